Background: an optimization exercise with open tools, aiming at small area. Do not read the settings as production practice. RTL that was checked went through simulation tests only; none was proved equivalent to the original. Order is by start time. A run may have started before the one above it ended, and the first run may already hold edits. Some runs may be left out. An edit can pass the tests and still lose a function that they never use. Only the layout flow was run in run 4; the RTL was not checked for function there. No activity file was given, so power comes from the tool's default toggle rates.

`flow/run.sh`:
```
#!/bin/bash
# synth_recipe.tcl (not shown) runs the flow's synth.tcl, then flattens the netlist and writes it again
# the make line also repeats each setting of config.mk as NAME=value (left out here)
make -C /OpenROAD-flow-scripts/flow DESIGN_CONFIG=/design/flow/config.mk WORK_HOME=/design/flow/orfs CLKGATE_MAP_FILE= SYNTH_SCRIPT=/design/flow/synth_recipe.tcl finish
```
`flow/constraint.sdc`:
```
create_clock -name core_clock -period 10.0 [get_ports {clk}]
set_input_delay 2.0000 -clock core_clock [delete_from_list [all_inputs] [get_ports {clk}]]
set_output_delay 2.0000 -clock core_clock [all_outputs]
set_load 0.01 [all_outputs]
```
`flow/design.v`:
```
module ivt_remote_core (
  input  wire        clk,
  input  wire        rst,           
  input  wire        req_valid,
  output wire        req_ready,
  input  wire [31:0] req_word,
  output wire        resp_valid,
  output wire [31:0] resp_stat,
  output wire [31:0] resp_result,
  input  wire [9:0]  pk_addr,
  output wire [7:0]  pk_data
);
  localparam [3:0] OP_REV    = 4'h1;
  localparam [3:0] OP_ENCT   = 4'h2;
  localparam [3:0] OP_ENCF   = 4'h3;
  localparam [3:0] OP_ENCP   = 4'h4;
  localparam [3:0] OP_ENCI   = 4'h5;
  localparam [3:0] OP_PCLR   = 4'h6;
  localparam [3:0] OP_PXOR   = 4'h7;
  localparam [3:0] OP_PFOLD  = 4'h8;
  localparam [3:0] OP_BUILD  = 4'h9;
  localparam [3:0] OP_ENCODE = 4'hA;
  localparam [3:0] OP_SEND   = 4'hB;
  localparam [3:0] OP_FWR    = 4'hC;
  localparam [3:0] OP_FRD    = 4'hD;
  localparam [3:0] OP_PRD    = 4'hE;
  localparam [3:0] C_NONE         = 4'h0;
  localparam [3:0] C_PWR_MISSING  = 4'h1;
  localparam [3:0] C_PWR_CONFLICT = 4'h2;
  localparam [3:0] C_TEMP_MISSING = 4'h3;
  localparam [3:0] C_TEMP_RANGE   = 4'h4;
  localparam [3:0] C_FAN_MISSING  = 4'h5;
  localparam [3:0] C_FAN_UNRECOG  = 4'h6;
  localparam [3:0] C_REV_WIDTH    = 4'h8;
  localparam [3:0] C_INDEX_RANGE  = 4'h9;
  localparam [3:0] C_UNWRITTEN    = 4'hA;
  localparam [3:0] C_RSVD         = 4'hB;
  localparam [3:0] C_ILLEGAL_OP   = 4'hC;
  reg  [3:0]   cnt;         
  reg  [7:0]   fd [0:12];   
  reg  [12:0]  fv;          
  reg  [7:0]   pd [0:12];   
  reg          pv;
  reg  [7:0]   pacc;
  reg  [3:0]   cause;       
  reg          serr;
  reg  [7:0]   res;         
  reg          res_p;       
  reg          pend;        
  reg          cpy;         
  reg          armed;       
  wire [3:0] cnt_nx = (cnt == 4'd12) ? 4'd0 : cnt + 4'd1;   
  wire [12:0] fv_log;
  genvar gb;
  generate
    for (gb = 0; gb < 13; gb = gb + 1) begin : g_fv
      assign fv_log[gb] = fv[12 - gb];    
    end
  endgenerate
  assign resp_valid  = pend & ~cpy & (cnt == 4'd12);
  assign resp_stat   = {12'd0, serr, fv_log, pv, cause, |cause};
  assign resp_result = {20'd0,
                        res_p & res[4], res_p & ~res[7],
                        res_p & (res[4] | res[3]), res_p & ~res[4],
                        res};
  wire [3:0] pk_q  = pk_addr[9:6];
  wire [4:0] pk_df = {1'b0, cnt} - {1'b0, pk_q};
  wire [3:0] pk_s  = pk_df[4] ? pk_df[3:0] + 4'd13 : pk_df[3:0];
  wire [7:0] pk_grp = pd[pk_s];
  wire       pk_bit = pk_grp[pk_addr[5:3]];
  wire       pk_j0  = (pk_addr[9:2] == 8'd0);
  wire       pk_j1  = (pk_addr[9:2] == 8'd1);
  wire       pk_hi  = pk_addr[2] & (pk_addr[9:3] != 7'd0) & pk_bit;   
  reg  [7:0] pk_b0, pk_b1;
  always @* begin
    if (pk_j0)      begin pk_b0 = 8'h10; pk_b1 = 8'h0E; end
    else if (pk_j1) begin pk_b0 = 8'h08; pk_b1 = 8'h07; end
    else if (pk_hi) begin pk_b0 = 8'h46; pk_b1 = 8'h05; end
    else            begin pk_b0 = 8'hC2; pk_b1 = 8'h01; end
  end
  assign pk_data = pk_addr[1] ? 8'h00 : (pk_addr[0] ? pk_b1 : pk_b0);
  wire [31:0] w       = req_word;
  wire [3:0]  op      = w[31:28];
  wire [1:0]  pwr_sel = w[27:26];
  wire        ion     = w[25];
  wire [2:0]  fan_sel = w[24:22];
  wire        temp_v  = w[21];
  wire [7:0]  temp    = w[7:0];
  wire [3:0]  k_cnt   = w[11:8];
  wire [3:0]  idx     = w[11:8];
  wire [7:0]  pidx    = w[7:0];
  reg [31:0] rsvd_mask;
  always @* begin
    case (op)
      OP_REV, OP_FWR:                          rsvd_mask = 32'h0FFFF000;
      OP_ENCT, OP_ENCF, OP_ENCP, OP_ENCI,
      OP_BUILD, OP_SEND:                       rsvd_mask = 32'h001FFF00;
      OP_PCLR, OP_PFOLD, OP_ENCODE:            rsvd_mask = 32'h0FFFFFFF;
      OP_PXOR, OP_PRD:                         rsvd_mask = 32'h0FFFFF00;
      OP_FRD:                                  rsvd_mask = 32'h0FFFF0FF;
      default:                                 rsvd_mask = 32'h00000000;
    endcase
  end
  wire illegal_op = (op == 4'h0) || (op == 4'hF);
  wire rsvd_bad   = |(w & rsvd_mask);
  wire signed [7:0] t_s      = temp;
  wire              sentinel = (temp == 8'd10);
  wire              temp_ok  = sentinel || (t_s >= 8'sd18 && t_s <= 8'sd32);
  wire [3:0]        t_off    = sentinel ? 4'd0 : (temp[3:0] - 4'd1);
  wire [3:0]        temp_code = {t_off[0], t_off[1], t_off[2], t_off[3]};
  reg [2:0] fan_code;
  always @* begin
    case (fan_sel)
      3'b001:  fan_code = 3'd2;
      3'b010:  fan_code = 3'd6;
      3'b011:  fan_code = 3'd5;
      3'b100:  fan_code = 3'd7;
      default: fan_code = 3'd0;
    endcase
  end
  wire       fan_missing = (fan_sel == 3'b000);
  wire       fan_unrecog = (fan_sel >= 3'b101);
  wire [7:0] fan_byte    = {4'h8, fan_code, 1'b0};
  wire       power_on   = (pwr_sel == 2'b10);
  wire [7:0] power_byte = power_on ? 8'h88 : 8'h84;
  wire [7:0] ion_byte   = ion ? 8'h2F : 8'h0F;
  wire [7:0] b4 = power_on ? {temp_code, 4'h0} : 8'h00;
  wire [7:0] b6 = power_on ? fan_byte : 8'h80;
  wire [7:0] bacc = 8'h55 ^ 8'h5A ^ 8'hF3 ^ 8'h08 ^ b4 ^ power_byte ^ b6 ^
                    8'h18 ^ 8'h10 ^ 8'h01 ^ 8'h00 ^ ion_byte;
  wire [7:0] b12 = {4'h8, bacc[3:0] ^ bacc[7:4]};
  reg [7:0] build_byte;     
  always @* begin
    case (cnt_nx)
      4'd0:    build_byte = 8'h55;
      4'd1:    build_byte = 8'h5A;
      4'd2:    build_byte = 8'hF3;
      4'd3:    build_byte = 8'h08;
      4'd4:    build_byte = b4;
      4'd5:    build_byte = power_byte;
      4'd6:    build_byte = b6;
      4'd7:    build_byte = 8'h18;
      4'd8:    build_byte = 8'h10;
      4'd9:    build_byte = 8'h01;
      4'd10:   build_byte = 8'h00;
      4'd11:   build_byte = ion_byte;
      default: build_byte = b12;
    endcase
  end
  reg [3:0] build_cause;
  always @* begin
    if (pwr_sel == 2'b00)                  build_cause = C_PWR_MISSING;
    else if (pwr_sel == 2'b11)             build_cause = C_PWR_CONFLICT;
    else if (power_on && !temp_v)          build_cause = C_TEMP_MISSING;
    else if (power_on && !temp_ok)         build_cause = C_TEMP_RANGE;
    else if (power_on && fan_missing)      build_cause = C_FAN_MISSING;
    else if (power_on && fan_unrecog)      build_cause = C_FAN_UNRECOG;
    else                                   build_cause = C_NONE;
  end
  wire [7:0] pr_grp = pd[12];
  wire       pr_bit = pr_grp[pidx[3:1]];
  reg  [7:0] prd_lo;
  always @* begin
    if (pidx == 8'd0)                              prd_lo = 8'h10;
    else if (pidx == 8'd1)                         prd_lo = 8'h08;
    else if (pidx[0] && pidx[7:1] != 7'd0 && pr_bit) prd_lo = 8'h46;
    else                                           prd_lo = 8'hC2;
  end
  wire [3:0] cnt_nx2 = (cnt_nx == 4'd12) ? 4'd0 : cnt_nx + 4'd1;
  wire       armed_nx = armed | (cnt == 4'd12);
  wire [3:0] pr_q   = pidx[7:4];
  wire       pr_hit = (cnt_nx2 == pr_q) || (pr_q == 4'd13 && cnt_nx2 == 4'd0);
  wire       tap_hit = (cnt_nx2 == idx);
  wire fv_all  = &fv;
  reg [3:0] x_cause;
  reg [7:0] x_res;
  reg       x_res_p;
  reg       x_hold;        
  always @* begin
    x_cause = C_NONE;
    x_res   = 8'd0;
    x_res_p = 1'b0;
    x_hold  = 1'b0;
    if (illegal_op) begin
      x_cause = C_ILLEGAL_OP;
    end else if (rsvd_bad) begin
      x_cause = C_RSVD;
    end else begin
      case (op)
        OP_REV: begin
          if (k_cnt > 4'd8) x_cause = C_REV_WIDTH;
          else begin
            x_hold = 1'b1;
          end
        end
        OP_ENCT: begin
          if (!temp_ok) x_cause = C_TEMP_RANGE;
          else          x_res = {4'd0, temp_code};
        end
        OP_ENCF: begin
          if (fan_missing)      x_cause = C_FAN_MISSING;
          else if (fan_unrecog) x_cause = C_FAN_UNRECOG;
          else                  x_res = fan_byte;
        end
        OP_ENCP: begin
          if (pwr_sel == 2'b00)      x_cause = C_PWR_MISSING;
          else if (pwr_sel == 2'b11) x_cause = C_PWR_CONFLICT;
          else                       x_res = power_byte;
        end
        OP_ENCI:  x_res = ion_byte;
        OP_PCLR:  x_res = 8'd0;
        OP_PXOR:  x_res = pacc ^ w[7:0];
        OP_PFOLD: x_res = {4'd0, pacc[3:0] ^ pacc[7:4]};
        OP_BUILD: begin
          if (build_cause != C_NONE) x_cause = build_cause;
          else begin
            x_res = b12;
          end
        end
        OP_ENCODE: begin
          if (!fv_all) x_cause = C_UNWRITTEN;
          else begin
            x_res = 8'd211;
          end
        end
        OP_SEND: begin
          if (build_cause != C_NONE) x_cause = build_cause;
          else begin
            x_res = 8'd211;
          end
        end
        OP_FWR: begin
          if (idx > 4'd12) x_cause = C_INDEX_RANGE;
          else             ;
        end
        OP_FRD: begin
          if (idx > 4'd12)   x_cause = C_INDEX_RANGE;
          else begin
            if (!fv[12])     x_cause = C_UNWRITTEN;
            else             x_res = fd[12];
          end
        end
        OP_PRD: begin
          if (pidx > 8'd210) x_cause = C_INDEX_RANGE;
          else if (!pv)      x_cause = C_UNWRITTEN;
          else begin
            x_res   = prd_lo;
            x_res_p = 1'b1;
          end
        end
        default: x_cause = C_ILLEGAL_OP;
      endcase
    end
  end
  reg go_nx;
  always @* begin
    go_nx = 1'b1;
    if (!illegal_op && !rsvd_bad) begin
      case (op)
        OP_REV:    if (k_cnt <= 4'd8) go_nx = armed_nx && (cnt_nx == k_cnt);
        OP_BUILD,
        OP_SEND:   if (build_cause == C_NONE) go_nx = armed_nx && (cnt_nx == 4'd11);
        OP_ENCODE: if (fv_all) go_nx = (cnt_nx == 4'd11);
        OP_FWR,
        OP_FRD:    if (idx <= 4'd12) go_nx = tap_hit;
        OP_PRD:    if (pidx <= 8'd210 && pv) go_nx = pr_hit;
        default:   ;
      endcase
    end
  end
  reg  rdy;
  wire waiting = req_valid & ~pend;
  assign req_ready = rdy;
  wire accept  = req_valid & rdy;
  wire ok      = (x_cause == C_NONE);
  wire is_build = (op == OP_BUILD) || (op == OP_SEND);
  wire is_enc   = (op == OP_ENCODE) || (op == OP_SEND);
  wire wr_build = waiting && !illegal_op && !rsvd_bad && is_build &&
                  build_cause == C_NONE;
  wire wr_fwr   = accept && ok && op == OP_FWR;
  always @(posedge clk) begin
    if (rst) begin
      cnt   <= 4'd0;
      rdy   <= 1'b0;
      pend  <= 1'b0;
      cpy   <= 1'b0;
      armed <= 1'b0;
      pv    <= 1'b0;
      pacc  <= 8'h00;
      cause <= C_NONE;
      serr  <= 1'b0;
    end else begin
      cnt <= cnt_nx;
      rdy <= waiting & ~accept & go_nx;
      if (accept) begin
        pend  <= 1'b1;
        armed <= 1'b0;
        cause <= x_cause;
        if (!ok) serr <= 1'b1;
        if (ok && is_enc) begin
          cpy <= 1'b1;
          pv  <= 1'b1;
        end
        if (ok && op == OP_PCLR) pacc <= 8'h00;
        if (ok && op == OP_PXOR) pacc <= pacc ^ w[7:0];
      end else begin
        if (resp_valid) pend <= 1'b0;
        if (cpy && cnt == 4'd11) cpy <= 1'b0;
        if (waiting && cnt == 4'd12) armed <= 1'b1;
      end
    end
  end
  always @(posedge clk) begin
    if (accept) begin
      if (!x_hold) begin
        res   <= ok ? x_res : 8'd0;
        res_p <= ok & x_res_p;
      end else
        res_p <= 1'b0;
    end else if (waiting && x_hold) begin
      if (cnt == 4'd12)
        res <= 8'd0;
      else if (armed && cnt < k_cnt)
        res <= {res[6:0], w[cnt[2:0]]};
    end
  end
  wire [7:0] f_in = wr_fwr ? w[7:0] : wr_build ? build_byte : fd[12];
  wire       v_in = wr_fwr | wr_build | fv[12];
  wire [7:0] p_in = cpy ? {fd[12][1], fd[12][2], fd[12][3], fd[12][4],
                           fd[12][5], fd[12][6], fd[12][7], fd[0][0]}
                        : pd[12];
  integer s;
  always @(posedge clk) begin
    fd[0] <= f_in;
    pd[0] <= p_in;
    for (s = 1; s < 13; s = s + 1) begin
      fd[s] <= fd[s-1];
      pd[s] <= pd[s-1];
    end
  end
  always @(posedge clk) begin
    if (rst) fv <= 13'd0;
    else     fv <= {fv[11:0], v_in};
  end
endmodule
```
`flow/config.mk`:
```
export PLATFORM = sky130hd
export DESIGN_NAME = ivt_remote_core
export DESIGN_NICKNAME = ivt_remote_core
export VERILOG_FILES = /design/flow/design.v
export SDC_FILE = /design/flow/constraint.sdc
export NUM_CORES = 4
export LEC_CHECK = 0
export ABC_AREA = 1
export CAP_MARGIN = 20
export CORE_MARGIN = 2
export CORE_UTILIZATION = 40
export SLEW_MARGIN = 20
```
==> impl_metrics.env, run 1 <==
export IMPL_synth_area_mux_share_pct=0.443
export IMPL_startpoint_type="input pin"
export IMPL_drive_above_1_share_pct=7.03
export IMPL_period_needed_ns=8.39
export IMPL_cts_setup_buffers=0
export IMPL_die_w_um=163
export IMPL_synth_edf_count=9
export IMPL_cp_max_fo=19
export IMPL_cp_data_arrival_time_ns=6.39
export IMPL_synth_comb_area_leader="simple AND/OR/NAND/NOR gates"
export IMPL_worst_slew_pin_slew_ns=0.923
export IMPL_rsz0062_at_grt="false"
export IMPL_clock_latency_ns=0.54
export IMPL_core_area_sq_um=25000
export IMPL_antenna_found_initial=0
export IMPL_synth_area_per_cell_sq_um=8.05
export IMPL_cts_buffer_depth=3
export IMPL_setup_ws_ns=1.61
export IMPL_place_congestion=0.925
export IMPL_crit_type="in -> out"
export IMPL_async_flop_share_pct=0
export IMPL_firstDrtPassIters=5
export IMPL_initial_core_util_pct=40.6
export IMPL_status="timing/DRC/antenna clean"
export IMPL_wire_per_inst_um=16.2
export IMPL_crit_start="pk_addr[6]"
export IMPL_rows=58
export IMPL_grt_pass1_wl_um=43200
export IMPL_cts_tree="built"
export IMPL_yosysWarnings=3
export IMPL_leakage_nw=5.35
export IMPL_grt_use_total_pct=20.7
export IMPL_gr_total_overflow=0
export IMPL_ant_nets=0
export IMPL_fin_skew_ns=0.0202
export IMPL_synthSimpleGateAreaFrac_pct=26.3
export IMPL_vias=8410
export IMPL_finalSetupViolations=0
export IMPL_drc=0
export IMPL_io_buffers=85
export IMPL_ir_worst_vdd_uv=119
export IMPL_cp_required_ns=8.00
export IMPL_fin_area_sq_um=12100
export IMPL_worstSetupEndpointType="output port"
export IMPL_die_y_um=163
export IMPL_fin_crit_sh_pct=83.9
export IMPL_cts_buffers=26
export IMPL_cts_clk_slew_worst_paths_ns=0.07
export IMPL_r2r_end="rdy"
export IMPL_first_global_vias=8064
export IMPL_cts_htree_levels=1
export IMPL_via_per_inst=4.92
export IMPL_synth_adder_area_share_pct=3.15
export IMPL_yosys_most_used_dff="dfxtp_1"
export IMPL_r2r_slack_ns=6.91
export IMPL_synth_compound_area_share_pct=8.78
export IMPL_place_hpwl_um=21400
export IMPL_dr_first_iter_drc_count=448
export IMPL_regToRegStartpoint="cnt[0]"
export IMPL_cts_hold_buf=0
export IMPL_dpl_cell_count=1663
export IMPL_setup_tns_ns=0
export IMPL_clockRootBuffer="clkbuf_16"
export IMPL_maxSlewViolCount=0
export IMPL_grt_max_degree=26
export IMPL_synth_area_sq_um=10200
export IMPL_ys_ff_latch=252
export IMPL_cts_resized_gates=0
export IMPL_max_freq_mhz=119
export IMPL_synth_cell_types=55
export IMPL_cp_endpoint="pk_data[7]"
export IMPL_hold_violations=0
export IMPL_io_pins=119
export IMPL_total_power_w=0.00232
export IMPL_finalWirelength_um=27700
export IMPL_place_area_sq_um=11200
export IMPL_synth_xor_area_share_pct=1.38
export IMPL_synth_seq_area_share_pct=50.5
export IMPL_finalNonFillerCells=1710
export IMPL_synthCells=1262
export IMPL_drv_cap=0
export IMPL_die_area_sq_um=26700
export IMPL_slew_headroom_pct=37.9
export IMPL_hp_class="reg -> reg"
export IMPL_reg2reg_depth=15
export IMPL_cts_sinks=252
export IMPL_n_antenna_cell=0
export IMPL_p_per_area_nw_per_um2=192
export IMPL_place_ws_ns=1.64
export IMPL_syn_to_final_growth_pct=19.0
export IMPL_nets=1431
-- registers in the layout (all words and copies together) (netlist names) --
signal / cells
armed: 1
cause: 4
cnt: 4
cpy: 1
fd: 104
fv: 13
pacc: 8
pd: 104
pend: 1
pv: 1
rdy: 1
res: 8
res_p: 1
serr: 1
-- stage by stage --
step	hold WS, ns	utilization [%]
final	0.320	48.3
after global routing	0.327	48.3
after CTS	0.323	48.3
after detailed placement	0.312	44.8
after global placement	0.311	44.8
after floorplan	0.310	-
-- worst min-delay path by stage --
stage              from         to  slack, ns  cells past startpoint
2_1_floorplan  fd[9][0]  fd[10][0]       0.31                      0
3_3_place_gp   fd[9][3]  fd[10][3]       0.31                      0
3_5_place_dp   fd[2][3]   fd[3][3]       0.31                      0
4_1_cts        fd[1][7]   fd[2][7]       0.32                      0
5_1_grt        fd[1][7]   fd[2][7]       0.33                      0
6_report       fd[1][7]   fd[2][7]       0.32                      0
-- worst max-delay path, cell delays in order --
cell and delay [ns]:
clkdlybuf4s50_1 0.49, ha_1 0.14, inv_1 0.06, fa_1 0.42, inv_1 0.11, nor2_1 0.06, nor2_2 0.21, nand3_1 0.11
nand2_1 0.33, clkinv_1 0.55, nand4_1 0.41, nand3_1 0.11, nor2_1 0.12, nand2_1 0.06, o21bai_1 0.16, nand2_1 0.07
nand2_1 0.05, nand3_1 0.09, nand3_1 0.15, nand2_1 0.07, nor2_1 0.08, clkdlybuf4s50_1 0.54
-- power breakdown --
part | switching, W | internal (W)
clock | 0.000396 | 0.000563
combinational | 0.000233 | 0.000112
sequential | 0.00000421 | 0.00101
total | 0.000633 | 0.00169
-- metal layers --
metal / GRT usage [%] / part of all wire [%]
met4: 7.64 / 3.7
met3: 3.61 / 5.4
met1: 26.6 / 44
met5: 0 / 0
met2: 35.0 / 47
-- cell usage after synthesis, drive strengths merged (2+ instances only) --
cell type | n | area, sq um
a2111oi | 2 | 17.5
a211oi | 6 | 45.0
a21oi | 35 | 179
a221oi | 4 | 35.0
a31oi | 4 | 25.0
a41oi | 2 | 17.5
buf | 41 | 308
clkbuf | 7 | 26.3
clkinv | 4 | 15.0
dfxtp | 243 | 4860
edfxtp | 9 | 270
ha | 24 | 300
inv | 161 | 604
mux2 | 4 | 45.0
nand2 | 301 | 1150
nand3 | 74 | 403
nand4 | 41 | 257
nor2 | 158 | 662
nor3 | 22 | 110
nor4 | 4 | 25.0
o2111ai | 5 | 43.8
o211ai | 7 | 52.6
o21ai | 60 | 334
o21bai | 5 | 37.5
o22ai | 5 | 45.0
o311ai | 2 | 17.5
or2 | 4 | 25.0
xnor2 | 4 | 35.0
xor2 | 12 | 105
-- area by class of cell --
| cell class | count | area, sq um |
|---|---|---|
| multi-input combinational | 829 | 4190 |
| clock inverter | 13 | 143 |
| sequential | 252 | 5130 |
| fill | 2486 | 12900 |
| inverter | 165 | 619 |
| tap | 330 | 413 |
| clock buffer | 34 | 721 |
| timing repair buffer | 87 | 866 |
-- cells in the final DEF (no fill, tap or decap), types with 12 or more instances in the layout --
cell and count:
nor2_1 142, inv_1 155, nor3_1 22, nand3_1 69, ha_1 24, clkdlybuf4s50_1 85
clkbuf_16 26, nor2_2 12, dfxtp_1 243, o21ai_0 49, a21oi_1 34, xor2_1 12
conb_1 33, nand4_1 41, nand2_1 297
-- cells by family (layout without fill, tap and decap cells) --
family                   after synthesis  count (layout)
flip-flops                           252             252
XOR/XNOR                              16              16
adder cells (fa/ha/maj)               25              25
buffers and inverters                213             299
AND/OR/NAND/NOR                      609             609
AO/OA/AOI/OAI                        142             142
multiplexers                           4               4
other                                  1              33
==> run 2, diff against run 1 <==
--- a/flow/config.mk
+++ b/flow/config.mk
@@ -9,4 +9,5 @@
 export CAP_MARGIN = 20
 export CORE_MARGIN = 2
 export CORE_UTILIZATION = 40
+export CTS_BUF_LIST = sky130_fd_sc_hd__clkbuf_8
 export SLEW_MARGIN = 20
==> impl_metrics.env, run 2 <==
export IMPL_max_freq_mhz=119
export IMPL_period_needed_ns=8.38
export IMPL_clockRootBuffer="clkbuf_8"
export IMPL_yosys_most_used_dff="dfxtp_1"
export IMPL_antenna_found_initial=0
export IMPL_final_common_cell="nand2_1"
export IMPL_slowest_stage="clkinv_1"
export IMPL_drv_cap=0
export IMPL_nFillCells=2485
export IMPL_grt_use_total_pct=21.0
export IMPL_gr_total_overflow=0
export IMPL_worst_slew_pin_slew_ns=0.919
export IMPL_clock_latency_ns=0.56
export IMPL_fin_util_pct=48.2
export IMPL_worstSetupEndpointType="output port"
export IMPL_cp_max_fo=19
export IMPL_p_seq_share_pct=44.9
export IMPL_fin_crit_sh_pct=83.8
export IMPL_p_sw_share_pct=28.7
export IMPL_grt_max_degree=26
export IMPL_initial_core_util_pct=40.6
export IMPL_ant_nets=0
export IMPL_synthCells=1262
export IMPL_vias=8442
export IMPL_finalWirelength_um=27800
export IMPL_synth_area_per_cell_sq_um=8.05
export IMPL_die_y_um=163
export IMPL_critical_path_top_delay_family="simple AND/OR/NAND/NOR gates"
export IMPL_worst_path_buf_inv=5
export IMPL_async_flop_share_pct=0
export IMPL_slew_headroom_pct=38.2
export IMPL_power_frac_comb_pct=15.2
export IMPL_drive_above_1_share_pct=8.25
export IMPL_path_cells="clkdlybuf4s50_1, ha_1, inv_1, fa_1, inv_1, nor2_1, nor2_2, nand3_1, nand2_1, clkinv_1, nand4_1, nand3_1, nor3_1, nand2_1, nand2_1, nand3_1, nand3_1, nand2_1, nand3_1, nand2_1, nor2_1, clkdlybuf4s50_1"
export IMPL_power_internal_w=0.00162
export IMPL_place_hpwl_um=21400
export IMPL_synth_top_area_share_pct=47.9
export IMPL_rows=58
export IMPL_core_area_sq_um=25000
export IMPL_place_ws_ns=1.64
export IMPL_most_common_layout_cells="nand2_1 (297), dfxtp_1 (243), inv_1 (166)"
export IMPL_cts_clk_slew_worst_paths_ns=0.06
export IMPL_regArea_sq_um=5130
export IMPL_cp_required_ns=8.00
export IMPL_setup_tns_ns=0
export IMPL_dr_first_iter_drc_count=511
export IMPL_status="timing/DRC/antenna clean"
export IMPL_n_antenna_cell=0
export IMPL_synth_area_top_cells="dfxtp_1 (48%), nand2_1 (11%), inv_1 (5.7%), nor2_1 (5.2%), nand3_1 (3.4%)"
export IMPL_synth_seq_area_share_pct=50.5
export IMPL_startpoint_type="input pin"
export IMPL_finalSetupViolations=0
export IMPL_p_switching_w=0.000649
export IMPL_p_per_area_nw_per_um2=188
export IMPL_cts_hold_buf=0
export IMPL_place_congestion=0.925
export IMPL_crit_type="in -> out"
export IMPL_cts_resized_gates=0
export IMPL_ir_worst_vdd_uv=123
export IMPL_grt_pass1_wl_um=43600
export IMPL_cp_data_arrival_time_ns=6.38
export IMPL_hp_class="reg -> reg"
export IMPL_synth_edf_count=9
export IMPL_nets=1446
export IMPL_setup_ws_ns=1.62
export IMPL_multi_input_area_sq_um=4190
export IMPL_cp_slowest_stage_delay_ns=0.56
export IMPL_io_pins=119
export IMPL_cts_sinks=252
export IMPL_rsz0062_at_grt="false"
export IMPL_via_per_inst=4.86
export IMPL_first_global_vias=8207
export IMPL_cts_tree="built"
export IMPL_drc=0
export IMPL_io_buffers=85
export IMPL_hold_violations=0
export IMPL_yosys_area_top_type="dfxtp_1"
export IMPL_synth_most_common_cell="nand2_1"
export IMPL_yosysWarnings=3
export IMPL_die_area_sq_um=26700
export IMPL_leakage_nw=5.41
export IMPL_synth_area_sq_um=10200
export IMPL_synth_cell_types=55
export IMPL_syn_to_final_growth_pct=18.8
export IMPL_cts_buffer_depth=3
export IMPL_firstDrtPassIters=6
export IMPL_cts_htree_levels=2
export IMPL_maxSlewViolCount=0
export IMPL_fin_skew_ns=0.0250
export IMPL_cts_buffers=41
export IMPL_ys_ff_latch=252
export IMPL_reg_top3="fd x104, pd x104, fv x13"
export IMPL_clkPwrFrac_pct=39.8
export IMPL_wire_per_inst_um=16.0
export IMPL_die_w_um=163
export IMPL_cts_setup_buffers=0
export IMPL_synth_common_cells="nand2_1 (297), dfxtp_1 (243), inv_1 (155), nor2_1 (142), nand3_1 (69)"
run 2: worst paths after layout:
| kind | from | endpoint | slack [ns] | cells after the start |
|---|---|---|---|---|
| setup reg to reg | cnt[1] | rdy | 6.90 | 15 |
| hold reg to reg | fd[9][1] | fd[10][1] | 0.32 | 0 |
| setup / recovery | pk_addr[6] | pk_data[7] | 1.62 | 22 |
| hold / removal | fd[9][1] | fd[10][1] | 0.32 | 0 |
run 2: cell families (layout without fill, tap and decap cells):
| logic type | after synthesis | after routing | share of synthesized area (%) |
|---|---|---|---|
| adder cells (fa/ha/maj) | 25 | 25 | 3.15 |
| AO/OA/AOI/OAI | 142 | 142 | 8.78 |
| AND/OR/NAND/NOR | 609 | 609 | 26.3 |
| XOR/XNOR | 16 | 16 | 1.38 |
| other | 1 | 33 | 0.0369 |
| buffers and inverters | 213 | 325 | 9.38 |
| multiplexers | 4 | 4 | 0.443 |
| flip-flops | 252 | 252 | 50.5 |
run 2: final cells by class:
type                       instances  area share (%)
tap                              330            3.42
sequential                       252            42.6
multi-input combinational        829            34.8
clock inverter                    26            1.61
clock buffer                      47            5.36
inverter                         165            5.13
timing repair buffer              87            7.17
run 2: metal layers:
layer  part of all wire [%]  GRT usage (%)  vias up  wire length, um
met4                    2.7           7.60        0              741
met2                     47           35.2      291            13000
met1                     44           26.6     3855            12300
li1                       -              -     4241                -
met5                      0              0        -                0
met3                    6.5           4.44       55             1800
run 2: through the flow:
stage               hold WS, ns  total power, W  cells  instance area [sq um]
floorplan                 0.310         0.00129   1294                  10300
global placement          0.311         0.00138   1663                  11200
detailed placement        0.312         0.00138   1663                  11200
CTS                       0.324         0.00228   1736                  12100
global route              0.329         0.00238   1736                  12100
finish                    0.321         0.00226   1736                  12100
run 2: power by group through the flow:
stage                     clock, W  sequential [W]  combinational, W
after floorplan                  0         0.00104          0.000250
after global placement           0         0.00104          0.000340
after detailed placement         0         0.00104          0.000341
after CTS                 0.000923         0.00102          0.000342
after global routing      0.000975         0.00102          0.000389
final                     0.000902         0.00102          0.000345
run 2: worst register-to-register path, delay by kind of cell, from the launching register on:
family,cells,cell delay (ns)
AOI/OAI and AO/OA,4,0.67
adders and majority gates,1,0.24
buffers and inverters,2,0.26
DFF,1,0.59
and+or+nand+nor,8,1.32
==> run 3, diff against run 2 <==
--- a/flow/config.mk
+++ b/flow/config.mk
@@ -9,5 +9,5 @@
 export CAP_MARGIN = 20
 export CORE_MARGIN = 2
 export CORE_UTILIZATION = 40
-export CTS_BUF_LIST = sky130_fd_sc_hd__clkbuf_8
+export CTS_BUF_LIST = sky130_fd_sc_hd__clkbuf_4
 export SLEW_MARGIN = 20
==> impl_metrics.env, run 3 <==
export IMPL_first_global_vias=8338
export IMPL_wl_met1_um=12400
export IMPL_die_y_um=163
export IMPL_die_w_um=163
export IMPL_cts_resized_gates=0
export IMPL_yosysWarnings=3
export IMPL_total_power_w=0.00221
export IMPL_dpl_cell_count=1663
export IMPL_drv_cap=0
export IMPL_cts_sinks=252
export IMPL_setup_tns_ns=0
export IMPL_wl_met2_um=13100
export IMPL_maxSlewViolCount=0
export IMPL_regToRegStartpoint="cnt[1]"
export IMPL_cp_max_fo=19
export IMPL_place_congestion=0.925
export IMPL_worstSetupEndpointType="output port"
export IMPL_cts_tree="built"
export IMPL_ys_ff_latch=252
export IMPL_hp_class="reg -> reg"
export IMPL_period_needed_ns=8.36
export IMPL_synth_area_top_cells="dfxtp_1 (48%), nand2_1 (11%), inv_1 (5.7%), nor2_1 (5.2%), nand3_1 (3.4%)"
export IMPL_clock_latency_ns=0.71
export IMPL_cts_buffer_depth=3
export IMPL_firstDrtPassIters=8
export IMPL_fin_crit_sh_pct=83.6
export IMPL_gr_total_overflow=0
export IMPL_cts_buffers=61
export IMPL_clockRootBuffer="clkbuf_4"
export IMPL_max_freq_mhz=120
export IMPL_place_area_sq_um=11200
export IMPL_yosys_most_used_dff="dfxtp_1"
export IMPL_finalWirelength_um=27900
export IMPL_fin_skew_ns=0.0531
export IMPL_leakage_nw=5.39
export IMPL_vias=8607
export IMPL_dr_wl_met3_um=1600
export IMPL_slew_headroom_pct=40.0
export IMPL_crit_type="in -> out"
export IMPL_nets=1466
export IMPL_cts_clk_slew_worst_paths_ns=0.06
export IMPL_place_hpwl_um=21400
export IMPL_cts_hold_buf=0
export IMPL_p_sw_share_pct=28.6
export IMPL_cts_htree_levels=2
export IMPL_grt_pass1_wl_um=43700
export IMPL_r2r_slack_ns=6.91
export IMPL_grt_max_degree=26
export IMPL_clkPwrFrac_pct=38.3
export IMPL_dr_first_iter_drc_count=442
export IMPL_min_to="fd[12][5]"
export IMPL_cp_data_arrival_time_ns=6.36
export IMPL_hold_violations=0
export IMPL_fin_area_sq_um=12000
export IMPL_finalNonFillerCells=1770
export IMPL_initial_core_util_pct=40.6
export IMPL_p_seq_share_pct=46.1
export IMPL_most_common_layout_cells="nand2_1 (297), dfxtp_1 (243), inv_1 (155)"
export IMPL_synth_top_area_share_pct=47.9
export IMPL_power_frac_comb_pct=15.6
export IMPL_drc=0
export IMPL_core_area_sq_um=25000
export IMPL_rsz0062_at_grt="false"
export IMPL_min_path_cells=0
export IMPL_reg2reg_depth=15
export IMPL_synth_edf_count=9
export IMPL_rows=58
export IMPL_final_common_cell="nand2_1"
export IMPL_hold_start="fd[11][5]"
export IMPL_synth_area_per_cell_sq_um=8.05
export IMPL_antenna_found_initial=1
export IMPL_cp_required_ns=8.00
export IMPL_worst_slew_pin_slew_ns=0.898
export IMPL_status="timing/DRC/antenna clean"
export IMPL_grt_use_total_pct=21.0
export IMPL_reg_top3="fd x104, pd x104, fv x13"
export IMPL_drive_above_1_share_pct=10.1
export IMPL_io_pins=119
export IMPL_via_per_inst=4.86
export IMPL_p_switching_w=0.000630
export IMPL_p_per_area_nw_per_um2=184
export IMPL_die_area_sq_um=26700
export IMPL_synth_cell_types=55
export IMPL_finalSetupViolations=0
export IMPL_synth_seq_area_share_pct=50.5
export IMPL_synth_most_common_cell="nand2_1"
export IMPL_syn_to_final_growth_pct=18.3
export IMPL_yosys_area_top_type="dfxtp_1"
export IMPL_ir_worst_vdd_uv=113
export IMPL_startpoint_type="input pin"
export IMPL_power_internal_w=0.00158
export IMPL_r2r_end="rdy"
export IMPL_io_buffers=85
export IMPL_async_flop_share_pct=0
export IMPL_wire_per_inst_um=15.8
export IMPL_cts_setup_buffers=0
export IMPL_synthCells=1262
export IMPL_dr_max_layer_used="met4"
export IMPL_synth_common_cells="nand2_1 (297), dfxtp_1 (243), inv_1 (155), nor2_1 (142), nand3_1 (69)"
export IMPL_synth_area_sq_um=10200
export IMPL_ant_nets=0
==> run 3: worst max-delay path, stage by stage <==
cell             delay, ns
clkdlybuf4s50_1       0.49
ha_1                  0.14
inv_1                 0.06
fa_1                  0.42
inv_1                 0.11
nor2_1                0.06
nor2_2                0.21
nand3_1               0.11
nand2_1               0.33
clkinv_1              0.55
nand4_1               0.41
nand3_1               0.11
nor3_1                0.19
nand2_1               0.09
nand2_1               0.06
nand3_1               0.09
nand3_1               0.09
nand2_1               0.05
nand3_1               0.13
nand2_1               0.07
nor2_1                0.08
clkdlybuf4s50_1       0.54
==> run 3: through the flow <==
stage	util [%]	worst slack, ns	hold slack (ns)
6_report	48.0	1.64	0.285
4_1_cts	48.0	1.64	0.284
5_1_grt	48.0	1.12	0.316
3_3_place_gp	44.8	1.74	0.311
2_1_floorplan	-	3.58	0.310
3_5_place_dp	44.8	1.64	0.312
==> run 3: kinds of logic (layout without fill, tap and decap cells) <==
| group | count (synthesis) | in the layout | synth area share [%] |
|---|---|---|---|
| compound gates | 142 | 142 | 8.78 |
| flops | 252 | 252 | 50.5 |
| fa+ha+maj | 25 | 25 | 3.15 |
| simple gates | 609 | 609 | 26.3 |
| buf+inv | 213 | 358 | 9.38 |
| mux | 4 | 4 | 0.443 |
| other cells | 1 | 34 | 0.0369 |
| xor+xnor | 16 | 16 | 1.38 |
==> run 3: area by class of cell <==
type                            instances  area, sq um
Fill cell                            2535        13000
Sequential cell                       252         5130
Multi-Input combinational cell        829         4190
Timing Repair Buffer                   87          866
Clock buffer                           87          653
Inverter                              165          619
Tap cell                              330          413
Clock inverter                         19          136
Antenna cell                            1         2.50
==> run 3: power by group through the flow <==
stage | clock network, W | registers (W) | logic [W]
floorplan | 0 | 0.00104 | 0.000250
global placement | 0 | 0.00104 | 0.000340
detailed placement | 0 | 0.00104 | 0.000341
CTS | 0.000873 | 0.00102 | 0.000342
global route | 0.000925 | 0.00102 | 0.000389
finish | 0.000844 | 0.00102 | 0.000345
==> run 3: worst max path at each step <==
| stage | startpoint | endpoint | slack (ns) |
|---|---|---|---|
| 6_report | pk_addr[6] | pk_data[7] | 1.64 |
| 5_1_grt | pk_addr[6] | pk_data[7] | 1.12 |
| 4_1_cts | pk_addr[6] | pk_data[7] | 1.64 |
| 3_5_place_dp | pk_addr[6] | pk_data[7] | 1.64 |
| 3_3_place_gp | pk_addr[6] | pk_data[7] | 1.74 |
| 2_1_floorplan | pk_addr[6] | pk_data[2] | 3.58 |
==> run 3: layer usage <==
| metal | track usage, % | vias to the layer above |
|---|---|---|
| li1 | - | 4321 |
| met1 | 26.4 | 3948 |
| met2 | 34.9 | 286 |
| met3 | 4.42 | 52 |
| met4 | 9.25 | 0 |
| met5 | 0 | - |
==> run 4, diff against run 3 <==
--- a/flow/design.v
+++ b/flow/design.v
@@ -129,22 +129,36 @@
   wire [7:0] bacc = 8'h55 ^ 8'h5A ^ 8'hF3 ^ 8'h08 ^ b4 ^ power_byte ^ b6 ^
                     8'h18 ^ 8'h10 ^ 8'h01 ^ 8'h00 ^ ion_byte;
   wire [7:0] b12 = {4'h8, bacc[3:0] ^ bacc[7:4]};
-  reg [7:0] build_byte;     
+  wire is_enc_x = (op == OP_ENCT) || (op == OP_ENCF) || (op == OP_ENCP) ||
+                  (op == OP_ENCI);
+  reg  [3:0] bsel;
   always @* begin
-    case (cnt_nx)
-      4'd0:    build_byte = 8'h55;
-      4'd1:    build_byte = 8'h5A;
-      4'd2:    build_byte = 8'hF3;
-      4'd3:    build_byte = 8'h08;
-      4'd4:    build_byte = b4;
-      4'd5:    build_byte = power_byte;
-      4'd6:    build_byte = b6;
-      4'd7:    build_byte = 8'h18;
-      4'd8:    build_byte = 8'h10;
-      4'd9:    build_byte = 8'h01;
-      4'd10:   build_byte = 8'h00;
-      4'd11:   build_byte = ion_byte;
-      default: build_byte = b12;
+    case (op)
+      OP_ENCT: bsel = 4'd13;
+      OP_ENCF: bsel = 4'd14;
+      OP_ENCP: bsel = 4'd5;
+      OP_ENCI: bsel = 4'd11;
+      default: bsel = cnt_nx;     
+    endcase
+  end
+  reg [7:0] bb;
+  always @* begin
+    case (bsel)
+      4'd0:    bb = 8'h55;
+      4'd1:    bb = 8'h5A;
+      4'd2:    bb = 8'hF3;
+      4'd3:    bb = 8'h08;
+      4'd4:    bb = b4;
+      4'd5:    bb = power_byte;
+      4'd6:    bb = b6;
+      4'd7:    bb = 8'h18;
+      4'd8:    bb = 8'h10;
+      4'd9:    bb = 8'h01;
+      4'd10:   bb = 8'h00;
+      4'd11:   bb = ion_byte;
+      4'd12:   bb = b12;
+      4'd13:   bb = {4'd0, temp_code};
+      default: bb = fan_byte;
     endcase
   end
   reg [3:0] build_cause;
@@ -163,24 +177,25 @@
   always @* begin
     if (pidx == 8'd0)                              prd_lo = 8'h10;
     else if (pidx == 8'd1)                         prd_lo = 8'h08;
-    else if (pidx[0] && pidx[7:1] != 7'd0 && pr_bit) prd_lo = 8'h46;
+    else if (pidx[0] && pr_bit)                    prd_lo = 8'h46;
     else                                           prd_lo = 8'hC2;
   end
-  wire [3:0] cnt_nx2 = (cnt_nx == 4'd12) ? 4'd0 : cnt_nx + 4'd1;
-  wire       armed_nx = armed | (cnt == 4'd12);
-  wire [3:0] pr_q   = pidx[7:4];
-  wire       pr_hit = (cnt_nx2 == pr_q) || (pr_q == 4'd13 && cnt_nx2 == 4'd0);
-  wire       tap_hit = (cnt_nx2 == idx);
-  wire fv_all  = &fv;
+  wire fv_all = &fv;
   reg [3:0] x_cause;
   reg [7:0] x_res;
   reg       x_res_p;
   reg       x_hold;        
+  reg       x_now;
+  reg       x_arm;
+  reg [3:0] x_tap;
   always @* begin
     x_cause = C_NONE;
-    x_res   = 8'd0;
+    x_res   = bb;
     x_res_p = 1'b0;
     x_hold  = 1'b0;
+    x_now   = 1'b1;
+    x_arm   = 1'b0;
+    x_tap   = 4'd12;
     if (illegal_op) begin
       x_cause = C_ILLEGAL_OP;
     end else if (rsvd_bad) begin
@@ -189,53 +204,55 @@
       case (op)
         OP_REV: begin
           if (k_cnt > 4'd8) x_cause = C_REV_WIDTH;
+          else if (k_cnt == 4'd0) x_res = 8'd0;
           else begin
             x_hold = 1'b1;
+            x_now  = 1'b0;
+            x_arm  = 1'b1;
+            x_tap  = k_cnt;
           end
         end
-        OP_ENCT: begin
-          if (!temp_ok) x_cause = C_TEMP_RANGE;
-          else          x_res = {4'd0, temp_code};
-        end
+        OP_ENCT: if (!temp_ok) x_cause = C_TEMP_RANGE;
         OP_ENCF: begin
           if (fan_missing)      x_cause = C_FAN_MISSING;
           else if (fan_unrecog) x_cause = C_FAN_UNRECOG;
-          else                  x_res = fan_byte;
         end
         OP_ENCP: begin
           if (pwr_sel == 2'b00)      x_cause = C_PWR_MISSING;
           else if (pwr_sel == 2'b11) x_cause = C_PWR_CONFLICT;
-          else                       x_res = power_byte;
         end
-        OP_ENCI:  x_res = ion_byte;
+        OP_ENCI:  ;
         OP_PCLR:  x_res = 8'd0;
         OP_PXOR:  x_res = pacc ^ w[7:0];
         OP_PFOLD: x_res = {4'd0, pacc[3:0] ^ pacc[7:4]};
-        OP_BUILD: begin
+        OP_BUILD, OP_SEND: begin
           if (build_cause != C_NONE) x_cause = build_cause;
           else begin
-            x_res = b12;
+            x_now = 1'b0;
+            x_arm = 1'b1;
+            if (op == OP_SEND) x_res = 8'd211;
           end
         end
         OP_ENCODE: begin
           if (!fv_all) x_cause = C_UNWRITTEN;
           else begin
             x_res = 8'd211;
-          end
-        end
-        OP_SEND: begin
-          if (build_cause != C_NONE) x_cause = build_cause;
-          else begin
-            x_res = 8'd211;
+            x_now = 1'b0;
           end
         end
         OP_FWR: begin
           if (idx > 4'd12) x_cause = C_INDEX_RANGE;
-          else             ;
+          else begin
+            x_res = 8'd0;
+            x_now = 1'b0;
+            x_tap = idx;
+          end
         end
         OP_FRD: begin
           if (idx > 4'd12)   x_cause = C_INDEX_RANGE;
           else begin
+            x_now = 1'b0;
+            x_tap = idx;
             if (!fv[12])     x_cause = C_UNWRITTEN;
             else             x_res = fd[12];
           end
@@ -246,28 +263,24 @@
           else begin
             x_res   = prd_lo;
             x_res_p = 1'b1;
+            x_now   = 1'b0;
+            x_tap   = (pidx[7:4] == 4'd13) ? 4'd0 : pidx[7:4];
           end
         end
         default: x_cause = C_ILLEGAL_OP;
       endcase
     end
   end
-  reg go_nx;
+  reg [3:0] cnt_nx2;
   always @* begin
-    go_nx = 1'b1;
-    if (!illegal_op && !rsvd_bad) begin
-      case (op)
-        OP_REV:    if (k_cnt <= 4'd8) go_nx = armed_nx && (cnt_nx == k_cnt);
-        OP_BUILD,
-        OP_SEND:   if (build_cause == C_NONE) go_nx = armed_nx && (cnt_nx == 4'd11);
-        OP_ENCODE: if (fv_all) go_nx = (cnt_nx == 4'd11);
-        OP_FWR,
-        OP_FRD:    if (idx <= 4'd12) go_nx = tap_hit;
-        OP_PRD:    if (pidx <= 8'd210 && pv) go_nx = pr_hit;
-        default:   ;
-      endcase
-    end
+    case (cnt)
+      4'd11:   cnt_nx2 = 4'd0;
+      4'd12:   cnt_nx2 = 4'd1;
+      default: cnt_nx2 = cnt + 4'd2;
+    endcase
   end
+  wire go_nx = x_now ||
+               ((armed || cnt == 4'd12 || !x_arm) && cnt_nx2 == x_tap);
   reg  rdy;
   wire waiting = req_valid & ~pend;
   assign req_ready = rdy;
@@ -312,19 +325,12 @@
   end
   always @(posedge clk) begin
     if (accept) begin
-      if (!x_hold) begin
-        res   <= ok ? x_res : 8'd0;
-        res_p <= ok & x_res_p;
-      end else
-        res_p <= 1'b0;
-    end else if (waiting && x_hold) begin
-      if (cnt == 4'd12)
-        res <= 8'd0;
-      else if (armed && cnt < k_cnt)
-        res <= {res[6:0], w[cnt[2:0]]};
-    end
+      if (!x_hold) res <= ok ? x_res : 8'd0;
+      res_p <= ok & x_res_p;
+    end else if (waiting)
+      res <= {(cnt_nx == 4'd0) ? 7'd0 : res[6:0], w[cnt_nx[2:0]]};
   end
-  wire [7:0] f_in = wr_fwr ? w[7:0] : wr_build ? build_byte : fd[12];
+  wire [7:0] f_in = wr_fwr ? w[7:0] : wr_build ? bb : fd[12];
   wire       v_in = wr_fwr | wr_build | fv[12];
   wire [7:0] p_in = cpy ? {fd[12][1], fd[12][2], fd[12][3], fd[12][4],
                            fd[12][5], fd[12][6], fd[12][7], fd[0][0]}
==> flow/flow/run.sh (new file) <==
#!/bin/bash
# Own layout flow: the standard flow (standard.sh) with three changes in
# how the layout is made:
#  - synthesis maps the logic with an area-oriented ABC script
#    (flow/abc_area.script, used in place of ORFS's abc_area.script; the
#    rest of the synthesis, and so every register and its name, is the
#    standard one);
#  - port buffering uses the smallest buffer cell (every port still gets
#    its buffer);
#  - clock tree synthesis uses the options in flow/cts_args.txt.
# Each step's full output goes to a log file in this folder (synth.log,
# layout.log); ORFS's own per-step logs stay under orfs/logs/.
set -euo pipefail
W=$(pwd)

rm -rf "$W/scripts_area"
cp -r "$FLOW_HOME/scripts" "$W/scripts_area"
cp "$W/flow/abc_area.script" "$W/scripts_area/abc_area.script"

SCRIPTS_DIR="$W/scripts_area" bash "$W/standard.sh" synth > "$W/synth.log" 2>&1

export BUFFER_PORTS_ARGS="-buffer_cell sky130_fd_sc_hd__buf_1"
if [[ -s "$W/flow/cts_args.txt" ]]; then
  export CTS_ARGS="$(cat "$W/flow/cts_args.txt")"
fi
bash "$W/standard.sh" > "$W/layout.log" 2>&1
==> flow/flow/abc_area.script (new file) <==
strash
&get -n
&st
&b
&dch
&nf -R 1000 -p -F 8 -A 4 -a
&put
==> flow/flow/cts_args.txt (new file) <==
-sink_clustering_enable -repair_clock_nets -dont_use_dummy_load
==> flow/standard.sh (new file) <==
#!/bin/bash
# synth_recipe.tcl (not shown) runs the flow's synth.tcl, then flattens the netlist and writes it again
# the make line also repeats each setting of config.mk as NAME=value (left out here)
make -C /OpenROAD-flow-scripts/flow DESIGN_CONFIG=/design/flow/config.mk WORK_HOME=/design/flow/orfs CLKGATE_MAP_FILE= SYNTH_SCRIPT=/design/flow/synth_recipe.tcl "${@:-finish}"
--- a/flow/config.mk
+++ b/flow/config.mk
@@ -9,5 +9,4 @@
 export CAP_MARGIN = 20
 export CORE_MARGIN = 2
 export CORE_UTILIZATION = 40
-export CTS_BUF_LIST = sky130_fd_sc_hd__clkbuf_4
 export SLEW_MARGIN = 20
removed: flow/run.sh
==> impl_metrics.env, run 4 <==
export IMPL_io_pins=119
export IMPL_period_needed_ns=8.27
export IMPL_reg_top3="fd x104, pd x104, fv x13"
export IMPL_die_y_um=154
export IMPL_synth_xor_area_share_pct=2.54
export IMPL_initial_core_util_pct=40.9
export IMPL_ys_ff_latch=252
export IMPL_io_buffers=85
export IMPL_cp_data_arrival_time_ns=6.27
export IMPL_die_w_um=154
export IMPL_worst_slew_pin_slew_ns=1.08
export IMPL_synthCells=881
export IMPL_place_congestion=0.931
export IMPL_startpoint_type="input pin"
export IMPL_n_antenna_cell=0
export IMPL_synth_edf_count=9
export IMPL_dr_first_iter_drc_count=760
export IMPL_synth_comb_area_leader="simple AND/OR/NAND/NOR gates"
export IMPL_synth_area_sq_um=8960
export IMPL_place_hpwl_um=16500
export IMPL_grt_pass1_wl_um=35100
export IMPL_cts_resized_gates=0
export IMPL_clockRootBuffer="clkbuf_16"
export IMPL_status="timing/DRC/antenna clean"
export IMPL_antenna_found_initial=0
export IMPL_yosys_area_top_type="dfxtp_1"
export IMPL_place_ws_ns=1.67
export IMPL_async_flop_share_pct=0
export IMPL_cts_hold_buf=0
export IMPL_worstSetupEndpointType="output port"
export IMPL_fin_skew_ns=0.0421
export IMPL_die_area_sq_um=23600
export IMPL_synth_adder_area_share_pct=1.90
export IMPL_most_common_layout_cells="dfxtp_1 (243), nor2_1 (94), buf_1 (85)"
export IMPL_ant_nets=0
export IMPL_synth_compound_area_share_pct=15.2
export IMPL_r2r_slack_ns=5.93
export IMPL_grt_use_total_pct=18.4
export IMPL_yosys_most_used_dff="dfxtp_1"
export IMPL_cts_setup_buffers=0
export IMPL_wire_per_inst_um=17.7
export IMPL_setup_ws_ns=1.73
export IMPL_leakage_nw=3.71
export IMPL_cts_buffer_depth=3
export IMPL_synth_common_cells="dfxtp_1 (243), nor2_1 (94), nand2_1 (72), o21ai_0 (45), a21oi_1 (39)"
export IMPL_finalSetupViolations=0
export IMPL_crit_type="in -> out"
export IMPL_fin_crit_sh_pct=82.7
export IMPL_via_per_inst=5.46
export IMPL_cts_clk_slew_worst_paths_ns=0.06
export IMPL_synth_cell_types=59
export IMPL_dpl_cell_count=1249
export IMPL_synth_most_common_cell="dfxtp_1"
export IMPL_drc=0
export IMPL_p_per_area_nw_per_um2=204
export IMPL_synth_area_per_cell_sq_um=10.2
export IMPL_clock_latency_ns=0.52
export IMPL_nets=1054
export IMPL_cp_max_fo=8
export IMPL_synth_top_area_share_pct=54.3
export IMPL_cts_htree_levels=1
export IMPL_syn_to_final_growth_pct=13.3
export IMPL_ir_worst_vdd_uv=140
export IMPL_hold_violations=0
export IMPL_max_freq_mhz=121
export IMPL_cts_buffers=24
export IMPL_maxSlewViolCount=0
export IMPL_core_area_sq_um=21900
export IMPL_synth_seq_area_share_pct=57.3
export IMPL_cts_sinks=252
export IMPL_cts_tree="built"
export IMPL_synth_area_mux_share_pct=2.24
export IMPL_hp_class="reg -> reg"
export IMPL_yosysWarnings=3
export IMPL_final_common_cell="dfxtp_1"
export IMPL_firstDrtPassIters=6
export IMPL_drive_above_1_share_pct=3.72
export IMPL_rows=54
export IMPL_grt_max_degree=36
export IMPL_vias=6961
export IMPL_drv_cap=0
export IMPL_finalNonFillerCells=1274
export IMPL_setup_tns_ns=0
export IMPL_finalWirelength_um=22500
export IMPL_synthSimpleGateAreaFrac_pct=16.9
export IMPL_synth_area_top_cells="dfxtp_1 (54%), nor2_1 (3.9%), edfxtp_1 (3.0%), nand2_1 (3.0%), buf_4 (2.9%)"
export IMPL_rsz0062_at_grt="false"
export IMPL_gr_total_overflow=0
export IMPL_first_global_vias=6393
export IMPL_slew_headroom_pct=27.5
export IMPL_cp_required_ns=8.00
run 4: cell types whose count changed after synthesis, sizes merged, moves of 11 or more:
cell and delta:
ha -12, nand3 -39, clkinv +19, o21ai -15
a22oi +18, xnor2 +19, nand4 -31, nand2 -229
nand2b +15, nor2 -64, a222oi +21, inv -161
nor2b +27, a31oi +11
run 4: metrics by stage:
step / utilization [%] / total power [W] / cell area, sq um / hold slack, ns
CTS: 46.3 / 0.00207 / 10100 / 0.296
global placement: 43.6 / 0.00133 / 9530 / 0.310
floorplan: - / 0.00124 / 9080 / 0.310
detailed placement: 43.6 / 0.00133 / 9530 / 0.312
global route: 46.4 / 0.00215 / 10100 / 0.297
finish: 46.4 / 0.00207 / 10100 / 0.292
run 4: worst max-delay path, cell delays in order:
cell,delay [ns]
buf_1,0.11
ha_1,0.16
clkinv_1,0.09
fa_1,0.40
a21o_1,0.17
a21oi_1,0.32
mux2i_1,0.53
nand2b_1,0.23
nor3_1,0.87
a222oi_1,0.16
nand4_1,0.16
o22ai_1,0.12
o211ai_1,0.19
o21ai_0,0.10
o21ai_0,0.24
nand3_1,0.13
and3_1,0.19
buf_1,0.12
run 4: worst paths after layout:
| check | from | to | cells after the start |
|---|---|---|---|
| max reg2reg | cnt[1] | res[7] | 16 |
| min | fd[4][3] | fd[5][3] | 0 |
| min reg2reg | fd[4][3] | fd[5][3] | 0 |
| max | pk_addr[6] | pk_data[7] | 18 |
run 4: metal layers:
metal | track usage [%] | part of all wire (%)
met5 | 0 | 0
met4 | 5.02 | 2.3
met3 | 3.07 | 8.4
met2 | 29.5 | 45
met1 | 26.0 | 44
run 4: cell families after synthesis:
kind of cell | Yosys count
other | 1
xor gates and xnor gates | 26
DFF | 252
AOI/OAI and AO/OA | 201
buffers and inverters | 58
and+or+nand+nor | 316
adders and majority gates | 13
muxes | 14
run 4: power by group:
group | internal, W | switching, W
logic | 0.0000906 | 0.000200
registers | 0.00102 | 0.00000740
clock network | 0.000420 | 0.000327
total | 0.00153 | 0.000534
run 4: cell type report:
| cell class | instances | area, sq um |
|---|---|---|
| multi-input combinational | 603 | 3600 |
| sequential | 252 | 5130 |
| tap | 280 | 350 |
| inverter | 23 | 86.3 |
| timing repair buffer | 92 | 372 |
| fill | 2125 | 11700 |
| clock buffer | 24 | 601 |
==> run 5, diff against run 4 <==
--- a/flow/design.v
+++ b/flow/design.v
@@ -49,6 +49,7 @@
   reg          pend;        
   reg          cpy;         
   reg          armed;       
+  reg          rdy;         
   wire [3:0] cnt_nx = (cnt == 4'd12) ? 4'd0 : cnt + 4'd1;   
   wire [12:0] fv_log;
   genvar gb;
@@ -57,6 +58,7 @@
       assign fv_log[gb] = fv[12 - gb];    
     end
   endgenerate
+  assign req_ready   = rdy;
   assign resp_valid  = pend & ~cpy & (cnt == 4'd12);
   assign resp_stat   = {12'd0, serr, fv_log, pv, cause, |cause};
   assign resp_result = {20'd0,
@@ -70,7 +72,7 @@
   wire       pk_bit = pk_grp[pk_addr[5:3]];
   wire       pk_j0  = (pk_addr[9:2] == 8'd0);
   wire       pk_j1  = (pk_addr[9:2] == 8'd1);
-  wire       pk_hi  = pk_addr[2] & (pk_addr[9:3] != 7'd0) & pk_bit;   
+  wire       pk_hi  = pk_addr[2] & pk_bit;                  
   reg  [7:0] pk_b0, pk_b1;
   always @* begin
     if (pk_j0)      begin pk_b0 = 8'h10; pk_b1 = 8'h0E; end
@@ -129,8 +131,6 @@
   wire [7:0] bacc = 8'h55 ^ 8'h5A ^ 8'hF3 ^ 8'h08 ^ b4 ^ power_byte ^ b6 ^
                     8'h18 ^ 8'h10 ^ 8'h01 ^ 8'h00 ^ ion_byte;
   wire [7:0] b12 = {4'h8, bacc[3:0] ^ bacc[7:4]};
-  wire is_enc_x = (op == OP_ENCT) || (op == OP_ENCF) || (op == OP_ENCP) ||
-                  (op == OP_ENCI);
   reg  [3:0] bsel;
   always @* begin
     case (op)
@@ -175,102 +175,68 @@
   wire       pr_bit = pr_grp[pidx[3:1]];
   reg  [7:0] prd_lo;
   always @* begin
-    if (pidx == 8'd0)                              prd_lo = 8'h10;
-    else if (pidx == 8'd1)                         prd_lo = 8'h08;
-    else if (pidx[0] && pr_bit)                    prd_lo = 8'h46;
-    else                                           prd_lo = 8'hC2;
+    if (pidx == 8'd0)                prd_lo = 8'h10;
+    else if (pidx == 8'd1)           prd_lo = 8'h08;
+    else if (pidx[0] && pr_bit)      prd_lo = 8'h46;
+    else                             prd_lo = 8'hC2;
   end
   wire fv_all = &fv;
-  reg [3:0] x_cause;
   reg [7:0] x_res;
-  reg       x_res_p;
-  reg       x_hold;        
-  reg       x_now;
-  reg       x_arm;
+  always @* begin
+    case (op)
+      OP_PXOR:                 x_res = pacc ^ w[7:0];
+      OP_PFOLD:                x_res = {4'd0, pacc[3:0] ^ pacc[7:4]};
+      OP_ENCODE, OP_SEND:      x_res = 8'd211;
+      OP_FRD:                  x_res = fd[12];
+      OP_PRD:                  x_res = prd_lo;
+      OP_REV, OP_PCLR, OP_FWR: x_res = 8'd0;
+      default:                 x_res = bb;      
+    endcase
+  end
+  reg [3:0] op_cause;
+  always @* begin
+    case (op)
+      OP_REV:    op_cause = (k_cnt > 4'd8) ? C_REV_WIDTH : C_NONE;
+      OP_ENCT:   op_cause = temp_ok ? C_NONE : C_TEMP_RANGE;
+      OP_ENCF:   op_cause = fan_missing ? C_FAN_MISSING :
+                            fan_unrecog ? C_FAN_UNRECOG : C_NONE;
+      OP_ENCP:   op_cause = (pwr_sel == 2'b00) ? C_PWR_MISSING :
+                            (pwr_sel == 2'b11) ? C_PWR_CONFLICT : C_NONE;
+      OP_BUILD,
+      OP_SEND:   op_cause = build_cause;
+      OP_ENCODE: op_cause = fv_all ? C_NONE : C_UNWRITTEN;
+      OP_FWR:    op_cause = (idx > 4'd12) ? C_INDEX_RANGE : C_NONE;
+      OP_FRD:    op_cause = (idx > 4'd12) ? C_INDEX_RANGE :
+                            !fv[12] ? C_UNWRITTEN : C_NONE;
+      OP_PRD:    op_cause = (pidx > 8'd210) ? C_INDEX_RANGE :
+                            !pv ? C_UNWRITTEN : C_NONE;
+      default:   op_cause = C_NONE;
+    endcase
+  end
+  wire [3:0] x_cause = illegal_op ? C_ILLEGAL_OP :
+                       rsvd_bad   ? C_RSVD : op_cause;
+  wire       ok      = (x_cause == C_NONE);
   reg [3:0] x_tap;
+  reg       x_wait;
+  reg       x_arm;
   always @* begin
-    x_cause = C_NONE;
-    x_res   = bb;
-    x_res_p = 1'b0;
-    x_hold  = 1'b0;
-    x_now   = 1'b1;
-    x_arm   = 1'b0;
-    x_tap   = 4'd12;
-    if (illegal_op) begin
-      x_cause = C_ILLEGAL_OP;
-    end else if (rsvd_bad) begin
-      x_cause = C_RSVD;
-    end else begin
-      case (op)
-        OP_REV: begin
-          if (k_cnt > 4'd8) x_cause = C_REV_WIDTH;
-          else if (k_cnt == 4'd0) x_res = 8'd0;
-          else begin
-            x_hold = 1'b1;
-            x_now  = 1'b0;
-            x_arm  = 1'b1;
-            x_tap  = k_cnt;
-          end
-        end
-        OP_ENCT: if (!temp_ok) x_cause = C_TEMP_RANGE;
-        OP_ENCF: begin
-          if (fan_missing)      x_cause = C_FAN_MISSING;
-          else if (fan_unrecog) x_cause = C_FAN_UNRECOG;
-        end
-        OP_ENCP: begin
-          if (pwr_sel == 2'b00)      x_cause = C_PWR_MISSING;
-          else if (pwr_sel == 2'b11) x_cause = C_PWR_CONFLICT;
-        end
-        OP_ENCI:  ;
-        OP_PCLR:  x_res = 8'd0;
-        OP_PXOR:  x_res = pacc ^ w[7:0];
-        OP_PFOLD: x_res = {4'd0, pacc[3:0] ^ pacc[7:4]};
-        OP_BUILD, OP_SEND: begin
-          if (build_cause != C_NONE) x_cause = build_cause;
-          else begin
-            x_now = 1'b0;
-            x_arm = 1'b1;
-            if (op == OP_SEND) x_res = 8'd211;
-          end
-        end
-        OP_ENCODE: begin
-          if (!fv_all) x_cause = C_UNWRITTEN;
-          else begin
-            x_res = 8'd211;
-            x_now = 1'b0;
-          end
-        end
-        OP_FWR: begin
-          if (idx > 4'd12) x_cause = C_INDEX_RANGE;
-          else begin
-            x_res = 8'd0;
-            x_now = 1'b0;
-            x_tap = idx;
-          end
-        end
-        OP_FRD: begin
-          if (idx > 4'd12)   x_cause = C_INDEX_RANGE;
-          else begin
-            x_now = 1'b0;
-            x_tap = idx;
-            if (!fv[12])     x_cause = C_UNWRITTEN;
-            else             x_res = fd[12];
-          end
-        end
-        OP_PRD: begin
-          if (pidx > 8'd210) x_cause = C_INDEX_RANGE;
-          else if (!pv)      x_cause = C_UNWRITTEN;
-          else begin
-            x_res   = prd_lo;
-            x_res_p = 1'b1;
-            x_now   = 1'b0;
-            x_tap   = (pidx[7:4] == 4'd13) ? 4'd0 : pidx[7:4];
-          end
-        end
-        default: x_cause = C_ILLEGAL_OP;
-      endcase
-    end
+    x_tap  = 4'd12;
+    x_wait = 1'b1;
+    x_arm  = 1'b0;
+    case (op)
+      OP_REV:    begin x_tap = k_cnt; x_arm = 1'b1;
+                       if (k_cnt == 4'd0) x_wait = 1'b0; end
+      OP_BUILD,
+      OP_SEND:   x_arm = 1'b1;
+      OP_ENCODE: ;
+      OP_FWR,
+      OP_FRD:    x_tap = idx;
+      OP_PRD:    x_tap = (pidx[7:4] == 4'd13) ? 4'd0 : pidx[7:4];
+      default:   x_wait = 1'b0;
+    endcase
   end
+  wire x_err = illegal_op || rsvd_bad || (op_cause != C_NONE &&
+               !(op == OP_FRD && idx <= 4'd12));    
   reg [3:0] cnt_nx2;
   always @* begin
     case (cnt)
@@ -279,17 +245,12 @@
       default: cnt_nx2 = cnt + 4'd2;
     endcase
   end
-  wire go_nx = x_now ||
+  wire go_nx = x_err || !x_wait ||
                ((armed || cnt == 4'd12 || !x_arm) && cnt_nx2 == x_tap);
-  reg  rdy;
   wire waiting = req_valid & ~pend;
-  assign req_ready = rdy;
   wire accept  = req_valid & rdy;
-  wire ok      = (x_cause == C_NONE);
-  wire is_build = (op == OP_BUILD) || (op == OP_SEND);
   wire is_enc   = (op == OP_ENCODE) || (op == OP_SEND);
-  wire wr_build = waiting && !illegal_op && !rsvd_bad && is_build &&
-                  build_cause == C_NONE;
+  wire wr_build = waiting && ok && (op == OP_BUILD || op == OP_SEND);
   wire wr_fwr   = accept && ok && op == OP_FWR;
   always @(posedge clk) begin
     if (rst) begin
@@ -323,10 +284,11 @@
       end
     end
   end
+  wire rev_hold = (op == OP_REV) && (k_cnt != 4'd0);
   always @(posedge clk) begin
     if (accept) begin
-      if (!x_hold) res <= ok ? x_res : 8'd0;
-      res_p <= ok & x_res_p;
+      if (!(ok && rev_hold)) res <= ok ? x_res : 8'd0;
+      res_p <= ok && op == OP_PRD;
     end else if (waiting)
       res <= {(cnt_nx == 4'd0) ? 7'd0 : res[6:0], w[cnt_nx[2:0]]};
   end
==> flow/flow/cts_args.txt (replaced) <==
-sink_clustering_enable -repair_clock_nets -dont_use_dummy_load -buf_list sky130_fd_sc_hd__clkbuf_8
==> impl_metrics.env, run 5 <==
export IMPL_cts_buffers=39
export IMPL_finalSetupViolations=0
export IMPL_place_hpwl_um=15200
export IMPL_place_congestion=0.920
export IMPL_syn_to_final_growth_pct=12.4
export IMPL_setup_tns_ns=0
export IMPL_grt_use_total_pct=18.0
export IMPL_cts_buffer_depth=3
export IMPL_rows=54
export IMPL_slowest_stage="nor3_1"
export IMPL_maxSlewViolCount=0
export IMPL_cp_required_ns=8.00
export IMPL_antenna_found_initial=0
export IMPL_initial_core_util_pct=40.5
export IMPL_cp_max_fo=8
export IMPL_clkPwrFrac_pct=34.3
export IMPL_nets=1018
export IMPL_drv_cap=0
export IMPL_p_switching_w=0.000513
export IMPL_cts_clk_slew_worst_paths_ns=0.06
export IMPL_power_internal_w=0.00144
export IMPL_fin_crit_sh_pct=82.6
export IMPL_die_y_um=152
export IMPL_power_frac_comb_pct=13.1
export IMPL_most_common_layout_cells="dfxtp_1 (243), buf_1 (85), nand2_1 (76)"
export IMPL_grt_max_degree=36
export IMPL_dpl_cell_count=1199
export IMPL_worstSetupEndpointType="output port"
export IMPL_max_freq_mhz=121
export IMPL_synth_area_top_cells="dfxtp_1 (56%), nand2_1 (3.3%), edfxtp_1 (3.1%), buf_4 (3.0%), nor2_1 (3.0%)"
export IMPL_synthCells=835
export IMPL_hold_start="fd[3][0]"
export IMPL_finalNonFillerCells=1238
export IMPL_core_area_sq_um=21600
export IMPL_grt_pass1_wl_um=33600
export IMPL_reg_top3="fd x104, pd x104, fv x13"
export IMPL_io_pins=119
export IMPL_die_w_um=152
export IMPL_cts_tree="built"
export IMPL_clock_latency_ns=0.52
export IMPL_period_needed_ns=8.26
export IMPL_fin_area_sq_um=9830
export IMPL_synth_seq_area_share_pct=58.7
export IMPL_yosys_area_top_type="dfxtp_1"
export IMPL_synth_most_common_cell="dfxtp_1"
export IMPL_cts_hold_buf=0
export IMPL_rsz0062_at_grt="false"
export IMPL_cp_slowest_stage_delay_ns=0.91
export IMPL_synth_cell_types=53
export IMPL_ys_ff_latch=252
export IMPL_worst_path_buf_inv=3
export IMPL_drive_above_1_share_pct=4.80
export IMPL_startpoint_type="input pin"
export IMPL_place_area_sq_um=9300
export IMPL_cts_sinks=252
export IMPL_worst_slew_pin_slew_ns=1.08
export IMPL_finalWirelength_um=21100
export IMPL_async_flop_share_pct=0
export IMPL_die_area_sq_um=23100
export IMPL_synth_top_area_share_pct=55.6
export IMPL_status="timing/DRC/antenna clean"
export IMPL_io_buffers=85
export IMPL_via_per_inst=5.33
export IMPL_hp_class="reg -> reg"
export IMPL_first_global_vias=6307
export IMPL_hold_violations=0
export IMPL_cts_htree_levels=2
export IMPL_drc=0
export IMPL_yosysWarnings=3
export IMPL_vias=6599
export IMPL_leakage_nw=3.68
export IMPL_final_common_cell="dfxtp_1"
export IMPL_firstDrtPassIters=9
export IMPL_path_cells="buf_1, ha_1, clkinv_1, fa_1, a21o_1, a21oi_1, nand3_1, xnor2_1, or2_0, nor3_1, a22oi_1, nand4_1, o22ai_1, o211ai_1, o21ai_0, o21ai_0, nand3_1, a21oi_1, buf_1"
export IMPL_synth_area_per_cell_sq_um=10.5
export IMPL_cts_setup_buffers=0
export IMPL_clockRootBuffer="clkbuf_8"
export IMPL_yosys_most_used_dff="dfxtp_1"
export IMPL_fin_util_pct=45.5
export IMPL_cts_resized_gates=0
export IMPL_ant_nets=0
export IMPL_p_seq_share_pct=52.6
export IMPL_slew_headroom_pct=27.2
export IMPL_p_sw_share_pct=26.2
export IMPL_dr_first_iter_drc_count=518
export IMPL_p_per_area_nw_per_um2=199
export IMPL_regToRegStartpoint="fv[2]"
export IMPL_wire_per_inst_um=17.0
export IMPL_synth_edf_count=9
export IMPL_synth_area_sq_um=8750
export IMPL_crit_type="in -> out"
export IMPL_ir_worst_vdd_uv=133
export IMPL_n_antenna_cell=0
export IMPL_cp_data_arrival_time_ns=6.26
export IMPL_gr_total_overflow=0
export IMPL_critical_path_top_delay_family="simple AND/OR/NAND/NOR gates"
export IMPL_synth_common_cells="dfxtp_1 (243), nand2_1 (76), nor2_1 (70), a21oi_1 (40), buf_4 (35)"
export IMPL_crit_start="pk_addr[6]"
export IMPL_fin_skew_ns=0.0514
## run 5: cell count changes after synthesis, sizes merged, moves of 5 or more
cell,delta
nor2,-24
o211ai,+6
xnor2,-11
clkinv,-8
a31oi,-13
xor2,+11
nor2b,+5
or3,+5
mux2i,+9
a222oi,-7
o21ai,-11
## run 5: path summary, 6_finish.rpt
check	end	slack [ns]	depth (start not counted)
max	pk_data[2]	1.74	19
min reg2reg	fd[4][0]	0.31	0
min	fd[4][0]	0.31	0
max reg2reg	pacc[2]	6.36	12
## run 5: per-layer routing
metal	share of wire [%]	global-route usage, %	vias up
met1	45	24.8	3084
li1	-	-	3189
met5	0	0	-
met4	2.2	6.76	0
met2	44	28.1	286
met3	8.2	3.71	40
## run 5: area by class of cell
| type | count | area, sq um |
|---|---|---|
| timing repair buffer | 87 | 334 |
| sequential | 252 | 5130 |
| inverter | 15 | 56.3 |
| tap | 280 | 350 |
| clock buffer | 39 | 537 |
| fill | 2086 | 11800 |
| multi-input combinational | 565 | 3420 |
## run 5: per-stage QoR
step	setup slack (ns)	hold WS [ns]	power, W
3_5_place_dp	1.74	0.312	0.00130
2_1_floorplan	2.72	0.310	0.00122
4_1_cts	1.72	0.319	0.00197
5_1_grt	1.30	0.311	0.00205
6_report	1.74	0.311	0.00196
3_3_place_gp	1.88	0.310	0.00130
## run 5: cell families after synthesis
group | count (synthesis) | share of synthesized area, %
compound gates | 170 | 13.0
xor+xnor | 26 | 2.60
fa+ha+maj | 13 | 1.95
buf+inv | 50 | 3.65
flops | 252 | 58.7
mux | 24 | 3.45
other cells | 1 | 0.0429
simple gates | 299 | 16.6
## run 5: worst reg2reg max path, cell delays in order, from the launching register on
cell      delay [ns]
dfxtp_1         0.34
and4_1          0.19
nand3_1         0.09
nor3_1          0.24
nor3_1          0.09
nor4_1          0.28
nand2_1         0.13
nor4_1          0.39
nand2b_1        0.20
nand2b_1        0.38
nor2b_1         0.88
nor2_1          0.09
a211oi_1        0.25
## run 5: power groups by stage
stage	clock network (W)	logic, W	registers [W]
finish	0.000672	0.000256	0.00103
floorplan	0	0.000173	0.00105
detailed placement	0	0.000249	0.00105
global route	0.000735	0.000282	0.00103
global placement	0	0.000249	0.00105
CTS	0.000693	0.000251	0.00103
==> run 6, diff against run 5 <==
==> flow/flow/cts_args.txt (replaced) <==
-sink_clustering_enable -repair_clock_nets -dont_use_dummy_load -buf_list sky130_fd_sc_hd__clkbuf_4
==> impl_metrics.env, run 6 <==
export IMPL_hp_class="reg -> reg"
export IMPL_cts_hold_buf=0
export IMPL_die_area_sq_um=23100
export IMPL_rows=54
export IMPL_first_global_vias=6504
export IMPL_synthCells=835
export IMPL_nets=1038
export IMPL_firstDrtPassIters=7
export IMPL_clockRootBuffer="clkbuf_4"
export IMPL_io_buffers=85
export IMPL_worstSetupEndpointType="output port"
export IMPL_core_area_sq_um=21600
export IMPL_grt_use_total_pct=18.2
export IMPL_cts_htree_levels=2
export IMPL_n_antenna_cell=0
export IMPL_crit_type="in -> out"
export IMPL_reg2reg_depth=12
export IMPL_synth_most_common_cell="dfxtp_1"
export IMPL_final_common_cell="dfxtp_1"
export IMPL_antenna_found_initial=0
export IMPL_cp_max_fo=8
export IMPL_r2r_end="pacc[2]"
export IMPL_finalSetupViolations=0
export IMPL_io_pins=119
export IMPL_synth_edf_count=9
export IMPL_status="timing/DRC/antenna clean"
export IMPL_most_common_layout_cells="dfxtp_1 (243), buf_1 (85), nand2_1 (76)"
export IMPL_initial_core_util_pct=40.5
export IMPL_grt_pass1_wl_um=34200
export IMPL_setup_tns_ns=0
export IMPL_gr_total_overflow=0
export IMPL_cts_buffer_depth=3
export IMPL_nFillCells=2113
export IMPL_fin_skew_ns=0.0446
export IMPL_via_per_inst=5.33
export IMPL_cts_tree="built"
export IMPL_synth_area_per_cell_sq_um=10.5
export IMPL_slew_headroom_pct=25.8
export IMPL_ir_worst_vdd_uv=94.9
export IMPL_maxSlewViolCount=0
export IMPL_dr_first_iter_drc_count=543
export IMPL_finalNonFillerCells=1258
export IMPL_place_hpwl_um=15200
export IMPL_drv_cap=0
export IMPL_synth_top_area_share_pct=55.6
export IMPL_worst_slew_pin_slew_ns=1.10
export IMPL_syn_to_final_growth_pct=11.3
export IMPL_ant_nets=0
export IMPL_fin_crit_sh_pct=82.9
export IMPL_rsz0062_at_grt="false"
export IMPL_r2r_slack_ns=6.31
export IMPL_max_freq_mhz=121
export IMPL_synth_area_sq_um=8750
export IMPL_cts_sinks=252
export IMPL_cp_required_ns=8.00
export IMPL_synth_area_top_cells="dfxtp_1 (56%), nand2_1 (3.3%), edfxtp_1 (3.1%), buf_4 (3.0%), nor2_1 (3.0%)"
export IMPL_place_congestion=0.920
export IMPL_clock_latency_ns=0.67
export IMPL_cts_resized_gates=0
export IMPL_reg_top3="fd x104, pd x104, fv x13"
export IMPL_vias=6709
export IMPL_regToRegStartpoint="fv[5]"
export IMPL_wire_per_inst_um=17.0
export IMPL_startpoint_type="input pin"
export IMPL_finalWirelength_um=21400
export IMPL_synth_seq_area_share_pct=58.7
export IMPL_ys_ff_latch=252
export IMPL_die_w_um=152
export IMPL_async_flop_share_pct=0
export IMPL_cts_clk_slew_worst_paths_ns=0.06
export IMPL_dpl_cell_count=1199
export IMPL_cts_buffers=59
export IMPL_crit_start="pk_addr[6]"
export IMPL_leakage_nw=3.67
export IMPL_period_needed_ns=8.29
export IMPL_grt_max_degree=36
export IMPL_drive_above_1_share_pct=6.75
export IMPL_die_y_um=152
export IMPL_drc=0
export IMPL_cts_setup_buffers=0
export IMPL_yosys_most_used_dff="dfxtp_1"
export IMPL_yosysWarnings=3
export IMPL_synth_common_cells="dfxtp_1 (243), nand2_1 (76), nor2_1 (70), a21oi_1 (40), buf_4 (35)"
export IMPL_hold_violations=0
export IMPL_cp_data_arrival_time_ns=6.29
export IMPL_p_per_area_nw_per_um2=193
export IMPL_synth_cell_types=53
export IMPL_yosys_area_top_type="dfxtp_1"
export IMPL_cp_endpoint="pk_data[2]"
==> run 6: cells by family after synthesis <==
group	after synthesis	share of synthesized area [%]
buffers and inverters	50	3.65
AND/OR/NAND/NOR	299	16.6
AO/OA/AOI/OAI	170	13.0
multiplexers	24	3.45
flip-flops	252	58.7
XOR/XNOR	26	2.60
other	1	0.0429
adder cells (fa/ha/maj)	13	1.95
==> run 6: final cells by class <==
| class | count | area, sq um | share of cell area (%) |
|---|---|---|---|
| timing repair buffer | 87 | 334 | 3.43 |
| inverter | 15 | 56.3 | 0.578 |
| multi-input combinational | 565 | 3420 | 35.1 |
| sequential | 252 | 5130 | 52.7 |
| tap | 280 | 350 | 3.60 |
| clock buffer | 59 | 443 | 4.55 |
==> run 6: routing by layer <==
metal / global-route usage (%) / part of all wire, % / routed length [um] / vias to the layer above
met3: 4.25 / 7.5 / 1600 / 41
met1: 24.7 / 46 / 9750 / 3140
met2: 28.3 / 45 / 9530 / 289
li1: - / - / - / 3239
met5: 0 / 0 / 0 / -
met4: 7.08 / 2.3 / 495 / 0
==> run 6: power by group <==
| part | total, W | switching, W | internal (W) | leakage (nW) |
|---|---|---|---|---|
| registers | 0.00103 | 0.00000887 | 0.00102 | 2.05 |
| logic | 0.000256 | 0.000177 | 0.0000789 | 1.35 |
| clock network | 0.000596 | 0.000330 | 0.000266 | 0.271 |
| total | 0.00188 | 0.000516 | 0.00137 | 3.67 |
==> run 6: worst min-delay path by stage <==
| stage | startpoint | to | cells past startpoint |
|---|---|---|---|
| floorplan | fd[9][0] | fd[10][0] | 0 |
| global placement | fd[3][3] | fd[4][3] | 0 |
| detailed placement | fd[9][7] | fd[10][7] | 0 |
| CTS | fd[2][7] | fd[3][7] | 0 |
| global route | fd[2][7] | fd[3][7] | 0 |
| finish | fd[11][3] | fd[12][3] | 0 |
==> run 6: through the flow <==
stage	utilization [%]	hold slack (ns)	total power (W)	instance area, sq um	setup slack [ns]
2_1_floorplan	-	0.310	0.00122	8870	2.72
3_3_place_gp	43.0	0.310	0.00130	9300	1.88
3_5_place_dp	43.0	0.312	0.00130	9300	1.74
4_1_cts	45.0	0.316	0.00190	9740	1.73
5_1_grt	45.0	0.315	0.00198	9740	1.30
6_report	45.0	0.303	0.00188	9740	1.71
==> run 6: critical path: stages <==
cell and delay (ns):
buf_1 0.11, ha_1 0.18, clkinv_1 0.07, fa_1 0.40, a21o_1 0.17, a21oi_1 0.32, nand3_1 0.15, xnor2_1 0.21
or2_0 0.32, nor3_1 0.92, a22oi_1 0.22, nand4_1 0.15, o22ai_1 0.10, o211ai_1 0.17, o21ai_0 0.10, o21ai_0 0.27
nand3_1 0.11, a21oi_1 0.15, buf_1 0.17
==> run 7, diff against run 6 <==
==> flow/flow/cts_args.txt (replaced) <==
-sink_clustering_enable -repair_clock_nets -dont_use_dummy_load -buf_list sky130_fd_sc_hd__clkbuf_2
==> impl_metrics.env, run 7 <==
export IMPL_status="timing/DRC/antenna clean"
export IMPL_fin_skew_ns=0.0578
export IMPL_path_depth=19
export IMPL_cp_required_ns=8.00
export IMPL_cts_buffers=58
export IMPL_firstDrtPassIters=8
export IMPL_synth_edf_count=9
export IMPL_hp_class="reg -> reg"
export IMPL_multi_input_area_sq_um=3420
export IMPL_worstSetupEndpointType="output port"
export IMPL_die_w_um=152
export IMPL_rsz0062_at_grt="false"
export IMPL_p_switching_w=0.000517
export IMPL_via_per_inst=5.34
export IMPL_slowest_stage="nor3_1"
export IMPL_grt_pass1_wl_um=34200
export IMPL_antenna_found_initial=1
export IMPL_place_congestion=0.920
export IMPL_cp_max_fo=8
export IMPL_worst_path_buf_inv=3
export IMPL_p_sw_share_pct=29.3
export IMPL_cp_data_arrival_time_ns=6.27
export IMPL_hold_start="pd[7][0]"
export IMPL_final_common_cell="dfxtp_1"
export IMPL_clkPwrFrac_pct=27.4
export IMPL_grt_max_degree=36
export IMPL_crit_start="pk_addr[6]"
export IMPL_io_pins=119
export IMPL_synth_seq_area_share_pct=58.7
export IMPL_fin_crit_sh_pct=82.7
export IMPL_ys_ff_latch=252
export IMPL_drive_above_1_share_pct=6.65
export IMPL_startpoint_type="input pin"
export IMPL_grt_use_total_pct=18.3
export IMPL_yosys_area_top_type="dfxtp_1"
export IMPL_hold_violations=0
export IMPL_synthCells=835
export IMPL_clock_latency_ns=0.81
export IMPL_synth_most_common_cell="dfxtp_1"
export IMPL_cts_tree="built"
export IMPL_synth_cell_types=53
export IMPL_critical_path_top_delay_family="simple AND/OR/NAND/NOR gates"
export IMPL_cts_hold_buf=0
export IMPL_nFillCells=2139
export IMPL_worst_slew_pin_slew_ns=1.09
export IMPL_drv_cap=0
export IMPL_drc=0
export IMPL_dr_first_iter_drc_count=615
export IMPL_cp_slowest_stage_delay_ns=0.91
export IMPL_synth_common_cells="dfxtp_1 (243), nand2_1 (76), nor2_1 (70), a21oi_1 (40), buf_4 (35)"
export IMPL_synth_top_area_share_pct=55.6
export IMPL_p_per_area_nw_per_um2=184
export IMPL_gr_total_overflow=0
export IMPL_power_internal_w=0.00125
export IMPL_reg_top3="fd x104, pd x104, fv x13"
export IMPL_place_hpwl_um=15200
export IMPL_leakage_nw=3.64
export IMPL_ir_worst_vdd_uv=94.5
export IMPL_yosysWarnings=3
export IMPL_finalNonFillerCells=1258
export IMPL_finalSetupViolations=0
export IMPL_cts_htree_levels=2
export IMPL_async_flop_share_pct=0
export IMPL_cts_clk_slew_worst_paths_ns=0.11
export IMPL_regArea_sq_um=5130
export IMPL_setup_tns_ns=0
export IMPL_yosys_most_used_dff="dfxtp_1"
export IMPL_cts_resized_gates=0
export IMPL_p_seq_share_pct=58.2
export IMPL_first_global_vias=6504
export IMPL_cts_buffer_depth=3
export IMPL_crit_type="in -> out"
export IMPL_path_cells="buf_1, ha_1, clkinv_1, fa_1, a21o_1, a21oi_1, nand3_1, xnor2_1, or2_0, nor3_1, a22oi_1, nand4_1, o22ai_1, o211ai_1, o21ai_0, o21ai_0, nand3_1, a21oi_1, buf_1"
export IMPL_synth_area_top_cells="dfxtp_1 (56%), nand2_1 (3.3%), edfxtp_1 (3.1%), buf_4 (3.0%), nor2_1 (3.0%)"
export IMPL_cts_sinks=252
export IMPL_ant_nets=0
export IMPL_die_area_sq_um=23100
export IMPL_regToRegStartpoint="fv[5]"
export IMPL_syn_to_final_growth_pct=9.60
export IMPL_period_needed_ns=8.27
export IMPL_most_common_layout_cells="dfxtp_1 (243), buf_1 (85), nand2_1 (76)"
export IMPL_synth_area_sq_um=8750
export IMPL_slew_headroom_pct=26.8
export IMPL_finalWirelength_um=21300
export IMPL_nets=1037
export IMPL_dpl_cell_count=1199
export IMPL_min_path_cells=0
export IMPL_maxSlewViolCount=0
export IMPL_io_buffers=85
export IMPL_place_area_sq_um=9300
export IMPL_power_frac_comb_pct=14.4
export IMPL_vias=6714
export IMPL_cts_setup_buffers=0
export IMPL_die_y_um=152
export IMPL_clockRootBuffer="clkbuf_2"
export IMPL_fin_area_sq_um=9590
export IMPL_fin_util_pct=44.3
export IMPL_reg2reg_depth=12
export IMPL_wire_per_inst_um=17.0
export IMPL_core_area_sq_um=21600
export IMPL_initial_core_util_pct=40.5
export IMPL_rows=54
export IMPL_max_freq_mhz=121
export IMPL_synth_area_per_cell_sq_um=10.5
run 7: cell counts after synthesis:
Identical to the previous run, type by type.
run 7: cell families after synthesis:
kind of cell | after synthesis | share of synthesized area [%]
flops | 252 | 58.7
simple gates | 299 | 16.6
other cells | 1 | 0.0429
compound gates | 170 | 13.0
fa+ha+maj | 13 | 1.95
xor+xnor | 26 | 2.60
mux | 24 | 3.45
buf+inv | 50 | 3.65
run 7: cell type report:
| cell class | count | share of cell area, % |
|---|---|---|
| antenna | 1 | 0.0261 |
| clock buffer | 58 | 3.03 |
| inverter | 15 | 0.587 |
| multi-input combinational | 565 | 35.7 |
| sequential | 252 | 53.6 |
| tap | 280 | 3.65 |
| timing repair buffer | 87 | 3.48 |
run 7: final timing paths:
check / to / slack [ns]
worst max register to register: pacc[1] / 6.31
worst max-delay path: pk_data[2] / 1.73
worst min-delay path: pd[8][0] / 0.30
worst min register to register: pd[8][0] / 0.30
run 7: power groups by stage:
stage               Sequential (W)  Combinational [W]  Clock (W)
floorplan                  0.00105           0.000173          0
global placement           0.00105           0.000249          0
detailed placement         0.00105           0.000249          0
CTS                        0.00103           0.000251   0.000507
global route               0.00103           0.000281   0.000555
finish                     0.00103           0.000254   0.000483
run 7: stage by stage:
stage | power [W] | setup WS, ns | hold slack [ns]
floorplan | 0.00122 | 2.72 | 0.310
detailed placement | 0.00130 | 1.74 | 0.312
global placement | 0.00130 | 1.88 | 0.310
CTS | 0.00178 | 1.73 | 0.283
global route | 0.00187 | 1.30 | 0.287
finish | 0.00176 | 1.73 | 0.296
run 7: layer usage:
metal	routed length [um]	GRT usage (%)	up-vias
met5	0	0	-
met4	527	7.79	0
met3	1710	4.05	45
met2	9470	28.2	291
met1	9630	24.8	3146
li1	-	-	3232
==> run 8, diff against run 7 <==
--- a/flow/design.v
+++ b/flow/design.v
@@ -46,10 +46,9 @@
   reg          serr;
   reg  [7:0]   res;         
   reg          res_p;       
-  reg          pend;        
+  reg          resp;        
   reg          cpy;         
   reg          armed;       
-  reg          rdy;         
   wire [3:0] cnt_nx = (cnt == 4'd12) ? 4'd0 : cnt + 4'd1;   
   wire [12:0] fv_log;
   genvar gb;
@@ -58,9 +57,10 @@
       assign fv_log[gb] = fv[12 - gb];    
     end
   endgenerate
-  assign req_ready   = rdy;
-  assign resp_valid  = pend & ~cpy & (cnt == 4'd12);
-  assign resp_stat   = {12'd0, serr, fv_log, pv, cause, |cause};
+  wire   err         = |cause;
+  assign req_ready   = armed & (cnt == 4'd11);
+  assign resp_valid  = resp;
+  assign resp_stat   = {12'd0, serr | err, fv_log, pv, cause, err};
   assign resp_result = {20'd0,
                         res_p & res[4], res_p & ~res[7],
                         res_p & (res[4] | res[3]), res_p & ~res[4],
@@ -216,47 +216,21 @@
   wire [3:0] x_cause = illegal_op ? C_ILLEGAL_OP :
                        rsvd_bad   ? C_RSVD : op_cause;
   wire       ok      = (x_cause == C_NONE);
-  reg [3:0] x_tap;
-  reg       x_wait;
-  reg       x_arm;
-  always @* begin
-    x_tap  = 4'd12;
-    x_wait = 1'b1;
-    x_arm  = 1'b0;
-    case (op)
-      OP_REV:    begin x_tap = k_cnt; x_arm = 1'b1;
-                       if (k_cnt == 4'd0) x_wait = 1'b0; end
-      OP_BUILD,
-      OP_SEND:   x_arm = 1'b1;
-      OP_ENCODE: ;
-      OP_FWR,
-      OP_FRD:    x_tap = idx;
-      OP_PRD:    x_tap = (pidx[7:4] == 4'd13) ? 4'd0 : pidx[7:4];
-      default:   x_wait = 1'b0;
-    endcase
-  end
-  wire x_err = illegal_op || rsvd_bad || (op_cause != C_NONE &&
-               !(op == OP_FRD && idx <= 4'd12));    
-  reg [3:0] cnt_nx2;
-  always @* begin
-    case (cnt)
-      4'd11:   cnt_nx2 = 4'd0;
-      4'd12:   cnt_nx2 = 4'd1;
-      default: cnt_nx2 = cnt + 4'd2;
-    endcase
-  end
-  wire go_nx = x_err || !x_wait ||
-               ((armed || cnt == 4'd12 || !x_arm) && cnt_nx2 == x_tap);
-  wire waiting = req_valid & ~pend;
-  wire accept  = req_valid & rdy;
+  wire [3:0] pr_q     = (pidx[7:4] == 4'd13) ? 4'd0 : pidx[7:4];
+  wire       hit_f    = (cnt_nx == idx);
+  wire       hit_p    = (cnt_nx == pr_q);
+  wire       tap_wait = !illegal_op && !rsvd_bad &&
+                        ((op == OP_FRD && idx <= 4'd12 && !hit_f) ||
+                         (op == OP_PRD && pidx <= 8'd210 && pv && !hit_p));
+  wire accept  = req_valid & req_ready;
   wire is_enc   = (op == OP_ENCODE) || (op == OP_SEND);
-  wire wr_build = waiting && ok && (op == OP_BUILD || op == OP_SEND);
-  wire wr_fwr   = accept && ok && op == OP_FWR;
+  wire wr_build = req_valid && ok && (op == OP_BUILD || op == OP_SEND);
+  wire wr_fwr   = req_valid && ok && op == OP_FWR && hit_f;
+  wire enc_ok   = is_enc && !err;    
   always @(posedge clk) begin
     if (rst) begin
       cnt   <= 4'd0;
-      rdy   <= 1'b0;
-      pend  <= 1'b0;
+      resp  <= 1'b0;
       cpy   <= 1'b0;
       armed <= 1'b0;
       pv    <= 1'b0;
@@ -264,33 +238,36 @@
       cause <= C_NONE;
       serr  <= 1'b0;
     end else begin
-      cnt <= cnt_nx;
-      rdy <= waiting & ~accept & go_nx;
+      cnt  <= cnt_nx;
+      serr <= serr | err;      
+      resp <= (accept && !enc_ok) || (cpy && cnt == 4'd11);
+      if (req_valid && !tap_wait) cause <= x_cause;
       if (accept) begin
-        pend  <= 1'b1;
         armed <= 1'b0;
-        cause <= x_cause;
-        if (!ok) serr <= 1'b1;
-        if (ok && is_enc) begin
+        if (enc_ok) begin
           cpy <= 1'b1;
           pv  <= 1'b1;
         end
-        if (ok && op == OP_PCLR) pacc <= 8'h00;
-        if (ok && op == OP_PXOR) pacc <= pacc ^ w[7:0];
+        if (!rsvd_bad && op == OP_PCLR) pacc <= 8'h00;
+        if (!rsvd_bad && op == OP_PXOR) pacc <= pacc ^ w[7:0];
       end else begin
-        if (resp_valid) pend <= 1'b0;
         if (cpy && cnt == 4'd11) cpy <= 1'b0;
-        if (waiting && cnt == 4'd12) armed <= 1'b1;
+        if (req_valid && cnt == 4'd12) armed <= 1'b1;
       end
     end
   end
-  wire rev_hold = (op == OP_REV) && (k_cnt != 4'd0);
+  wire rev_ok = ok && op == OP_REV;
   always @(posedge clk) begin
-    if (accept) begin
-      if (!(ok && rev_hold)) res <= ok ? x_res : 8'd0;
+    if (req_valid && !tap_wait) begin
+      if (rev_ok) begin
+        if (cnt_nx == 4'd0)
+          res <= {7'd0, (k_cnt != 4'd0) & w[0]};
+        else if (cnt_nx < k_cnt)
+          res <= {res[6:0], w[cnt_nx[2:0]]};
+      end else
+        res <= ok ? x_res : 8'd0;
       res_p <= ok && op == OP_PRD;
-    end else if (waiting)
-      res <= {(cnt_nx == 4'd0) ? 7'd0 : res[6:0], w[cnt_nx[2:0]]};
+    end
   end
   wire [7:0] f_in = wr_fwr ? w[7:0] : wr_build ? bb : fd[12];
   wire       v_in = wr_fwr | wr_build | fv[12];
==> impl_metrics.env, run 8 <==
export IMPL_status="timing/DRC/antenna clean"
export IMPL_grt_max_degree=35
export IMPL_p_per_area_nw_per_um2=180
export IMPL_hold_ws_ns=0.307
export IMPL_cts_htree_levels=2
export IMPL_fin_crit_sh_pct=81.4
export IMPL_hold_violations=0
export IMPL_worst_path_buf_inv=3
export IMPL_yosys_area_top_type="dfxtp_1"
export IMPL_hp_class="reg -> reg"
export IMPL_firstDrtPassIters=6
export IMPL_gr_max_usage_layer="met2"
export IMPL_ir_worst_vdd_uv=87.0
export IMPL_synth_top_area_share_pct=55.6
export IMPL_dr_first_iter_drc_count=556
export IMPL_rsz0062_at_grt="false"
export IMPL_fin_util_pct=45.0
export IMPL_max_freq_mhz=123
export IMPL_crit_type="in -> out"
export IMPL_total_power_w=0.00172
export IMPL_critical_path_top_delay_family="compound AO/OA/AOI/OAI gates"
export IMPL_slowest_stage="nor2_1"
export IMPL_yosys_most_used_dff="dfxtp_1"
export IMPL_cts_buffers=56
export IMPL_synth_seq_area_share_pct=58.7
export IMPL_cts_tree="built"
export IMPL_ant_nets=0
export IMPL_cts_clk_slew_worst_paths_ns=0.09
export IMPL_nFillCells=2103
export IMPL_initial_core_util_pct=41.1
export IMPL_die_w_um=152
export IMPL_synthCells=831
export IMPL_drive_above_1_share_pct=6.49
export IMPL_cts_hold_buf=0
export IMPL_multi_input_area_sq_um=3390
export IMPL_path_cells="buf_1, ha_1, clkinv_1, fa_1, a21o_1, a21oi_1, mux2i_1, nand2b_1, nor2_1, a222oi_1, nand3_1, o22ai_1, o211ai_1, o21ai_0, o21ai_0, nand3_1, a21oi_1, buf_1"
export IMPL_cts_sinks=251
export IMPL_first_global_vias=6248
export IMPL_use_met1_pct=25.2
export IMPL_regArea_sq_um=5110
export IMPL_io_buffers=85
export IMPL_dpl_cell_count=1190
export IMPL_yosysWarnings=3
export IMPL_finalNonFillerCells=1247
export IMPL_worst_slew_pin_slew_ns=1.09
export IMPL_cp_required_ns=8.00
export IMPL_fin_skew_ns=0.0626
export IMPL_maxSlewViolCount=0
export IMPL_synth_most_common_cell="dfxtp_1"
export IMPL_rows=53
export IMPL_worstSetupEndpointType="output port"
export IMPL_cp_max_fo=8
export IMPL_clock_latency_ns=0.77
export IMPL_die_y_um=152
export IMPL_cts_resized_gates=0
export IMPL_syn_to_final_growth_pct=9.51
export IMPL_clockRootBuffer="clkbuf_2"
export IMPL_core_area_sq_um=21200
export IMPL_grt_pass1_wl_um=32600
export IMPL_antenna_found_initial=1
export IMPL_wire_per_inst_um=17.0
export IMPL_synth_edf_count=9
export IMPL_gr_total_overflow=0
export IMPL_final_common_cell="dfxtp_1"
export IMPL_synth_area_per_cell_sq_um=10.5
export IMPL_setup_tns_ns=0
export IMPL_most_common_layout_cells="dfxtp_1 (242), buf_1 (85), nor2_1 (78)"
export IMPL_met3_usage_pct=3.89
export IMPL_synth_common_cells="dfxtp_1 (242), nor2_1 (78), nand2_1 (71), a21oi_1 (38), buf_4 (35)"
export IMPL_slew_headroom_pct=27.0
export IMPL_finalSetupViolations=0
export IMPL_cts_buffer_depth=3
export IMPL_vias=6605
export IMPL_finalWirelength_um=21200
export IMPL_period_needed_ns=8.14
export IMPL_io_pins=119
export IMPL_ys_ff_latch=251
export IMPL_cts_setup_buffers=0
export IMPL_reg_top3="fd x104, pd x104, fv x13"
export IMPL_drc=0
export IMPL_startpoint_type="input pin"
export IMPL_cp_data_arrival_time_ns=6.14
export IMPL_drv_cap=0
export IMPL_place_congestion=0.904
export IMPL_leakage_nw=3.65
export IMPL_nets=1034
export IMPL_die_area_sq_um=23000
export IMPL_via_per_inst=5.30
export IMPL_async_flop_share_pct=0
export IMPL_grt_use_total_pct=18.4
export IMPL_synth_area_sq_um=8710
export IMPL_grt_use_met2_pct=28.7
export IMPL_cp_slowest_stage_delay_ns=0.65
export IMPL_synth_cell_types=53
export IMPL_place_hpwl_um=15100
export IMPL_synth_area_top_cells="dfxtp_1 (56%), nor2_1 (3.4%), edfxtp_1 (3.1%), nand2_1 (3.1%), buf_4 (3.0%)"
## run 8: per-layer routing
metal	routed length [um]	share of wire (%)
met2	9530	45
met4	362	1.7
met5	0	0
met3	1670	7.9
met1	9630	45
## run 8: path summary, 6_finish.rpt
| path | from | endpoint | slack [ns] | cells past startpoint |
|---|---|---|---|---|
| setup / recovery | pk_addr[6] | pk_data[2] | 1.86 | 18 |
| hold / removal | fd[5][4] | fd[6][4] | 0.31 | 0 |
| hold reg to reg | fd[5][4] | fd[6][4] | 0.31 | 0 |
| setup reg to reg | cnt[0] | res[7] | 6.24 | 10 |
## run 8: final cells by class
cell class / instances / area share [%]
tap: 275 / 3.61
clock buffer: 56 / 2.94
inverter: 19 / 0.748
timing repair buffer: 87 / 3.50
sequential: 251 / 53.6
antenna: 1 / 0.0262
multi-input combinational: 558 / 35.6
## run 8: cell families after synthesis
kind of cell | after synthesis | share of synthesized area [%]
AND/OR/NAND/NOR | 289 | 15.9
flip-flops | 251 | 58.7
AO/OA/AOI/OAI | 170 | 13.3
buffers and inverters | 54 | 3.83
XOR/XNOR | 29 | 2.92
multiplexers | 21 | 2.99
adder cells (fa/ha/maj) | 16 | 2.38
other | 1 | 0.0430
## run 8: power by group
part	leakage, nW	internal, W	switching [W]
logic	1.37	0.0000684	0.000166
clock network	0.233	0.000145	0.000324
registers	2.04	0.00101	0.00000455
total	3.65	0.00122	0.000495
## run 8: through the flow
stage	setup WS [ns]	area (sq um)
3_3_place_gp	1.83	9250
2_1_floorplan	2.82	8830
3_5_place_dp	1.71	9250
4_1_cts	1.71	9530
5_1_grt	1.36	9540
6_report	1.86	9540
## run 8: worst register-to-register path, cell delays in order (launching register included)
cell and delay (ns):
dfxtp_1 0.39, clkinv_1 0.18, ha_1 0.23, and3_1 0.24
nor2_1 0.47, o21ai_0 0.53, nand3_1 0.38, nand3_1 0.11
nor4_1 0.59, a21oi_1 0.18, a22o_1 0.22
==> run 9, diff against run 8 <==
==> flow/flow/abc_area.script (replaced) <==
strash
&get -n
&st
&deepsyn -T 60
&b
&dch
&nf -R 1000 -p -F 8 -A 4 -a
&put
==> flow/flow/cts_args.txt (replaced) <==
-sink_clustering_enable -repair_clock_nets -dont_use_dummy_load -buf_list {sky130_fd_sc_hd__clkbuf_2 sky130_fd_sc_hd__clkbuf_4}
==> impl_metrics.env, run 9 <==
export IMPL_fin_crit_sh_pct=82.8
export IMPL_gr_total_overflow=0
export IMPL_synth_area_top_cells="dfxtp_1 (56%), edfxtp_1 (3.1%), buf_4 (3.1%), nor2_1 (3.0%), nand2_1 (2.9%)"
export IMPL_min_to="pd[2][6]"
export IMPL_firstDrtPassIters=5
export IMPL_period_needed_ns=8.28
export IMPL_cts_hold_buf=0
export IMPL_regToRegStartpoint="cnt[0]"
export IMPL_place_area_sq_um=9140
export IMPL_cp_slowest_stage_delay_ns=0.88
export IMPL_synth_seq_area_share_pct=59.4
export IMPL_antenna_found_initial=1
export IMPL_synth_top_area_share_pct=56.3
export IMPL_rows=53
export IMPL_ir_worst_vdd_uv=71.2
export IMPL_die_area_sq_um=22700
export IMPL_wire_per_inst_um=17.3
export IMPL_cts_htree_levels=2
export IMPL_first_global_vias=6319
export IMPL_status="timing/DRC/antenna clean"
export IMPL_path_common_cell="nand2_1"
export IMPL_via_per_inst=5.32
export IMPL_fin_util_pct=45.5
export IMPL_grt_max_degree=27
export IMPL_fin_skew_ns=0.102
export IMPL_slew_headroom_pct=27.6
export IMPL_drive_above_1_share_pct=6.67
export IMPL_synth_area_per_cell_sq_um=10.6
export IMPL_most_common_layout_cells="dfxtp_1 (242), buf_1 (85), nor2_1 (68)"
export IMPL_cts_sinks=251
export IMPL_async_flop_share_pct=0
export IMPL_hp_class="reg -> reg"
export IMPL_dr_first_iter_drc_count=460
export IMPL_gr_max_usage_layer="met2"
export IMPL_finalSetupViolations=0
export IMPL_cp_required_ns=8.00
export IMPL_p_per_area_nw_per_um2=189
export IMPL_reg_top3="fd x104, pd x104, fv x13"
export IMPL_reg2reg_depth=12
export IMPL_nets=1022
export IMPL_path_depth=21
export IMPL_grt_pass1_wl_um=33600
export IMPL_use_met1_pct=25.7
export IMPL_core_area_sq_um=21100
export IMPL_initial_core_util_pct=40.8
export IMPL_max_freq_mhz=121
export IMPL_clock_latency_ns=0.66
export IMPL_cts_clk_slew_worst_paths_ns=0.07
export IMPL_clockRootBuffer="clkbuf_4"
export IMPL_slowest_stage="nor3_1"
export IMPL_die_y_um=151
export IMPL_cts_buffers=60
export IMPL_path_cells="buf_1, ha_1, clkinv_1, fa_1, a21o_1, a21oi_1, nor2b_1, xnor2_1, nand2_1, nor3_1, a22oi_1, nand2_1, a21oi_1, nand3_1, nand2_1, o21ai_0, a31oi_1, a31oi_1, nand3b_1, o21ai_0, buf_1"
export IMPL_hold_violations=0
export IMPL_finalWirelength_um=21300
export IMPL_cts_tree="built"
export IMPL_io_pins=119
export IMPL_hold_start="pd[1][6]"
export IMPL_setup_ws_ns=1.72
export IMPL_place_hpwl_um=15500
export IMPL_final_common_cell="dfxtp_1"
export IMPL_die_w_um=151
export IMPL_critical_path_top_delay_family="simple AND/OR/NAND/NOR gates"
export IMPL_min_path_cells=0
export IMPL_synth_edf_count=9
export IMPL_r2r_end="fd[0][4]"
export IMPL_cp_data_arrival_time_ns=6.28
export IMPL_met3_usage_pct=4.91
export IMPL_startpoint_type="input pin"
export IMPL_r2r_slack_ns=5.54
export IMPL_synth_common_cells="dfxtp_1 (242), nor2_1 (68), nand2_1 (67), a21oi_1 (45), buf_4 (35)"
export IMPL_worst_path_buf_inv=3
export IMPL_io_buffers=85
export IMPL_synthCells=816
export IMPL_yosysWarnings=3
export IMPL_cts_buffer_depth=3
export IMPL_worstSetupEndpointType="output port"
export IMPL_synth_cell_types=55
export IMPL_cts_resized_gates=0
export IMPL_place_congestion=0.920
export IMPL_rsz0062_at_grt="false"
export IMPL_cts_setup_buffers=0
export IMPL_maxSlewViolCount=0
export IMPL_worst_slew_pin_slew_ns=1.08
export IMPL_place_ws_ns=1.76
export IMPL_crit_type="in -> out"
export IMPL_vias=6567
export IMPL_syn_to_final_growth_pct=11.5
export IMPL_grt_use_met2_pct=29.3
export IMPL_drc=0
export IMPL_yosys_most_used_dff="dfxtp_1"
export IMPL_cp_max_fo=8
export IMPL_yosys_area_top_type="dfxtp_1"
export IMPL_setup_tns_ns=0
export IMPL_fin_area_sq_um=9600
export IMPL_grt_use_total_pct=19.2
export IMPL_drv_cap=0
export IMPL_ys_ff_latch=251
export IMPL_synth_area_sq_um=8610
export IMPL_synth_most_common_cell="dfxtp_1"
export IMPL_ant_nets=0
export IMPL_leakage_nw=3.67
## run 9: cell count changes after synthesis, moves of 6 or more
cell | before | now
a222oi_1 | 21 | 9
a211oi_1 | 16 | 7
a22o_1 | 2 | 11
a221oi_1 | 0 | 15
o21ai_0 | 34 | 28
nor2_1 | 78 | 68
nor2b_1 | 19 | 31
a21oi_1 | 38 | 45
mux2i_1 | 8 | 1
a22oi_1 | 12 | 28
nand3_1 | 30 | 19
## run 9: kinds of logic after synthesis
kind of cell               after synthesis  synth area share (%)
AOI/OAI and AO/OA                      186                  14.9
adders and majority gates               16                  2.41
other                                    1                0.0435
buffers and inverters                   59                  4.10
xor gates and xnor gates                26                  2.64
and+or+nand+nor                        266                  15.0
DFF                                    251                  59.4
muxes                                   11                  1.55
## run 9: layer usage
metal  routed length [um]  share of wire, %  vias to the layer above
li1                     -                 -                     3166
met1                 9330                44                     3043
met2                 9600                45                      311
met3                 1770               8.3                       47
met4                  625               2.9                        0
met5                    0                 0                        -
## run 9: stage by stage
step / hold slack (ns) / instances / power (W)
after global placement: 0.310 / 1174 / 0.00124
after detailed placement: 0.312 / 1174 / 0.00124
after floorplan: 0.310 / 848 / 0.00118
final: 0.259 / 1235 / 0.00182
after global routing: 0.291 / 1235 / 0.00192
after CTS: 0.279 / 1234 / 0.00184
## run 9: power breakdown
group	switching (W)	internal, W
Clock	0.000321	0.000270
Sequential	0.00000416	0.00101
Combinational	0.000150	0.0000604
## run 9: worst max-delay path by stage
stage                          start         end
after floorplan           pk_addr[6]  pk_data[2]
after global placement    pk_addr[6]  pk_data[2]
after detailed placement  pk_addr[6]  pk_data[2]
after CTS                 pk_addr[6]  pk_data[2]
after global routing      pk_addr[6]  pk_data[2]
final                     pk_addr[6]  pk_data[2]
## run 9: final cells by class
cell class | count | area [sq um]
diodes | 1 | 2.50
fillers | 2043 | 11500
multi-input cells | 538 | 3270
repair buffers | 86 | 327
inverters | 24 | 90.1
flip-flops and latches | 251 | 5110
clock buffers | 60 | 450
well taps | 275 | 344
==> run 10, diff against run 9 <==
==> flow/flow/cts_args.txt (replaced) <==
-sink_clustering_enable -repair_clock_nets -dont_use_dummy_load -buf_list sky130_fd_sc_hd__clkbuf_2
==> impl_metrics.env, run 10 <==
export IMPL_status="timing/DRC/antenna clean"
export IMPL_hold_ws_ns=0.244
export IMPL_cts_buffers=59
export IMPL_die_w_um=151
export IMPL_io_buffers=85
export IMPL_synthCells=816
export IMPL_dr_wl_met3_um=1540
export IMPL_cts_tree="built"
export IMPL_wire_per_inst_um=17.3
export IMPL_startpoint_type="input pin"
export IMPL_crit_type="in -> out"
export IMPL_core_area_sq_um=21100
export IMPL_dr_max_layer_used="met4"
export IMPL_cp_endpoint="pk_data[2]"
export IMPL_cts_htree_levels=2
export IMPL_cts_buffer_depth=3
export IMPL_cp_max_fo=8
export IMPL_ir_worst_vdd_uv=59.5
export IMPL_grt_use_total_pct=19.2
export IMPL_cp_required_ns=8.00
export IMPL_fin_crit_sh_pct=83.0
export IMPL_synth_area_top_cells="dfxtp_1 (56%), edfxtp_1 (3.1%), buf_4 (3.1%), nor2_1 (3.0%), nand2_1 (2.9%)"
export IMPL_nets=1021
export IMPL_setup_tns_ns=0
export IMPL_clock_latency_ns=0.84
export IMPL_most_common_layout_cells="dfxtp_1 (242), buf_1 (85), nor2_1 (68)"
export IMPL_fin_skew_ns=0.136
export IMPL_synth_seq_area_share_pct=59.4
export IMPL_die_area_sq_um=22700
export IMPL_firstDrtPassIters=5
export IMPL_grt_max_degree=27
export IMPL_maxSlewViolCount=0
export IMPL_antenna_found_initial=1
export IMPL_vias=6572
export IMPL_grt_pass1_wl_um=33700
export IMPL_clockRootBuffer="clkbuf_2"
export IMPL_synth_top_area_share_pct=56.3
export IMPL_cts_setup_buffers=0
export IMPL_initial_core_util_pct=40.8
export IMPL_r2r_end="fd[0][4]"
export IMPL_slew_headroom_pct=24.3
export IMPL_die_y_um=151
export IMPL_synth_most_common_cell="dfxtp_1"
export IMPL_ys_ff_latch=251
export IMPL_ant_nets=0
export IMPL_reg2reg_depth=12
export IMPL_drive_above_1_share_pct=6.58
export IMPL_period_needed_ns=8.30
export IMPL_r2r_slack_ns=5.50
export IMPL_cts_resized_gates=0
export IMPL_rsz0062_at_grt="false"
export IMPL_via_per_inst=5.33
export IMPL_cp_data_arrival_time_ns=6.30
export IMPL_hp_class="reg -> reg"
export IMPL_max_freq_mhz=120
export IMPL_finalWirelength_um=21300
export IMPL_yosys_most_used_dff="dfxtp_1"
export IMPL_wl_met1_um=9500
export IMPL_leakage_nw=3.64
export IMPL_synth_common_cells="dfxtp_1 (242), nor2_1 (68), nand2_1 (67), a21oi_1 (45), buf_4 (35)"
export IMPL_p_per_area_nw_per_um2=180
export IMPL_yosys_area_top_type="dfxtp_1"
export IMPL_cts_sinks=251
export IMPL_rows=53
export IMPL_dr_first_iter_drc_count=516
export IMPL_regToRegStartpoint="cnt[0]"
export IMPL_place_hpwl_um=15500
export IMPL_async_flop_share_pct=0
export IMPL_synth_edf_count=9
export IMPL_final_common_cell="dfxtp_1"
export IMPL_hold_violations=0
export IMPL_worst_slew_pin_slew_ns=1.13
export IMPL_yosysWarnings=3
export IMPL_cts_hold_buf=0
export IMPL_synth_area_sq_um=8610
export IMPL_synth_area_per_cell_sq_um=10.6
export IMPL_cts_clk_slew_worst_paths_ns=0.10
export IMPL_drv_cap=0
export IMPL_min_path_cells=0
export IMPL_reg_top3="fd x104, pd x104, fv x13"
export IMPL_place_congestion=0.920
export IMPL_first_global_vias=6364
export IMPL_syn_to_final_growth_pct=9.71
export IMPL_wl_met2_um=9610
export IMPL_drc=0
export IMPL_io_pins=119
export IMPL_finalSetupViolations=0
export IMPL_synth_cell_types=55
export IMPL_gr_total_overflow=0
export IMPL_worstSetupEndpointType="output port"
export IMPL_crit_start="pk_addr[6]"
[run 10: how the worst min path moves through the flow]
stage	startpoint	endpoint	slack [ns]
CTS	pd[11][0]	pd[12][0]	0.25
global placement	fd[6][3]	fd[7][3]	0.31
global route	pd[11][0]	pd[12][0]	0.24
detailed placement	fd[9][5]	fd[10][5]	0.31
floorplan	fd[9][0]	fd[10][0]	0.31
finish	pd[11][0]	pd[12][0]	0.24
[run 10: layer usage]
metal / track usage [%] / up-vias
met3: 4.91 / 47
li1: - / 3177
met2: 29.3 / 277
met1: 25.6 / 3071
met5: 0 / -
met4: 8.83 / 0
[run 10: worst max-delay path: stages]
cell	delay, ns
buf_1	0.10
ha_1	0.16
clkinv_1	0.09
fa_1	0.41
a21o_1	0.17
a21oi_1	0.42
nor2b_1	0.23
xnor2_1	0.19
nand2_1	0.17
nor3_1	0.93
a22oi_1	0.21
nand2_1	0.12
a21oi_1	0.04
nand3_1	0.11
nand2_1	0.06
o21ai_0	0.15
a31oi_1	0.06
a31oi_1	0.33
nand3b_1	0.11
o21ai_0	0.08
buf_1	0.17
[run 10: where the power goes]
part           switching (W)  total [W]  internal, W
Clock               0.000322   0.000475     0.000153
Combinational       0.000151   0.000211    0.0000605
Sequential        0.00000420    0.00101      0.00101
Total               0.000477    0.00170      0.00122
[run 10: cell type report]
class | count | area, sq um
tap | 275 | 344
sequential | 251 | 5110
clock buffer | 59 | 295
multi-input combinational | 538 | 3270
timing repair buffer | 86 | 327
fill | 2064 | 11600
antenna | 1 | 2.50
inverter | 24 | 90.1
[run 10: cell families after synthesis]
logic type      Yosys count  synth area share (%)
fa+ha+maj                16                  2.41
other cells               1                0.0435
buf+inv                  59                  4.10
simple gates            266                  15.0
compound gates          186                  14.9
xor+xnor                 26                  2.64
flops                   251                  59.4
mux                      11                  1.55
[run 10: per-stage QoR]
step                utilization, %  setup slack (ns)  total power (W)  cell area (sq um)  instances
global route                  44.8              1.39          0.00180               9450       1234
CTS                           44.7              1.76          0.00172               9440       1233
floorplan                        -              2.83          0.00118               8730        848
detailed placement            43.3              1.76          0.00124               9140       1174
finish                        44.8              1.70          0.00170               9450       1234
global placement              43.3              1.97          0.00124               9140       1174
==> run 11, diff against run 10 <==
==> flow/flow/abc_area.script (replaced) <==
strash
&get -n
&st
&b
&dch
&nf -R 1000 -p -F 8 -A 4 -a
&put
==> flow/flow/cts_args.txt (replaced) <==
-sink_clustering_enable -repair_clock_nets -dont_use_dummy_load -buf_list sky130_fd_sc_hd__clkbuf_2 -sink_clustering_size 8
==> impl_metrics.env, run 11 <==
export IMPL_status="timing/DRC/antenna clean"
export IMPL_leakage_nw=3.65
export IMPL_fin_util_pct=45.0
export IMPL_drc=0
export IMPL_total_power_w=0.00172
export IMPL_synth_comb_area_leader="simple AND/OR/NAND/NOR gates"
export IMPL_cts_sinks=251
export IMPL_hp_class="reg -> reg"
export IMPL_grt_use_total_pct=18.3
export IMPL_synth_adder_area_share_pct=2.38
export IMPL_initial_core_util_pct=41.1
export IMPL_synth_common_cells="dfxtp_1 (242), nor2_1 (78), nand2_1 (71), a21oi_1 (38), buf_4 (35)"
export IMPL_startpoint_type="input pin"
export IMPL_drive_above_1_share_pct=6.58
export IMPL_slowest_stage="nor2_1"
export IMPL_synthSimpleGateAreaFrac_pct=15.9
export IMPL_gr_total_overflow=0
export IMPL_synth_area_sq_um=8710
export IMPL_grt_pass1_wl_um=32500
export IMPL_firstDrtPassIters=6
export IMPL_worst_slew_pin_slew_ns=1.12
export IMPL_period_needed_ns=8.11
export IMPL_regToRegStartpoint="cnt[1]"
export IMPL_vias=6664
export IMPL_synth_area_mux_share_pct=2.99
export IMPL_cts_htree_levels=2
export IMPL_worstSetupEndpointType="output port"
export IMPL_synth_seq_area_share_pct=58.7
export IMPL_wire_per_inst_um=17.0
export IMPL_ant_nets=0
export IMPL_worst_path_buf_inv=3
export IMPL_synth_edf_count=9
export IMPL_synth_top_area_share_pct=55.6
export IMPL_min_path_cells=0
export IMPL_cts_buffer_depth=3
export IMPL_rsz0062_at_grt="false"
export IMPL_cp_slowest_stage_delay_ns=0.63
export IMPL_yosys_area_top_type="dfxtp_1"
export IMPL_min_to="fd[6][4]"
export IMPL_io_buffers=85
export IMPL_setup_ws_ns=1.89
export IMPL_synth_compound_area_share_pct=13.3
export IMPL_path_depth=18
export IMPL_nFillCells=2100
export IMPL_p_seq_share_pct=58.9
export IMPL_finalSetupViolations=0
export IMPL_synth_cell_types=53
export IMPL_die_y_um=152
export IMPL_synth_area_top_cells="dfxtp_1 (56%), nor2_1 (3.4%), edfxtp_1 (3.1%), nand2_1 (3.1%), buf_4 (3.0%)"
export IMPL_final_common_cell="dfxtp_1"
export IMPL_first_global_vias=6246
export IMPL_nets=1035
export IMPL_finalWirelength_um=21200
export IMPL_synth_xor_area_share_pct=2.92
export IMPL_regArea_sq_um=5110
export IMPL_cp_data_arrival_time_ns=6.11
export IMPL_cts_hold_buf=0
export IMPL_max_freq_mhz=123
export IMPL_io_pins=119
export IMPL_dr_first_iter_drc_count=610
export IMPL_syn_to_final_growth_pct=9.56
export IMPL_rows=53
export IMPL_clkPwrFrac_pct=27.4
export IMPL_slew_headroom_pct=24.6
export IMPL_power_frac_comb_pct=13.6
export IMPL_p_switching_w=0.000494
export IMPL_yosysWarnings=3
export IMPL_synth_area_per_cell_sq_um=10.5
export IMPL_die_w_um=152
export IMPL_r2r_end="res[7]"
export IMPL_cts_tree="built"
export IMPL_fin_skew_ns=0.0859
export IMPL_place_ws_ns=1.71
export IMPL_grt_max_degree=35
export IMPL_critical_path_top_delay_family="compound AO/OA/AOI/OAI gates"
export IMPL_via_per_inst=5.34
export IMPL_r2r_slack_ns=6.24
export IMPL_yosys_most_used_dff="dfxtp_1"
export IMPL_ys_ff_latch=251
export IMPL_cts_buffers=57
export IMPL_multi_input_area_sq_um=3390
export IMPL_reg_top3="fd x104, pd x104, fv x13"
export IMPL_maxSlewViolCount=0
export IMPL_synthCells=831
export IMPL_antenna_found_initial=1
export IMPL_p_per_area_nw_per_um2=180
export IMPL_reg2reg_depth=10
export IMPL_drv_cap=0
export IMPL_core_area_sq_um=21200
export IMPL_clockRootBuffer="clkbuf_2"
export IMPL_cp_required_ns=8.00
export IMPL_place_hpwl_um=15100
export IMPL_path_cells="buf_1, ha_1, clkinv_1, fa_1, a21o_1, a21oi_1, mux2i_1, nand2b_1, nor2_1, a222oi_1, nand4_1, o22ai_1, o211ai_1, o21ai_0, o21ai_0, nand3_1, a21oi_1, buf_1"
export IMPL_die_area_sq_um=23000
export IMPL_cts_resized_gates=0
export IMPL_crit_start="pk_addr[6]"
export IMPL_clock_latency_ns=0.79
export IMPL_setup_tns_ns=0
export IMPL_ir_worst_vdd_uv=74.7
export IMPL_crit_type="in -> out"
export IMPL_place_congestion=0.904
export IMPL_cp_max_fo=8
export IMPL_hold_start="fd[5][4]"
export IMPL_hold_violations=0
export IMPL_synth_most_common_cell="dfxtp_1"
export IMPL_p_sw_share_pct=28.7
export IMPL_fin_crit_sh_pct=81.1
export IMPL_cts_clk_slew_worst_paths_ns=0.09
export IMPL_most_common_layout_cells="dfxtp_1 (242), buf_1 (85), nor2_1 (78)"
export IMPL_cts_setup_buffers=0
export IMPL_power_internal_w=0.00122
export IMPL_async_flop_share_pct=0
-- run 11: cell count changes after synthesis, sizes merged, moves of 5 or more --
cell and change:
nor2 +10, nor2b -12, a211oi +9, a222oi +12, nand2b +5, o21ai +6
a221oi -15, a22oi -16, a22o -9, mux2i +7, a21oi -7, nand3 +11
clkinv -5
-- run 11: final cells by class --
| type | count | share of cell area, % |
|---|---|---|
| flip-flops and latches | 251 | 53.6 |
| diodes | 1 | 0.0262 |
| multi-input cells | 558 | 35.5 |
| repair buffers | 87 | 3.50 |
| clock buffers | 57 | 2.99 |
| well taps | 275 | 3.60 |
| inverters | 19 | 0.747 |
-- run 11: per-stage QoR --
step	hold WS, ns	cells	instance area [sq um]
floorplan	0.310	863	8830
finish	0.269	1248	9550
detailed placement	0.312	1190	9250
global placement	0.310	1190	9250
CTS	0.223	1247	9530
global route	0.198	1248	9550
-- run 11: logic make-up (layout without fill, tap and decap cells) --
kind of cell,count (synthesis),count (layout)
other,1,34
XOR/XNOR,29,29
multiplexers,21,21
adder cells (fa/ha/maj),16,16
AO/OA/AOI/OAI,170,170
buffers and inverters,54,163
flip-flops,251,251
AND/OR/NAND/NOR,289,289
-- run 11: metal layers --
layer  wire length [um]  share of wire, %  GRT usage [%]
met1               9670                46           25.0
met4                367               1.7           6.71
met3               1560               7.4           3.83
met2               9620                45           28.7
met5                  0                 0              0
-- run 11: power groups by stage --
stage | logic (W) | registers (W) | clock network (W)
detailed placement | 0.000227 | 0.00104 | 0
finish | 0.000234 | 0.00101 | 0.000472
global placement | 0.000222 | 0.00104 | 0
global route | 0.000257 | 0.00101 | 0.000539
CTS | 0.000229 | 0.00101 | 0.000493
floorplan | 0.000159 | 0.00104 | 0
-- run 11: worst max path at each step --
stage	to	slack [ns]
after CTS	pk_data[2]	1.71
after floorplan	pk_data[2]	2.82
after detailed placement	pk_data[2]	1.71
after global routing	pk_data[2]	1.36
final	pk_data[2]	1.89
after global placement	pk_data[2]	1.83
==> run 12, diff against run 11 <==
==> flow/flow/cts_args.txt (replaced) <==
-sink_clustering_enable -repair_clock_nets -dont_use_dummy_load -buf_list sky130_fd_sc_hd__clkbuf_2 -sink_buffer_max_cap_derate 0.3
==> impl_metrics.env, run 12 <==
export IMPL_setup_tns_ns=0
export IMPL_critical_path_top_delay_family="compound AO/OA/AOI/OAI gates"
export IMPL_worstSetupEndpointType="output port"
export IMPL_most_common_layout_cells="dfxtp_1 (242), buf_1 (85), nor2_1 (78)"
export IMPL_rows=53
export IMPL_cts_setup_buffers=0
export IMPL_io_pins=119
export IMPL_worst_slew_pin_slew_ns=1.09
export IMPL_place_area_sq_um=9250
export IMPL_cts_htree_levels=2
export IMPL_drv_cap=0
export IMPL_p_per_area_nw_per_um2=180
export IMPL_synth_adder_area_share_pct=2.38
export IMPL_cts_resized_gates=0
export IMPL_reg2reg_depth=10
export IMPL_reg_top3="fd x104, pd x104, fv x13"
export IMPL_max_freq_mhz=123
export IMPL_nFillCells=2103
export IMPL_hold_ws_ns=0.307
export IMPL_core_area_sq_um=21200
export IMPL_fin_util_pct=45.0
export IMPL_yosys_most_used_dff="dfxtp_1"
export IMPL_synth_area_per_cell_sq_um=10.5
export IMPL_period_needed_ns=8.14
export IMPL_setup_ws_ns=1.86
export IMPL_slowest_stage="nor2_1"
export IMPL_synth_top_area_share_pct=55.6
export IMPL_cts_buffer_depth=3
export IMPL_hold_violations=0
export IMPL_dr_first_iter_drc_count=556
export IMPL_yosys_area_top_type="dfxtp_1"
export IMPL_hold_start="fd[5][4]"
export IMPL_rsz0062_at_grt="false"
export IMPL_min_to="fd[6][4]"
export IMPL_async_flop_share_pct=0
export IMPL_die_y_um=152
export IMPL_synth_common_cells="dfxtp_1 (242), nor2_1 (78), nand2_1 (71), a21oi_1 (38), buf_4 (35)"
export IMPL_firstDrtPassIters=6
export IMPL_drive_above_1_share_pct=6.49
export IMPL_cts_sinks=251
export IMPL_leakage_nw=3.65
export IMPL_slew_headroom_pct=27.0
export IMPL_clock_latency_ns=0.77
export IMPL_final_common_cell="dfxtp_1"
export IMPL_startpoint_type="input pin"
export IMPL_crit_type="in -> out"
export IMPL_synth_seq_area_share_pct=58.7
export IMPL_grt_max_degree=35
export IMPL_synth_comb_area_leader="simple AND/OR/NAND/NOR gates"
export IMPL_synthCells=831
export IMPL_die_area_sq_um=23000
export IMPL_synth_edf_count=9
export IMPL_status="timing/DRC/antenna clean"
export IMPL_path_cells="buf_1, ha_1, clkinv_1, fa_1, a21o_1, a21oi_1, mux2i_1, nand2b_1, nor2_1, a222oi_1, nand3_1, o22ai_1, o211ai_1, o21ai_0, o21ai_0, nand3_1, a21oi_1, buf_1"
export IMPL_ir_worst_vdd_uv=87.0
export IMPL_synthSimpleGateAreaFrac_pct=15.9
export IMPL_synth_compound_area_share_pct=13.3
export IMPL_fin_area_sq_um=9540
export IMPL_cp_slowest_stage_delay_ns=0.65
export IMPL_vias=6605
export IMPL_drc=0
export IMPL_via_per_inst=5.30
export IMPL_path_depth=18
export IMPL_min_path_cells=0
export IMPL_syn_to_final_growth_pct=9.51
export IMPL_cts_clk_slew_worst_paths_ns=0.09
export IMPL_r2r_slack_ns=6.24
export IMPL_first_global_vias=6248
export IMPL_cts_hold_buf=0
export IMPL_cp_data_arrival_time_ns=6.14
export IMPL_synth_area_sq_um=8710
export IMPL_finalSetupViolations=0
export IMPL_fin_skew_ns=0.0626
export IMPL_hp_class="reg -> reg"
export IMPL_fin_crit_sh_pct=81.4
export IMPL_initial_core_util_pct=41.1
export IMPL_place_congestion=0.904
export IMPL_ys_ff_latch=251
export IMPL_finalWirelength_um=21200
export IMPL_grt_pass1_wl_um=32600
export IMPL_cp_max_fo=8
export IMPL_cts_tree="built"
export IMPL_maxSlewViolCount=0
export IMPL_synth_most_common_cell="dfxtp_1"
export IMPL_io_buffers=85
export IMPL_place_hpwl_um=15100
export IMPL_antenna_found_initial=1
export IMPL_die_w_um=152
export IMPL_worst_path_buf_inv=3
export IMPL_cp_required_ns=8.00
export IMPL_cts_buffers=56
export IMPL_grt_use_total_pct=18.4
export IMPL_place_ws_ns=1.71
export IMPL_yosysWarnings=3
export IMPL_regToRegStartpoint="cnt[0]"
export IMPL_synth_cell_types=53
export IMPL_nets=1034
export IMPL_gr_total_overflow=0
export IMPL_wire_per_inst_um=17.0
export IMPL_synth_area_mux_share_pct=2.99
export IMPL_ant_nets=0
export IMPL_r2r_end="res[7]"
export IMPL_synth_area_top_cells="dfxtp_1 (56%), nor2_1 (3.4%), edfxtp_1 (3.1%), nand2_1 (3.1%), buf_4 (3.0%)"
export IMPL_synth_xor_area_share_pct=2.92
export IMPL_clockRootBuffer="clkbuf_2"
## run 12: where the power goes
part	leakage, nW	total, W	internal (W)	switching (W)
clock network	0.233	0.000469	0.000145	0.000324
logic	1.37	0.000234	0.0000684	0.000166
registers	2.04	0.00101	0.00101	0.00000455
## run 12: how the worst max path moves through the flow
stage,from,to,slack [ns]
2_1_floorplan,pk_addr[6],pk_data[2],2.82
3_3_place_gp,pk_addr[6],pk_data[2],1.83
3_5_place_dp,pk_addr[6],pk_data[2],1.71
4_1_cts,pk_addr[6],pk_data[2],1.71
5_1_grt,pk_addr[6],pk_data[2],1.36
6_report,pk_addr[6],pk_data[2],1.86
## run 12: layout make-up
| type | count | area (sq um) | share of cell area [%] |
|---|---|---|---|
| flip-flops and latches | 251 | 5110 | 53.6 |
| repair buffers | 87 | 334 | 3.50 |
| multi-input cells | 558 | 3390 | 35.6 |
| clock buffers | 56 | 280 | 2.94 |
| well taps | 275 | 344 | 3.61 |
| diodes | 1 | 2.50 | 0.0262 |
| inverters | 19 | 71.3 | 0.748 |
## run 12: stage by stage
stage	instances	total power, W
finish	1247	0.00172
CTS	1246	0.00173
global placement	1190	0.00126
global route	1247	0.00181
detailed placement	1190	0.00126
floorplan	863	0.00119
## run 12: worst register-to-register path, cell delays in order, from the launching register on
cell and delay, ns:
dfxtp_1 0.39, clkinv_1 0.18, ha_1 0.23, and3_1 0.24, nor2_1 0.47, o21ai_0 0.53, nand3_1 0.38, nand3_1 0.11
nor4_1 0.59, a21oi_1 0.18, a22o_1 0.22
## run 12: metal layers
layer	up-vias	global-route usage [%]	share of wire [%]
met1	3061	25.2	45
li1	3227	-	-
met4	0	6.67	1.7
met3	39	3.89	7.9
met2	278	28.7	45
met5	-	0	0
## run 12: cells by family (layout without fill, tap and decap cells)
kind of cell | Yosys count | in the layout
adder cells (fa/ha/maj) | 16 | 16
flip-flops | 251 | 251
multiplexers | 21 | 21
AO/OA/AOI/OAI | 170 | 170
AND/OR/NAND/NOR | 289 | 289
XOR/XNOR | 29 | 29
buffers and inverters | 54 | 162
other | 1 | 34
==> run 13, diff against run 12 <==
==> flow/flow/cts_args.txt (replaced) <==
-sink_clustering_enable -repair_clock_nets -dont_use_dummy_load -buf_list sky130_fd_sc_hd__clkbuf_2 -sink_buffer_max_cap_derate 1.0
==> impl_metrics.env, run 13 <==
export IMPL_nFillCells=2103
export IMPL_antenna_found_initial=1
export IMPL_synth_common_cells="dfxtp_1 (242), nor2_1 (78), nand2_1 (71), a21oi_1 (38), buf_4 (35)"
export IMPL_initial_core_util_pct=41.1
export IMPL_vias=6605
export IMPL_synth_cell_types=53
export IMPL_cp_data_arrival_time_ns=6.14
export IMPL_synth_most_common_cell="dfxtp_1"
export IMPL_async_flop_share_pct=0
export IMPL_die_w_um=152
export IMPL_rows=53
export IMPL_finalSetupViolations=0
export IMPL_synth_seq_area_share_pct=58.7
export IMPL_syn_to_final_growth_pct=9.51
export IMPL_grt_max_degree=35
export IMPL_p_per_area_nw_per_um2=180
export IMPL_r2r_slack_ns=6.24
export IMPL_status="timing/DRC/antenna clean"
export IMPL_dr_first_iter_drc_count=556
export IMPL_min_path_cells=0
export IMPL_hold_start="fd[5][4]"
export IMPL_regArea_sq_um=5110
export IMPL_drive_above_1_share_pct=6.49
export IMPL_regToRegStartpoint="cnt[0]"
export IMPL_die_area_sq_um=23000
export IMPL_synth_area_top_cells="dfxtp_1 (56%), nor2_1 (3.4%), edfxtp_1 (3.1%), nand2_1 (3.1%), buf_4 (3.0%)"
export IMPL_worstSetupEndpointType="output port"
export IMPL_synthCells=831
export IMPL_ir_worst_vdd_uv=87.0
export IMPL_crit_type="in -> out"
export IMPL_r2r_end="res[7]"
export IMPL_ys_ff_latch=251
export IMPL_drv_cap=0
export IMPL_place_hpwl_um=15100
export IMPL_die_y_um=152
export IMPL_yosys_most_used_dff="dfxtp_1"
export IMPL_cts_sinks=251
export IMPL_final_common_cell="dfxtp_1"
export IMPL_clockRootBuffer="clkbuf_2"
export IMPL_synth_top_area_share_pct=55.6
export IMPL_cts_tree="built"
export IMPL_hp_class="reg -> reg"
export IMPL_cts_clk_slew_worst_paths_ns=0.09
export IMPL_via_per_inst=5.30
export IMPL_clock_latency_ns=0.77
export IMPL_maxSlewViolCount=0
export IMPL_nets=1034
export IMPL_startpoint_type="input pin"
export IMPL_leakage_nw=3.65
export IMPL_gr_total_overflow=0
export IMPL_grt_pass1_wl_um=32600
export IMPL_finalWirelength_um=21200
export IMPL_setup_tns_ns=0
export IMPL_hold_violations=0
export IMPL_wire_per_inst_um=17.0
export IMPL_min_to="fd[6][4]"
export IMPL_firstDrtPassIters=6
export IMPL_io_buffers=85
export IMPL_fin_skew_ns=0.0626
export IMPL_drc=0
export IMPL_grt_use_total_pct=18.4
export IMPL_total_power_w=0.00172
export IMPL_reg_top3="fd x104, pd x104, fv x13"
export IMPL_core_area_sq_um=21200
export IMPL_reg2reg_depth=10
export IMPL_ant_nets=0
export IMPL_cts_buffers=56
export IMPL_most_common_layout_cells="dfxtp_1 (242), buf_1 (85), nor2_1 (78)"
export IMPL_place_congestion=0.904
export IMPL_multi_input_area_sq_um=3390
export IMPL_cts_buffer_depth=3
export IMPL_max_freq_mhz=123
export IMPL_first_global_vias=6248
export IMPL_cts_resized_gates=0
export IMPL_cts_hold_buf=0
export IMPL_cp_required_ns=8.00
export IMPL_period_needed_ns=8.14
export IMPL_fin_crit_sh_pct=81.4
export IMPL_synth_area_per_cell_sq_um=10.5
export IMPL_cp_max_fo=8
export IMPL_slew_headroom_pct=27.0
export IMPL_rsz0062_at_grt="false"
export IMPL_yosys_area_top_type="dfxtp_1"
export IMPL_synth_edf_count=9
export IMPL_cts_setup_buffers=0
export IMPL_worst_slew_pin_slew_ns=1.09
export IMPL_cts_htree_levels=2
export IMPL_synth_area_sq_um=8710
export IMPL_io_pins=119
export IMPL_yosysWarnings=3
==> run 13: kinds of logic after synthesis <==
| kind of cell | share of synthesized area, % |
|---|---|
| other | 0.0430 |
| adders and majority gates | 2.38 |
| muxes | 2.99 |
| and+or+nand+nor | 15.9 |
| AOI/OAI and AO/OA | 13.3 |
| DFF | 58.7 |
| buffers and inverters | 3.83 |
| xor gates and xnor gates | 2.92 |
==> run 13: metrics by stage <==
stage / instances / utilization (%) / area [sq um] / hold WS (ns) / worst slack, ns
3_5_place_dp: 1190 / 43.6 / 9250 / 0.312 / 1.71
6_report: 1247 / 45.0 / 9540 / 0.307 / 1.86
4_1_cts: 1246 / 44.9 / 9530 / 0.283 / 1.71
3_3_place_gp: 1190 / 43.6 / 9250 / 0.310 / 1.83
2_1_floorplan: 863 / - / 8830 / 0.310 / 2.82
5_1_grt: 1247 / 45.0 / 9540 / 0.281 / 1.36
==> run 13: worst max-delay path, cell delays in order <==
cell      delay, ns
buf_1          0.11
ha_1           0.17
clkinv_1       0.07
fa_1           0.40
a21o_1         0.17
a21oi_1        0.31
mux2i_1        0.54
nand2b_1       0.20
nor2_1         0.65
a222oi_1       0.25
nand3_1        0.13
o22ai_1        0.09
o211ai_1       0.21
o21ai_0        0.11
o21ai_0        0.30
nand3_1        0.13
a21oi_1        0.14
buf_1          0.16
==> run 13: routing by layer <==
layer	GRT usage, %	up-vias	routed length (um)
met3	3.89	39	1670
met4	6.67	0	362
met5	0	-	0
met1	25.2	3061	9630
met2	28.7	278	9530
li1	-	3227	-
==> run 13: worst max path at each step <==
stage	from	endpoint
floorplan	pk_addr[6]	pk_data[2]
global placement	pk_addr[6]	pk_data[2]
detailed placement	pk_addr[6]	pk_data[2]
CTS	pk_addr[6]	pk_data[2]
global route	pk_addr[6]	pk_data[2]
finish	pk_addr[6]	pk_data[2]
==> run 13: area by class of cell <==
cell class,instances,share of cell area (%)
Sequential cell,251,53.6
Antenna cell,1,0.0262
Multi-Input combinational cell,558,35.6
Inverter,19,0.748
Tap cell,275,3.61
Timing Repair Buffer,87,3.50
Clock buffer,56,2.94
==> run 13: power breakdown <==
part	switching (W)	internal, W	leakage, nW
clock	0.000324	0.000145	0.233
combinational	0.000166	0.0000684	1.37
sequential	0.00000455	0.00101	2.04
total	0.000495	0.00122	3.65

port drivers added, routing unchanged:
The flow's constraints put no driver on any port. The routed layouts listed below were extracted and timed again, unchanged, in two steps.
Step 1 assumes that a clkbuf_16 drives the clock port and a buf_2 every other input.
Step 2 adds t to the input delays and takes it off the output delays; t is the mean of the earliest and latest rising clock arrival at the registers after step 1. Input paths then give back, and output paths get back, about the clock's delay inside the block.
a / b / c = ideal ports / drivers / drivers and shift; a / b = the first two.
run | t, ns | setup slack, ns | latest minus earliest clock arrival (ns) | worst data-port slew with drivers (ns)
run 1 | 0.581 | 1.610 / 1.580 / 1.580 | 0.021 / 0.022 | 0.04
run 2 | 0.591 | 1.616 / 1.584 / 1.584 | 0.029 / 0.030 | 0.04
run 3 | 0.726 | 1.637 / 1.606 / 1.606 | 0.053 / 0.054 | 0.04
run 4 | 0.540 | 1.727 / 1.692 / 1.692 | 0.045 / 0.045 | 0.04
run 5 | 0.542 | 1.738 / 1.712 / 1.712 | 0.058 / 0.058 | 0.04
run 6 | 0.683 | 1.711 / 1.685 / 1.685 | 0.051 / 0.051 | 0.04
run 7 | 0.822 | 1.728 / 1.703 / 1.703 | 0.070 / 0.070 | 0.04
run 8 | 0.769 | 1.861 / 1.837 / 1.837 | 0.087 / 0.087 | 0.04
run 9 | 0.645 | 1.719 / 1.696 / 1.696 | 0.105 / 0.105 | 0.06
run 10 | 0.812 | 1.697 / 1.673 / 1.673 | 0.141 / 0.140 | 0.05
run 11 | 0.776 | 1.886 / 1.863 / 1.863 | 0.109 / 0.109 | 0.04
run 12 | 0.769 | 1.861 / 1.837 / 1.837 | 0.087 / 0.087 | 0.04
run 13 | 0.769 | 1.861 / 1.837 / 1.837 | 0.087 / 0.087 | 0.04
After both steps setup and hold are still met in every run listed. For run 4, which loses most, drivers alone change the setup slack by -0.035 ns; drivers and shift together by -0.035 ns.
